Background: an optimization exercise with open tools, aiming at small area, a short achievable clock period and few clock cycles per item. Do not read the settings as production practice.
Where RTL was checked, it was by simulation tests only, not by an equivalence proof against the original.
Runs are listed by start time; runs that overlapped did not see each other's results, and the first one shown may already differ from the original design.
The series may have gaps, and a smaller design here may also do less where the tests do not look.
The RTL of run 2 was laid out without a check of its function.
Power and IR drop assume default switching activity.

===== design/flow/config.mk =====
export PLATFORM = sky130hd
export DESIGN_NAME = iac_core
export DESIGN_NICKNAME = iac_core
export VERILOG_FILES = /design/flow/design.v
export SDC_FILE = /design/flow/constraint.sdc
export NUM_CORES = 4
export LEC_CHECK = 0
export CAP_MARGIN = 20
export CORE_MARGIN = 2
export CORE_UTILIZATION = 40
export SLEW_MARGIN = 20

===== design/flow/constraint.sdc =====
create_clock -name core_clock -period 10.0 [get_ports {clk}]
set_input_delay 2.0000 -clock core_clock [delete_from_list [all_inputs] [get_ports {clk}]]
set_output_delay 2.0000 -clock core_clock [all_outputs]
set_load 0.01 [all_outputs]

===== design/flow/design.v =====
module iac_core (
    input  wire        clk,
    input  wire        rst,
    input  wire        cmd_valid,
    output wire        cmd_ready,
    input  wire [31:0] cmd,
    input  wire [63:0] cursor,
    input  wire [3:0]  coil_in,
    input  wire [31:0] now_ms,
    output reg         rsp_valid,
    output reg  [1:0]  rsp_status,
    output reg  [88:0] rsp_data,
    output reg         ent_valid,
    output reg  [36:0] ent_data,
    output wire [3:0]  coil_out,
    output reg         coil_wr,
    output wire        drv_power,
    output wire        drv_moving_o,
    output wire [15:0] tick_ms
);
    localparam integer LOG_CAP         = 32;    
    localparam [31:0]  IDLE_TIMEOUT_MS = 32'd300;
    localparam [15:0]  TICK_MIN        = 16'd1;
    localparam [15:0]  TICK_MAX        = 16'd500;
    localparam [15:0]  TICK_RESET      = 16'd10;
    localparam [1:0] ST_OK = 2'b00, ST_REJ = 2'b01, ST_ILL = 2'b10;
    localparam [1:0] DIR_NONE = 2'b00, DIR_FWD = 2'b01, DIR_REV = 2'b10;
    localparam [2:0] TK_NONE = 3'd0, TK_INIT = 3'd1, TK_FWD = 3'd2, TK_REV = 3'd3,
                     TK_NULL = 3'd4, TK_SKIP = 3'd5, TK_NOPHASE = 3'd6;
    localparam [4:0] OP_DRV_ENABLE = 5'h01, OP_DRV_DISABLE = 5'h02, OP_DRV_START_CONT = 5'h03,
                     OP_DRV_START_FIXED = 5'h04, OP_DRV_STOP = 5'h05, OP_DRV_TICK = 5'h06,
                     OP_DRV_SET_INTERVAL = 5'h07, OP_DRV_SNAPSHOT = 5'h08, OP_MON_EDGE = 5'h09,
                     OP_MON_POLL_IDLE = 5'h0A, OP_MON_SNAPSHOT = 5'h0B, OP_LOG_DRAIN = 5'h0C,
                     OP_LOG_EXPORT = 5'h0D, OP_LOG_CLEAR = 5'h0E, OP_LOG_STATUS = 5'h0F,
                     OP_RESET_POSITIONS = 5'h10, OP_PT_PATTERN = 5'h11, OP_PT_CLASSIFY = 5'h12;
    localparam [1:0] S_IDLE = 2'd0, S_EXEC = 2'd1, S_EMIT2 = 2'd2, S_STREAM = 2'd3;
    function [3:0] pattern_for_phase(input [1:0] p);
        case (p)
            2'd0: pattern_for_phase = 4'b0101;
            2'd1: pattern_for_phase = 4'b0110;
            2'd2: pattern_for_phase = 4'b1010;
            default: pattern_for_phase = 4'b1001;
        endcase
    endfunction
    function [2:0] classify(input [3:0] x);
        case (x)
            4'b0000: classify = 3'b101;    
            4'b1111: classify = 3'b100;    
            4'b0101: classify = 3'b000;    
            4'b0110: classify = 3'b001;    
            4'b1010: classify = 3'b010;    
            4'b1001: classify = 3'b011;    
            default: classify = 3'b110;    
        endcase
    endfunction
    reg        drv_enabled, drv_moving;
    reg [1:0]  drv_dir, drv_phase;
    reg [23:0] drv_remaining;
    reg [31:0] drv_pos, drv_total;
    reg [15:0] drv_tick_ms;
    reg [3:0]  drv_coil_out;
    reg [3:0]  mon_raw;
    reg [31:0] mon_last_change;
    reg        mon_lp_valid;
    reg [1:0]  mon_lp;
    reg [31:0] mon_pos;
    reg [1:0]  mon_dir;
    reg [4:0]  log_head, log_tail;
    reg [5:0]  log_count;
    reg        log_ovf;
    reg [31:0] log_total, log_gen;
    reg [36:0] log_buf [0:LOG_CAP-1];
    assign coil_out     = drv_coil_out;
    assign drv_power    = drv_enabled;
    assign drv_moving_o = drv_moving;
    assign tick_ms      = drv_tick_ms;
    reg [1:0]  state;
    reg [31:0] c_cmd;
    reg [63:0] c_cursor;
    reg [3:0]  c_coil;
    reg [31:0] c_now;
    reg [4:0]  str_idx;
    reg [5:0]  str_left;
    assign cmd_ready = (state == S_IDLE);
    wire [4:0]  op   = c_cmd[31:27];
    wire        dbit = c_cmd[26];
    wire [1:0]  rsv  = c_cmd[25:24];
    wire [23:0] arg  = c_cmd[23:0];
    reg legal;
    always @(*) begin
        case (op)
            OP_DRV_ENABLE, OP_DRV_DISABLE, OP_DRV_STOP, OP_DRV_TICK, OP_DRV_SNAPSHOT,
            OP_MON_EDGE, OP_MON_POLL_IDLE, OP_MON_SNAPSHOT, OP_LOG_DRAIN, OP_LOG_EXPORT,
            OP_LOG_CLEAR, OP_LOG_STATUS, OP_RESET_POSITIONS:
                legal = (rsv == 2'b00) && !dbit && (arg == 24'd0);
            OP_DRV_START_CONT:
                legal = (rsv == 2'b00) && (arg == 24'd0);
            OP_DRV_START_FIXED:
                legal = (rsv == 2'b00);
            OP_DRV_SET_INTERVAL:
                legal = (rsv == 2'b00) && !dbit;
            OP_PT_PATTERN:
                legal = (rsv == 2'b00) && !dbit && (arg[23:2] == 22'd0);
            OP_PT_CLASSIFY:
                legal = (rsv == 2'b00) && !dbit && (arg[23:4] == 20'd0);
            default:
                legal = 1'b0;
        endcase
    end
    wire [1:0]  tick_phase = (drv_dir == DIR_FWD) ? drv_phase + 2'd1 : drv_phase - 2'd1;
    wire [31:0] tick_pos   = (drv_dir == DIR_FWD) ? drv_pos + 32'd1 : drv_pos - 32'd1;
    wire [15:0] clamped_tick = (arg < {8'd0, TICK_MIN}) ? TICK_MIN :
                               (arg > {8'd0, TICK_MAX}) ? TICK_MAX : arg[15:0];
    wire [2:0]  edge_cls  = classify(c_coil);
    wire        edge_chg  = (c_coil != mon_raw);
    wire [1:0]  edge_d    = edge_cls[1:0] - mon_lp;
    reg  [2:0]  edge_tk;
    always @(*) begin
        if (!edge_chg)                edge_tk = TK_NONE;
        else if (edge_cls[2])         edge_tk = TK_NOPHASE;
        else if (!mon_lp_valid)       edge_tk = TK_INIT;
        else if (edge_d == 2'd1)      edge_tk = TK_FWD;
        else if (edge_d == 2'd3)      edge_tk = TK_REV;
        else if (edge_d == 2'd0)      edge_tk = TK_NULL;
        else                          edge_tk = TK_SKIP;
    end
    wire [31:0] elapsed = c_now - mon_last_change;
    wire        is_idle = (elapsed > IDLE_TIMEOUT_MS);
    wire [31:0] drain_s     = (c_cursor[63:32] == log_gen) ? c_cursor[31:0] : 32'd0;
    wire [31:0] drain_delta = log_total - drain_s;
    wire [5:0]  drain_n     = (drain_delta < {26'd0, log_count}) ? drain_delta[5:0] : log_count;
    wire [4:0]  drain_start = log_tail + log_count[4:0] - drain_n[4:0];
    always @(posedge clk) begin
        if (rst) begin
            state           <= S_IDLE;
            rsp_valid       <= 1'b0;
            rsp_status      <= 2'b00;
            rsp_data        <= 89'd0;
            ent_valid       <= 1'b0;
            ent_data        <= 37'd0;
            coil_wr         <= 1'b0;
            drv_enabled     <= 1'b0;
            drv_moving      <= 1'b0;
            drv_dir         <= DIR_NONE;
            drv_phase       <= 2'd0;
            drv_remaining   <= 24'd0;
            drv_pos         <= 32'd0;
            drv_total       <= 32'd0;
            drv_tick_ms     <= TICK_RESET;
            drv_coil_out    <= 4'b0000;
            mon_raw         <= 4'b0000;
            mon_last_change <= 32'd0;
            mon_lp_valid    <= 1'b0;
            mon_lp          <= 2'd0;
            mon_pos         <= 32'd0;
            mon_dir         <= DIR_NONE;
            log_head        <= 5'd0;
            log_tail        <= 5'd0;
            log_count       <= 6'd0;
            log_ovf         <= 1'b0;
            log_total       <= 32'd0;
            log_gen         <= 32'd0;
            str_idx         <= 5'd0;
            str_left        <= 6'd0;
        end else begin
            rsp_valid <= 1'b0;
            ent_valid <= 1'b0;
            coil_wr   <= 1'b0;
            case (state)
            S_IDLE: begin
                if (cmd_valid) begin
                    c_cmd    <= cmd;
                    c_cursor <= cursor;
                    c_coil   <= coil_in;
                    c_now    <= now_ms;
                    state    <= S_EXEC;
                end
            end
            S_EXEC: begin
                state      <= S_IDLE;
                rsp_valid  <= 1'b1;
                rsp_status <= ST_OK;
                rsp_data   <= 89'd0;
                if (!legal) begin
                    rsp_status <= ST_ILL;
                end else begin
                    case (op)
                    OP_DRV_ENABLE: drv_enabled <= 1'b1;
                    OP_DRV_DISABLE: begin
                        drv_enabled   <= 1'b0;
                        drv_moving    <= 1'b0;
                        drv_remaining <= 24'd0;
                        drv_coil_out  <= 4'b0000;
                        coil_wr       <= 1'b1;
                    end
                    OP_DRV_START_CONT: begin
                        if (!drv_enabled) begin
                            rsp_status <= ST_REJ;
                        end else begin
                            drv_moving    <= 1'b1;
                            drv_remaining <= 24'd0;
                            drv_dir       <= dbit ? DIR_REV : DIR_FWD;
                        end
                    end
                    OP_DRV_START_FIXED: begin
                        if (!drv_enabled || arg == 24'd0) begin
                            rsp_status <= ST_REJ;
                        end else begin
                            drv_moving    <= 1'b1;
                            drv_remaining <= arg;
                            drv_dir       <= dbit ? DIR_REV : DIR_FWD;
                        end
                    end
                    OP_DRV_STOP: begin
                        drv_moving    <= 1'b0;
                        drv_remaining <= 24'd0;
                    end
                    OP_DRV_TICK: begin
                        if (drv_moving) begin
                            drv_phase    <= tick_phase;
                            drv_pos      <= tick_pos;
                            drv_total    <= drv_total + 32'd1;
                            drv_coil_out <= pattern_for_phase(tick_phase);
                            coil_wr      <= 1'b1;
                            rsp_data[0]  <= 1'b1;
                            if (drv_remaining != 24'd0) begin
                                drv_remaining <= drv_remaining - 24'd1;
                                if (drv_remaining == 24'd1) begin
                                    drv_moving  <= 1'b0;
                                    drv_enabled <= 1'b0;
                                    rsp_valid   <= 1'b0;
                                    state       <= S_EMIT2;
                                end
                            end
                        end
                    end
                    OP_DRV_SET_INTERVAL: begin
                        drv_tick_ms     <= clamped_tick;
                        rsp_data[15:0]  <= clamped_tick;
                    end
                    OP_DRV_SNAPSHOT:
                        rsp_data[85:0] <= {drv_enabled, drv_moving, drv_phase, drv_pos,
                                           drv_total, drv_tick_ms, drv_dir};
                    OP_MON_EDGE: begin
                        rsp_data[6:0] <= {edge_chg, edge_cls, edge_tk};
                        if (edge_chg) begin
                            log_buf[log_head] <= {c_now, c_coil, drv_moving};
                            log_head <= log_head + 5'd1;
                            if (log_count == 6'd32) begin
                                log_tail <= log_tail + 5'd1;
                                log_ovf  <= 1'b1;
                            end else begin
                                log_count <= log_count + 6'd1;
                            end
                            log_total <= log_total + 32'd1;
                            if (!edge_cls[2]) begin
                                mon_lp       <= edge_cls[1:0];
                                mon_lp_valid <= 1'b1;
                                if (edge_tk == TK_FWD) begin
                                    mon_dir <= DIR_FWD;
                                    mon_pos <= mon_pos + 32'd1;
                                end else if (edge_tk == TK_REV) begin
                                    mon_dir <= DIR_REV;
                                    mon_pos <= mon_pos - 32'd1;
                                end
                            end
                            mon_raw         <= c_coil;
                            mon_last_change <= c_now;
                        end
                    end
                    OP_MON_POLL_IDLE: begin
                        rsp_data[0] <= is_idle;
                        if (is_idle) mon_dir <= DIR_NONE;
                    end
                    OP_MON_SNAPSHOT:
                        rsp_data[69:0] <= {mon_raw, mon_pos, mon_dir, mon_last_change};
                    OP_LOG_DRAIN: begin
                        rsp_data <= {19'd0, drain_n, log_gen, log_total};
                        str_idx  <= drain_start;
                        str_left <= drain_n;
                        if (drain_n != 6'd0) state <= S_STREAM;
                    end
                    OP_LOG_EXPORT: begin
                        rsp_data[24:0] <= {19'd0, log_count};
                        str_idx  <= log_tail;
                        str_left <= log_count;
                        if (log_count != 6'd0) state <= S_STREAM;
                    end
                    OP_LOG_CLEAR: begin
                        log_count <= 6'd0;
                        log_head  <= 5'd0;
                        log_tail  <= 5'd0;
                        log_ovf   <= 1'b0;
                        log_total <= 32'd0;
                        log_gen   <= log_gen + 32'd1;
                    end
                    OP_LOG_STATUS:
                        rsp_data[50:0] <= {19'd0, log_count, 25'd32, log_ovf};
                    OP_RESET_POSITIONS: begin
                        drv_pos   <= 32'd0;
                        mon_pos   <= 32'd0;
                        drv_total <= 32'd0;
                    end
                    OP_PT_PATTERN:
                        rsp_data[3:0] <= pattern_for_phase(arg[1:0]);
                    OP_PT_CLASSIFY:
                        rsp_data[2:0] <= classify(arg[3:0]);
                    default: ;
                    endcase
                end
            end
            S_EMIT2: begin
                drv_remaining <= 24'd0;
                drv_coil_out  <= 4'b0000;
                coil_wr       <= 1'b1;
                rsp_valid     <= 1'b1;
                rsp_status    <= ST_OK;
                rsp_data      <= 89'd1;
                state         <= S_IDLE;
            end
            S_STREAM: begin
                ent_valid <= 1'b1;
                ent_data  <= log_buf[str_idx];
                str_idx   <= str_idx + 5'd1;
                str_left  <= str_left - 6'd1;
                if (str_left == 6'd1) state <= S_IDLE;
            end
            default: state <= S_IDLE;
            endcase
        end
    end
endmodule

===== design/flow/run.sh =====
#!/bin/bash
# synth_recipe.tcl (not shown) runs the flow's synth.tcl, then flattens the netlist and writes it again
# the make line also repeats each setting of config.mk as NAME=value (left out here)
make -C /OpenROAD-flow-scripts/flow DESIGN_CONFIG=/design/flow/config.mk WORK_HOME=/design/flow/orfs CLKGATE_MAP_FILE= SYNTH_SCRIPT=/design/flow/synth_recipe.tcl finish

==> results of run 1 <==
power by group through the flow:
| stage | registers [mW] | clock network, mW | logic, mW |
|---|---|---|---|
| 3_5_place_dp | 7.91 | 0 | 0.433 |
| 5_1_grt | 7.75 | 7.29 | 0.473 |
| 3_3_place_gp | 7.91 | 0 | 0.426 |
| 6_report | 7.76 | 6.88 | 0.436 |
| 2_1_floorplan | 7.93 | 0 | 0.217 |
| 4_1_cts | 7.75 | 7.01 | 0.434 |
metrics by stage:
| stage | cell area [µm²] | instances | total power [mW] | util (%) |
|---|---|---|---|---|
| after floorplan | 75200 | 5291 | 8.15 | - |
| after detailed placement | 81200 | 7898 | 8.34 | 43.4 |
| after CTS | 87400 | 8234 | 15.2 | 46.7 |
| final | 87400 | 8237 | 15.1 | 46.7 |
| after global placement | 81200 | 7898 | 8.33 | 43.4 |
| after global routing | 87400 | 8235 | 15.5 | 46.7 |
Yosys cell counts, types with 29 or more instances:
| cell | number |
|---|---|
| edfxtp_1 | 1316 |
| nor2_1 | 496 |
| dfxtp_1 | 409 |
| mux4_2 | 370 |
| nand2_1 | 346 |
| a21oi_1 | 257 |
| clkbuf_1 | 242 |
| o21ai_0 | 195 |
| ha_1 | 161 |
| nand3_1 | 135 |
| inv_1 | 124 |
| mux2i_1 | 123 |
| a22oi_1 | 122 |
| xnor2_1 | 114 |
| xor2_1 | 102 |
| nor3_1 | 81 |
| a211oi_1 | 68 |
| nand4_1 | 50 |
| and3_1 | 46 |
| a21o_1 | 38 |
| buf_1 | 32 |
| nand2b_1 | 30 |
| nor2b_1 | 29 |
layer usage:
metal | part of all wire (%) | GRT usage (%) | wire (µm)
met3 | 7.0 | 3.89 | 15300
met5 | 0.011 | 0 | 25
met1 | 44 | 32.3 | 95600
met4 | 3.5 | 7.88 | 7650
met2 | 46 | 34.6 | 101000
sequential cells by signal, summed over array words and instances, names as in the netlist, 37 cells and up:
name,count
rsp_data,86
log_buf,1184
c_cursor,64
ent_data,37
layout make-up:
type / instances / area share, %
sequential: 1725 / 54.6
multi-input combinational: 3155 / 30.0
clock buffer: 223 / 5.54
timing repair buffer: 399 / 4.32
tap: 2495 / 3.57
clock inverter: 113 / 1.44
inverter: 125 / 0.537
antenna: 2 / 0.00573
worst max path at each step:
stage | cells after the start | slack (ns) | startpoint | endpoint
6_report | 28 | 1.67 | log_gen[19] | str_idx[4]
5_1_grt | 28 | 1.00 | log_gen[19] | str_idx[4]
2_1_floorplan | 4 | 1.24 | rst | c_cmd[0]
4_1_cts | 28 | 1.66 | log_gen[19] | str_idx[4]
3_5_place_dp | 28 | 1.71 | log_gen[19] | str_idx[4]
3_3_place_gp | 28 | 1.78 | log_gen[19] | str_idx[4]
worst max-delay path: cells and delay by family, from the launching register on:
kind / cells / cell delay (ns)
xor gates and xnor gates: 4 / 0.62
and+or+nand+nor: 8 / 2.67
adders and majority gates: 3 / 1.36
buffers and inverters: 3 / 0.49
muxes: 2 / 0.60
AOI/OAI and AO/OA: 8 / 1.92
DFF: 1 / 0.48
cell families after synthesis:
kind of cell,after synthesis,share of synthesized area [%]
other cells,1,0.00499
buf+inv,411,2.12
mux,498,12.8
flops,1725,63.5
fa+ha+maj,166,2.81
simple gates,1354,8.30
compound gates,918,7.99
xor+xnor,216,2.52
==> metrics.csv, run 1 <==
stage,metric,value,unit
run_status,status,finished clean,
pwr,netSwitchingFraction,21.5,%
placed_design,place_hpwl,139000,µm
min_path,hold_class,reg -> reg,
setup_path,crit_path_start_kind,flip-flop,
final_layout,drive_gt1_share,15.2,%
final_layout,multi_input_area,0.0262,mm²
synth,ys_warn_count,1,
setup_path,crit_slowest_cell,nor4_1,
cts,numCtsBuffers,183,
synth,ys_top_cells_by_area,"edfxtp_1, mux4_2, dfxtp_1",
cts,ctsHtreeMaxLevel,4,
cts,ctsLongestPathBuffers,3,
cts,clk_pin_slew_worst_paths,0.06,ns
flow_run,cap_viol_max_count,0,
synth,synth_cells,5289,
grt,antenna_found_initial,4,
setup_path,cp_slowest_stage_delay,0.77,ns
placed_design,io_buffers,285,
grt,overflow,0,
final_layout,register_area,0.0477,mm²
timing,worst_pin_slew,1.18,ns
cts,post_cts_buffers,0,
setup_path,r2r_setup_slack,1.67,ns
timing,period_minus_slack,8.33,ns
synth,yosys.cell_types.count,107,
setup_path,rr_endpoint,str_idx[4],
synth,ys_seq_area_share,63.5,%
pwr,ir_worst_vdd,0.162,mV
synth,synth_flop_cell,edfxtp_1,
final_layout,final_cell_mix,"edfxtp_1, nor2_1, dfxtp_1",
synth,yosysTopAreaCell,edfxtp_1,
setup_path,critical_path_peak_fanout,17,
detailed_routing,vias_per_cell,5.75,
setup_path,crit_type,reg -> reg,
final_layout,layout_commonest_cell,edfxtp_1,
setup_path,cp_data_arrival_time,9.02,ns
synth,synth_edf_count,1316,
setup_path,critPathCaptureType,flip-flop,
cts,cts_tree,built,
floorplan,dieArea,0.191,mm²
timing,tns,0,ns
placed_design,place_congestion,0.920,
timing,rsz0062_at_grt,false,
floorplan,die_h,438,µm
cts,cts_root_buf,clkbuf_16,
grt,grt_max_degree,148,
pwr,p_leak,28.2,nW
pwr,power_density,173,mW/mm²
grt,grt_pass1_wl,317000,µm
timing,finalHoldViolCount,0,
final_layout,fillers,16300,
floorplan,initial_core_util,40.2,%
floorplan,design.portCount,289,
floorplan,std_cell_rows,159,
pwr,p_int,11.8,mW
grt,grt_pass1_vias,45400,
detailed_routing,vias,47400,
setup_path,r2r_start,log_gen[19],
synth,async_reset_ff_share,0,%
detailed_routing,wl,219000,µm
floorplan,coreArea,0.187,mm²
final_layout,syn_to_final_growth,16.2,%
cts,worstSkewPairLatency,0.84,ns
timing,finalSetupViolCount,0,
setup_path,critPathRequiredTime,10.70,ns
setup_path,reg2reg_depth,28,
timing,setup_slack,1.67,ns
min_path,min_path_cells,2,
synth,synth.avg_cell_area,14.2,µm²
timing,fmax,0.120,GHz
final_layout,nNetsFinal,5890,
placed_design,dp_slack,1.71,ns
detailed_routing,firstDrtPassIters,5,
min_path,worstHoldStart,log_ovf,
timing,skew,0.0456,ns
detailed_routing,drt-initial-drc-count,5180,
timing,fin_crit_sh,83.3,%
cts,clock_sinks,1725,
detailed_routing,postRouteAntennaNets,0,
cts,cts_hold_buf,0,
pwr,p_comb_share,2.9,%
min_path,holdPathEnd,log_ovf,
cts,cts-resized-gates,0,
pwr,switching_power,3.24,mW
pwr,pwr-share-seq,51.4,%
detailed_routing,drc,0,
synth,syn_area,0.0752,mm²
pwr,pwr-share-clk,45.7,%
floorplan,die_w,438,µm
timing,hold_slack,0.470,ns
timing,relSlewSlack,21.4,%
synth,ys_ff_latch,1725,
grt,track_usage,22.5,%
timing,slew_viol_final,0,
detailed_routing,wire_per_inst,26.6,µm
synth,synthDominantCellAreaShare,52.6,%
Testbench counts, summed over its fixed seeds: cycles 58,900, commands 24,000.
==> run 2: changes to the inputs <==
==> design/flow/design.v (replaced) <==
module iac_core (
    input  wire        clk,
    input  wire        rst,
    input  wire        cmd_valid,
    output reg         cmd_ready,
    input  wire [31:0] cmd,
    input  wire [63:0] cursor,
    input  wire [3:0]  coil_in,
    input  wire [31:0] now_ms,
    output reg         rsp_valid,
    output reg  [1:0]  rsp_status,
    output reg  [88:0] rsp_data,
    output reg         ent_valid,
    output reg  [36:0] ent_data,
    output wire [3:0]  coil_out,
    output reg         coil_wr,
    output wire        drv_power,
    output wire        drv_moving_o,
    output wire [15:0] tick_ms
);
    localparam [31:0]  IDLE_TIMEOUT_MS = 32'd300;
    localparam [15:0]  TICK_MIN        = 16'd1;
    localparam [15:0]  TICK_MAX        = 16'd500;
    localparam [15:0]  TICK_RESET      = 16'd10;
    localparam [1:0] ST_OK = 2'b00, ST_REJ = 2'b01, ST_ILL = 2'b10;
    localparam [1:0] DIR_NONE = 2'b00, DIR_FWD = 2'b01, DIR_REV = 2'b10;
    localparam [2:0] TK_NONE = 3'd0, TK_INIT = 3'd1, TK_FWD = 3'd2, TK_REV = 3'd3,
                     TK_NULL = 3'd4, TK_SKIP = 3'd5, TK_NOPHASE = 3'd6;
    localparam [4:0] OP_DRV_ENABLE = 5'h01, OP_DRV_DISABLE = 5'h02, OP_DRV_START_CONT = 5'h03,
                     OP_DRV_START_FIXED = 5'h04, OP_DRV_STOP = 5'h05, OP_DRV_TICK = 5'h06,
                     OP_DRV_SET_INTERVAL = 5'h07, OP_DRV_SNAPSHOT = 5'h08, OP_MON_EDGE = 5'h09,
                     OP_MON_POLL_IDLE = 5'h0A, OP_MON_SNAPSHOT = 5'h0B, OP_LOG_DRAIN = 5'h0C,
                     OP_LOG_EXPORT = 5'h0D, OP_LOG_CLEAR = 5'h0E, OP_LOG_STATUS = 5'h0F,
                     OP_RESET_POSITIONS = 5'h10, OP_PT_PATTERN = 5'h11, OP_PT_CLASSIFY = 5'h12;
    function [3:0] pattern_for_phase(input [1:0] p);
        case (p)
            2'd0: pattern_for_phase = 4'b0101;
            2'd1: pattern_for_phase = 4'b0110;
            2'd2: pattern_for_phase = 4'b1010;
            default: pattern_for_phase = 4'b1001;
        endcase
    endfunction
    function [2:0] classify(input [3:0] x);
        case (x)
            4'b0000: classify = 3'b101;    
            4'b1111: classify = 3'b100;    
            4'b0101: classify = 3'b000;    
            4'b0110: classify = 3'b001;    
            4'b1010: classify = 3'b010;    
            4'b1001: classify = 3'b011;    
            default: classify = 3'b110;    
        endcase
    endfunction
    function [31:0] step32(input [31:0] x, input up);
        integer i, d;
        reg [31:0] p, pn;
        begin
            p = x ~^ {32{up}};
            for (d = 1; d < 32; d = d * 2) begin
                pn = p;
                for (i = d; i < 32; i = i + 1)
                    pn[i] = p[i] & p[i-d];
                p = pn;
            end
            step32 = x ^ {p[30:0], 1'b1};
        end
    endfunction
    function lt6(input [5:0] a, input [5:0] b);
        integer i;
        reg r, e;
        begin
            r = 1'b0; e = 1'b1;
            for (i = 5; i >= 0; i = i - 1) begin
                r = r | (e & !a[i] & b[i]);
                e = e & (a[i] ~^ b[i]);
            end
            lt6 = r;
        end
    endfunction
    function gt9(input [8:0] x, input [8:0] k);
        integer i;
        reg r, e;
        begin
            r = 1'b0; e = 1'b1;
            for (i = 8; i >= 0; i = i - 1) begin
                if (!k[i]) r = r | (e & x[i]);
                e = e & (x[i] ~^ k[i]);
            end
            gt9 = r;
        end
    endfunction
    function [31:0] sub32(input [31:0] a, input [31:0] b);
        integer i, d;
        reg [31:0] g, p, gn, pn, nb;
        begin
            nb = ~b;
            g  = a & nb;
            p  = a ^ nb;
            g[0] = g[0] | p[0];
            for (d = 1; d < 32; d = d * 2) begin
                gn = g; pn = p;
                for (i = d; i < 32; i = i + 1) begin
                    gn[i] = g[i] | (p[i] & g[i-d]);
                    pn[i] = p[i] & p[i-d];
                end
                g = gn; p = pn;
            end
            sub32 = (a ^ nb) ^ {g[30:0], 1'b1};
        end
    endfunction
    function eqp1_32(input [31:0] a, input [31:0] b);
        integer i;
        reg [31:0] x;
        reg r;
        begin
            x = a ^ b;
            r = x[0];
            for (i = 0; i < 31; i = i + 1)
                r = r & (x[i+1] ~^ (x[i] & b[i]));
            eqp1_32 = r;
        end
    endfunction
    function eqp1_26(input [25:0] a, input [25:0] b);
        integer i;
        reg [25:0] x;
        reg r;
        begin
            x = a ^ b;
            r = x[0];
            for (i = 0; i < 25; i = i + 1)
                r = r & (x[i+1] ~^ (x[i] & b[i]));
            eqp1_26 = r;
        end
    endfunction
    reg        drv_enabled, drv_moving;
    reg [1:0]  drv_dir, drv_phase;
    reg [23:0] drv_remaining;
    reg [31:0] drv_pos, drv_total;
    reg [15:0] drv_tick_ms;
    reg [3:0]  drv_coil_out;
    reg [3:0]  mon_raw;
    reg [31:0] mon_last_change;
    reg        mon_lp_valid;
    reg [1:0]  mon_lp;
    reg [31:0] mon_pos;
    reg [1:0]  mon_dir;
    reg [4:0]  log_head;            
    reg [5:0]  log_count;
    reg        log_ovf;
    reg [31:0] log_total, log_gen;
    reg [36:0] log_buf [0:31];
    assign coil_out     = drv_coil_out;
    assign drv_power    = drv_enabled;
    assign drv_moving_o = drv_moving;
    assign tick_ms      = drv_tick_ms;
    reg        s1_v;
    reg [4:0]  s1_op;
    reg        s1_legal;
    reg        s1_stream;           
    reg        s1_d;
    reg [23:0] s1_arg;
    reg [3:0]  s1_coil;
    reg [31:0] s1_now;
    reg [5:0]  s1_dlo;              
    reg        s1_dhz;              
    reg        s1_dm1;              
    reg [4:0]  s1_start;            
    reg        s1_app;              
    reg [31:0] str_ptr;             
    reg [5:0]  str_rem;             
    reg        emit2;               
    wire go = s1_v && cmd_ready;
    wire [4:0]  i_op  = cmd[31:27];
    wire        i_d   = cmd[26];
    wire [1:0]  i_rsv = cmd[25:24];
    wire [23:0] i_arg = cmd[23:0];
    reg i_legal;
    always @(*) begin
        case (i_op)
            OP_DRV_ENABLE, OP_DRV_DISABLE, OP_DRV_STOP, OP_DRV_TICK, OP_DRV_SNAPSHOT,
            OP_MON_EDGE, OP_MON_POLL_IDLE, OP_MON_SNAPSHOT, OP_LOG_DRAIN, OP_LOG_EXPORT,
            OP_LOG_CLEAR, OP_LOG_STATUS, OP_RESET_POSITIONS:
                i_legal = (i_rsv == 2'b00) && !i_d && (i_arg == 24'd0);
            OP_DRV_START_CONT:
                i_legal = (i_rsv == 2'b00) && (i_arg == 24'd0);
            OP_DRV_START_FIXED:
                i_legal = (i_rsv == 2'b00);
            OP_DRV_SET_INTERVAL:
                i_legal = (i_rsv == 2'b00) && !i_d;
            OP_PT_PATTERN:
                i_legal = (i_rsv == 2'b00) && !i_d && (i_arg[23:2] == 22'd0);
            OP_PT_CLASSIFY:
                i_legal = (i_rsv == 2'b00) && !i_d && (i_arg[23:4] == 20'd0);
            default:
                i_legal = 1'b0;
        endcase
    end
    wire i_stream = i_legal && (i_op == OP_LOG_DRAIN || i_op == OP_LOG_EXPORT);
    wire        i_geq   = (cursor[63:32] == log_gen);
    wire [31:0] i_cs    = cursor[31:0];
    wire [31:0] i_dlo_w = sub32({26'd0, log_total[5:0]}, {26'd0, i_cs[5:0]});
    wire [6:0]  i_dlo_e = i_dlo_w[6:0];
    wire        i_dhz_e = i_dlo_e[6] ? eqp1_26(log_total[31:6], i_cs[31:6])
                                     : (log_total[31:6] == i_cs[31:6]);
    wire        i_dm1_e = eqp1_32(i_cs, log_total);
    wire [5:0]  i_dlo   = i_geq ? i_dlo_e[5:0] : log_total[5:0];
    wire        i_dhz   = i_geq ? i_dhz_e : (log_total[31:6] == 26'd0);
    wire        i_dm1   = i_geq ? i_dm1_e : (&log_total);
    wire [31:0] i_start_w = sub32({27'd0, log_head}, {27'd0, i_dlo[4:0]});
    wire [4:0]  i_start = i_start_w[4:0];
    wire [4:0]  op   = s1_op;
    wire        dbit = s1_d;
    wire [23:0] arg  = s1_arg;
    wire x_tick   = s1_legal && op == OP_DRV_TICK;
    wire x_edge   = s1_legal && op == OP_MON_EDGE;
    wire x_drain  = s1_legal && op == OP_LOG_DRAIN;
    wire [1:0]  tick_phase = (drv_dir == DIR_FWD) ? drv_phase + 2'd1 : drv_phase - 2'd1;
    wire [31:0] tick_pos   = step32(drv_pos, drv_dir == DIR_FWD);
    wire        tick_last  = (drv_remaining == 24'd1);
    wire [31:0] rem_dec    = step32({8'd0, drv_remaining}, 1'b0);
    wire [15:0] clamped_tick = (arg == 24'd0) ? TICK_MIN :
                               ((arg[23:9] != 15'd0) || gt9(arg[8:0], TICK_MAX[8:0])) ? TICK_MAX :
                               arg[15:0];
    wire [2:0]  edge_cls  = classify(s1_coil);
    wire        edge_chg  = (s1_coil != mon_raw);
    wire [1:0]  edge_d    = edge_cls[1:0] - mon_lp;
    reg  [2:0]  edge_tk;
    always @(*) begin
        if (!edge_chg)                edge_tk = TK_NONE;
        else if (edge_cls[2])         edge_tk = TK_NOPHASE;
        else if (!mon_lp_valid)       edge_tk = TK_INIT;
        else if (edge_d == 2'd1)      edge_tk = TK_FWD;
        else if (edge_d == 2'd3)      edge_tk = TK_REV;
        else if (edge_d == 2'd0)      edge_tk = TK_NULL;
        else                          edge_tk = TK_SKIP;
    end
    wire x_append = x_edge && edge_chg;
    wire [31:0] head_p1  = step32({27'd0, log_head}, 1'b1);
    wire [31:0] count_p1 = step32({26'd0, log_count}, 1'b1);
    wire [31:0] elapsed = sub32(s1_now, mon_last_change);
    wire        is_idle = (elapsed[31:9] != 23'd0) || gt9(elapsed[8:0], IDLE_TIMEOUT_MS[8:0]);
    wire [31:0] dlo_p1 = step32({26'd0, s1_dlo}, 1'b1);
    wire [5:0]  d_lo = s1_app ? dlo_p1[5:0] : s1_dlo;
    wire        d_hz = s1_app ? (s1_dm1 || (s1_dhz && s1_dlo != 6'd63)) : s1_dhz;
    wire        d_small = d_hz && lt6(d_lo, log_count);
    wire [5:0]  drain_n = d_small ? d_lo : log_count;
    wire        use_d   = x_drain && d_small;
    wire [5:0]  str_n   = use_d ? d_lo : log_count;
    wire [31:0] tail_w  = sub32({27'd0, log_head}, {27'd0, log_count[4:0]});
    wire [4:0]  str_start = use_d ? s1_start : tail_w[4:0];
    wire        new_str   = go && s1_stream;
    wire [31:0] rd_sel    = new_str ? (32'd1 << str_start) : str_ptr;
    wire        ent_v_nx  = new_str ? (str_n != 6'd0) : (str_rem != 6'd0);
    wire [5:0]  rem_src   = new_str ? str_n : str_rem;
    wire [31:0] rem_m1    = step32({26'd0, rem_src}, 1'b0);
    wire [5:0]  rem_nx    = (rem_src != 6'd0) ? rem_m1[5:0] : 6'd0;
    wire        emit2_nx  = go && x_tick && drv_moving && tick_last;
    wire        s1_v_nx   = cmd_ready ? cmd_valid : s1_v;
    wire        s1_str_nx = cmd_ready ? i_stream : s1_stream;
    wire [5:0]  t_nx      = new_str ? str_n : str_rem;
    wire        t_le1     = (t_nx[5:1] == 5'd0);
    wire        t_eq2     = (t_nx == 6'd2);
    wire        rdy_nx    = !s1_v_nx || (!emit2_nx && (t_le1 || (t_eq2 && !s1_str_nx)));
    always @(posedge clk) begin
        if (go && x_append)
            log_buf[log_head] <= {s1_now, s1_coil, drv_moving};
    end
    reg [36:0] rd_data;
    integer ri;
    always @(*) begin
        rd_data = 37'd0;
        for (ri = 0; ri < 32; ri = ri + 1)
            rd_data = rd_data | ({37{rd_sel[ri]}} & log_buf[ri]);
    end
    always @(posedge clk) begin
        ent_data <= rd_data;
    end
    always @(posedge clk) begin
        if (cmd_ready) begin
            s1_op     <= i_op;
            s1_legal  <= i_legal;
            s1_d      <= i_d;
            s1_arg    <= i_arg;
            s1_coil   <= coil_in;
            s1_now    <= now_ms;
            s1_dlo    <= i_dlo;
            s1_dhz    <= i_dhz;
            s1_dm1    <= i_dm1;
            s1_start  <= i_start;
            s1_app    <= go && x_append;
        end
    end
    reg [88:0] rd_nx;
    always @(*) begin
        rd_nx = 89'd0;
        if (s1_legal) begin
            case (op)
            OP_DRV_TICK:         rd_nx[0] = drv_moving;
            OP_DRV_SET_INTERVAL: rd_nx[15:0] = clamped_tick;
            OP_DRV_SNAPSHOT:     rd_nx[85:0] = {drv_enabled, drv_moving, drv_phase, drv_pos,
                                                drv_total, drv_tick_ms, drv_dir};
            OP_MON_EDGE:         rd_nx[6:0] = {edge_chg, edge_cls, edge_tk};
            OP_MON_POLL_IDLE:    rd_nx[0] = is_idle;
            OP_MON_SNAPSHOT:     rd_nx[69:0] = {mon_raw, mon_pos, mon_dir, mon_last_change};
            OP_LOG_DRAIN:        rd_nx[88:0] = {19'd0, drain_n, log_gen, log_total};
            OP_LOG_EXPORT:       rd_nx[24:0] = {19'd0, log_count};
            OP_LOG_STATUS:       rd_nx[50:0] = {19'd0, log_count, 25'd32, log_ovf};
            OP_PT_PATTERN:       rd_nx[3:0] = pattern_for_phase(arg[1:0]);
            OP_PT_CLASSIFY:      rd_nx[2:0] = classify(arg[3:0]);
            default: ;
            endcase
        end
        if (emit2) rd_nx = 89'd1;
    end
    reg [1:0] rs_nx;
    always @(*) begin
        rs_nx = ST_OK;
        if (!s1_legal)
            rs_nx = ST_ILL;
        else if ((op == OP_DRV_START_CONT && !drv_enabled) ||
                 (op == OP_DRV_START_FIXED && (!drv_enabled || arg == 24'd0)))
            rs_nx = ST_REJ;
        if (emit2) rs_nx = ST_OK;
    end
    always @(posedge clk) begin
        rsp_data   <= rd_nx;
        rsp_status <= rs_nx;
    end
    always @(posedge clk) begin
        if (rst) begin
            cmd_ready       <= 1'b1;
            s1_v            <= 1'b0;
            s1_stream       <= 1'b0;
            rsp_valid       <= 1'b0;
            ent_valid       <= 1'b0;
            coil_wr         <= 1'b0;
            emit2           <= 1'b0;
            str_rem         <= 6'd0;
            str_ptr         <= 32'd1;
            drv_enabled     <= 1'b0;
            drv_moving      <= 1'b0;
            drv_dir         <= DIR_NONE;
            drv_phase       <= 2'd0;
            drv_remaining   <= 24'd0;
            drv_pos         <= 32'd0;
            drv_total       <= 32'd0;
            drv_tick_ms     <= TICK_RESET;
            drv_coil_out    <= 4'b0000;
            mon_raw         <= 4'b0000;
            mon_last_change <= 32'd0;
            mon_lp_valid    <= 1'b0;
            mon_lp          <= 2'd0;
            mon_pos         <= 32'd0;
            mon_dir         <= DIR_NONE;
            log_head        <= 5'd0;
            log_count       <= 6'd0;
            log_ovf         <= 1'b0;
            log_total       <= 32'd0;
            log_gen         <= 32'd0;
        end else begin
            cmd_ready <= rdy_nx;
            s1_v      <= s1_v_nx;
            s1_stream <= s1_str_nx;
            ent_valid <= ent_v_nx;
            str_rem   <= rem_nx;
            str_ptr   <= {rd_sel[30:0], rd_sel[31]};
            emit2     <= emit2_nx;
            rsp_valid <= (go && !emit2_nx) || emit2;
            coil_wr   <= 1'b0;
            if (emit2) begin
                drv_coil_out <= 4'b0000;
                coil_wr      <= 1'b1;
            end
            if (go && s1_legal) begin
                case (op)
                OP_DRV_ENABLE: drv_enabled <= 1'b1;
                OP_DRV_DISABLE: begin
                    drv_enabled   <= 1'b0;
                    drv_moving    <= 1'b0;
                    drv_remaining <= 24'd0;
                    drv_coil_out  <= 4'b0000;
                    coil_wr       <= 1'b1;
                end
                OP_DRV_START_CONT: begin
                    if (drv_enabled) begin
                        drv_moving    <= 1'b1;
                        drv_remaining <= 24'd0;
                        drv_dir       <= dbit ? DIR_REV : DIR_FWD;
                    end
                end
                OP_DRV_START_FIXED: begin
                    if (drv_enabled && arg != 24'd0) begin
                        drv_moving    <= 1'b1;
                        drv_remaining <= arg;
                        drv_dir       <= dbit ? DIR_REV : DIR_FWD;
                    end
                end
                OP_DRV_STOP: begin
                    drv_moving    <= 1'b0;
                    drv_remaining <= 24'd0;
                end
                OP_DRV_TICK: begin
                    if (drv_moving) begin
                        drv_phase    <= tick_phase;
                        drv_pos      <= tick_pos;
                        drv_total    <= step32(drv_total, 1'b1);
                        drv_coil_out <= pattern_for_phase(tick_phase);
                        coil_wr      <= 1'b1;
                        if (drv_remaining != 24'd0) begin
                            drv_remaining <= rem_dec[23:0];
                            if (tick_last) begin
                                drv_moving  <= 1'b0;
                                drv_enabled <= 1'b0;
                            end
                        end
                    end
                end
                OP_DRV_SET_INTERVAL: drv_tick_ms <= clamped_tick;
                OP_MON_EDGE: begin
                    if (edge_chg) begin
                        log_head <= head_p1[4:0];
                        if (log_count == 6'd32)
                            log_ovf  <= 1'b1;
                        else
                            log_count <= count_p1[5:0];
                        log_total <= step32(log_total, 1'b1);
                        if (!edge_cls[2]) begin
                            mon_lp       <= edge_cls[1:0];
                            mon_lp_valid <= 1'b1;
                            if (edge_tk == TK_FWD) begin
                                mon_dir <= DIR_FWD;
                                mon_pos <= step32(mon_pos, 1'b1);
                            end else if (edge_tk == TK_REV) begin
                                mon_dir <= DIR_REV;
                                mon_pos <= step32(mon_pos, 1'b0);
                            end
                        end
                        mon_raw         <= s1_coil;
                        mon_last_change <= s1_now;
                    end
                end
                OP_MON_POLL_IDLE: begin
                    if (is_idle) mon_dir <= DIR_NONE;
                end
                OP_LOG_CLEAR: begin
                    log_count <= 6'd0;
                    log_head  <= 5'd0;
                    log_ovf   <= 1'b0;
                    log_total <= 32'd0;
                    log_gen   <= step32(log_gen, 1'b1);
                end
                OP_RESET_POSITIONS: begin
                    drv_pos   <= 32'd0;
                    mon_pos   <= 32'd0;
                    drv_total <= 32'd0;
                end
                default: ;
                endcase
            end
        end
    end
endmodule
--- a/design/flow/config.mk
+++ b/design/flow/config.mk
@@ -7,5 +7,8 @@
 export LEC_CHECK = 0
+export ABC_CLOCK_PERIOD_IN_PS = 3000
 export CAP_MARGIN = 20
 export CORE_MARGIN = 2
-export CORE_UTILIZATION = 40
+export CORE_UTILIZATION = 60
+export PLACE_DENSITY = 0.7
+export SETUP_SLACK_MARGIN = 5
 export SLEW_MARGIN = 20
==> metrics.csv, run 2 <==
stage,metric,value,unit,change
run_status,status,finished clean,,
pwr,power_density,194,mW/mm²,+13%
timing,relSlewSlack,21.3,%,-0.086 points
min_path,min_path_cells,1,,-1
pwr,p_int,11.8,mW,+0.12%
final_layout,largestRegisters,"log_buf: 1184 flops, rsp_data: 86 flops, ent_data: 37 flops",,
cts,clock_sinks,1698,,-1.6%
setup_path,critPathCaptureType,flip-flop,,
synth,synth_edf_count,1265,,-3.9%
placed_design,place_hpwl,124000,µm,-11%
min_path,holdPathEnd,drv_dir[0],,
synth,yosysTopAreaCell,edfxtp_1,,
detailed_routing,wl,218000,µm,-0.58%
detailed_routing,drc,0,,unchanged
synth,synth.avg_cell_area,13.2,µm²,-7.4%
detailed_routing,vias,48300,,+2.0%
synth,ys_seq_area_share,67.4,%,+3.9 points
detailed_routing,vias_per_cell,6.72,,+17%
timing,tns,0,ns,unchanged
cts,post_cts_buffers,0,,unchanged
grt,grt_pass1_vias,46300,,+1.8%
setup_path,cp_data_arrival_time,5.64,ns,-3.38 ns
setup_path,rr_endpoint,ent_data[29],,
pwr,pwr-share-seq,51.7,%,+0.3 points
pwr,p_comb_share,7.7,%,+4.8 points
synth,syn_area,0.0692,mm²,-7.9%
timing,finalHoldViolCount,0,,unchanged
floorplan,initial_core_util,60.5,%,+20 points
floorplan,design.portCount,289,,unchanged
synth,ys_top_cells_by_count,"edfxtp_1, dfxtp_1, nor2_1, a22oi_1, nand2_1",,
timing,fin_crit_sh,49.2,%,-34 points
synth,ys_warn_count,1,,unchanged
setup_path,r2r_start,log_count[0],,
timing,fmax,0.203,GHz,+69%
synth,async_reset_ff_share,0,%,unchanged
setup_path,crit_slowest_cell,mux2i_4,,
detailed_routing,postRouteAntennaNets,0,,unchanged
timing,period_minus_slack,4.92,ns,-3.41 ns
cts,worstSkewPairLatency,0.80,ns,-0.04 ns
cts,cts_root_buf,clkbuf_16,,
timing,skew,0.0422,ns,-0.00337 ns
floorplan,die_h,344,µm,-21%
final_layout,layout_commonest_cell,edfxtp_1,,
setup_path,crit_path_frequent_cell,a22oi_1,,
grt,overflow,0,,unchanged
grt,antenna_found_initial,5,,+1
placed_design,io_buffers,285,,unchanged
setup_path,r2r_setup_slack,5.08,ns,+3.41 ns
setup_path,reg2reg_depth,13,,-54%
placed_design,place_congestion,0.945,,+2.7%
final_layout,largest_reg_flops,1184,,unchanged
min_path,hold_class,reg -> reg,,
timing,worst_pin_slew,1.18,ns,+0.00130 ns
cts,cts_hold_buf,0,,unchanged
synth,yosys.cell_types.count,99,,-7.5%
setup_path,crit_type,reg -> reg,,
final_layout,final_cell_mix,"edfxtp_1, dfxtp_1, a22oi_1",,
cts,cts_tree,built,,
grt,grt_pass1_wl,312000,µm,-1.4%
final_layout,drive_gt1_share,8.71,%,-6.4 points
floorplan,dieArea,0.118,mm²,-38%
timing,finalSetupViolCount,0,,unchanged
floorplan,coreArea,0.114,mm²,-39%
pwr,switching_power,3.65,mW,+13%
synth,synthDominantCellAreaShare,54.9,%,+2.3 points
synth,synth_cells,5258,,-0.59%
floorplan,die_w,344,µm,-21%
detailed_routing,wire_per_inst,30.3,µm,+14%
setup_path,cp-startpoint,log_count[0],,
pwr,ir_worst_vdd,0.176,mV,+8.3%
grt,track_usage,36.6,%,+14 points
setup_path,critical_path_peak_fanout,26,,+9
final_layout,top_register,log_buf,,
cts,ctsHtreeMaxLevel,4,,unchanged
grt,grt_max_degree,112,,-24%
synth,synth_flop_cell,edfxtp_1,,
setup_path,cp_slowest_stage_delay,0.78,ns,about the same
floorplan,std_cell_rows,124,,-22%
setup_path,crit_path_start_kind,flip-flop,,
placed_design,dp_slack,4.62,ns,+2.91 ns
pwr,pwr-share-clk,40.6,%,-5.1 points
flow_run,cap_viol_max_count,0,,unchanged
cts,numCtsBuffers,168,,-8.2%
synth,synth_most_common_cell,edfxtp_1,,
timing,setup_slack,5.08,ns,+3.41 ns
synth,ys_ff_latch,1698,,-1.6%
timing,slew_viol_final,0,,unchanged
detailed_routing,drt-initial-drc-count,7115,,+37%
setup_path,critPathRequiredTime,10.73,ns,+0.03 ns
timing,rsz0062_at_grt,false,,
detailed_routing,firstDrtPassIters,9,,+4
final_layout,fillers,7864,,-52%
final_layout,nNetsFinal,5793,,-1.6%
final_layout,syn_to_final_growth,15.2,%,
pwr,p_leak,26.2,nW,-6.9%
cts,cts-resized-gates,0,,unchanged
cts,clk_pin_slew_worst_paths,0.06,ns,about the same
pwr,netSwitchingFraction,23.6,%,+2.1 points
synth,ys_top_cells_by_area,"edfxtp_1, dfxtp_1, a22oi_1",,
min_path,worstHoldStart,s1_d,,
cts,ctsLongestPathBuffers,3,,unchanged
setup_path,path_cells,ha_1 -> inv_1 -> fa_1 -> a21o_1 -> a21oi_1 -> xnor2_1 -> a21boi_1 -> a22oi_1 -> mux2i_4 -> buf_4 -> a22oi_1 -> nand4_1 -> or4_1,,
[run 2: changes by cell type after synthesis, moves of 63 or more]
cell      previous run  this run
a221oi_1            16       102
a21oi_1            257       192
nand4_1             50       146
nor2_1             496       425
mux2i_1            123        25
a22o_1               6       116
mux4_2             370         0
a22oi_1            122       423
o21ai_0            195       132
[run 2: per-layer routing]
layer | GRT usage [%] | vias to the layer above | wire (µm)
met5 | 0 | - | 0
met4 | 17.9 | 0 | 11800
met3 | 7.24 | 591 | 24000
met2 | 59.2 | 3026 | 102000
met1 | 47.8 | 23800 | 79800
li1 | - | 20900 | -
[run 2: area by class of cell]
type / instances / area [µm²] / area share, %
Clock buffer: 240 / 4810 / 6.04
Clock inverter: 68 / 711 / 0.891
Timing Repair Buffer: 409 / 3820 / 4.80
Multi-Input combinational cell: 3125 / 21300 / 26.8
Inverter: 131 / 492 / 0.617
Tap cell: 1512 / 1890 / 2.37
Sequential cell: 1698 / 46700 / 58.5
Antenna cell: 3 / 7.51 / 0.00941
[run 2: metrics by stage]
stage / area [µm²] / instances / utilization (%) / hold slack (ns) / total power [mW]
after detailed placement: 74100 / 6870 / 64.8 / 0.452 / 9.30
after global routing: 79700 / 7186 / 69.7 / 0.494 / 15.9
after floorplan: 69200 / 5260 / - / 0.432 / 8.79
after global placement: 74100 / 6869 / 64.8 / 0.443 / 9.28
after CTS: 79700 / 7178 / 69.7 / 0.460 / 15.5
final: 79700 / 7186 / 69.7 / 0.455 / 15.5
[run 2: power by group through the flow]
stage | Sequential (mW) | Combinational [mW] | Clock (mW)
6_report | 8.01 | 1.20 | 6.29
5_1_grt | 8.01 | 1.28 | 6.60
4_1_cts | 8.02 | 1.14 | 6.32
3_5_place_dp | 8.17 | 1.13 | 0
3_3_place_gp | 8.17 | 1.12 | 0
2_1_floorplan | 8.22 | 0.570 | 0
[run 2: how the worst max path moves through the flow]
stage / endpoint / slack (ns) / cells past startpoint
floorplan: log_buf[27][0] / 5.28 / 8
global placement: s1_start[4] / 4.72 / 15
detailed placement: s1_start[4] / 4.62 / 15
CTS: ent_data[29] / 5.25 / 13
global route: ent_data[36] / 5.03 / 14
finish: ent_data[29] / 5.08 / 13
[run 2: worst max-delay path: cells and delay by family, from the launching register on]
kind,cells,cell delay [ns]
AOI/OAI and AO/OA,5,1.52
muxes,1,0.78
adders and majority gates,2,0.71
buffers and inverters,2,0.70
DFF,1,0.60
and+or+nand+nor,2,0.31
xor gates and xnor gates,1,0.21
[run 2: logic make-up after synthesis]
logic type      synth area share, %
compound gates                 13.2
xor+xnor                       3.66
fa+ha+maj                      2.32
buf+inv                        2.55
flops                          67.4
mux                           0.475
other cells                 0.00542
simple gates                   10.4
==> run 3: changes to the inputs <==
--- a/design/flow/design.v
+++ b/design/flow/design.v
@@ -122,2 +122,14 @@
     endfunction
+    function eqp1_6(input [5:0] a, input [5:0] b);
+        integer i;
+        reg [5:0] x;
+        reg r;
+        begin
+            x = a ^ b;
+            r = x[0];
+            for (i = 0; i < 5; i = i + 1)
+                r = r & (x[i+1] ~^ (x[i] & b[i]));
+            eqp1_6 = r;
+        end
+    endfunction
     function eqp1_26(input [25:0] a, input [25:0] b);
@@ -146,3 +158,4 @@
     reg [1:0]  mon_dir;
-    reg [4:0]  log_head;            
+    wire [4:0] log_head = log_total[4:0];
+    reg  [4:0] log_tail;            
     reg [5:0]  log_count;
@@ -164,6 +177,4 @@
     reg [5:0]  s1_dlo;              
-    reg        s1_dhz;              
-    reg        s1_dm1;              
+    reg        s1_used;             
     reg [4:0]  s1_start;            
-    reg        s1_app;              
     reg [31:0] str_ptr;             
@@ -198,14 +209,2 @@
     wire i_stream = i_legal && (i_op == OP_LOG_DRAIN || i_op == OP_LOG_EXPORT);
-    wire        i_geq   = (cursor[63:32] == log_gen);
-    wire [31:0] i_cs    = cursor[31:0];
-    wire [31:0] i_dlo_w = sub32({26'd0, log_total[5:0]}, {26'd0, i_cs[5:0]});
-    wire [6:0]  i_dlo_e = i_dlo_w[6:0];
-    wire        i_dhz_e = i_dlo_e[6] ? eqp1_26(log_total[31:6], i_cs[31:6])
-                                     : (log_total[31:6] == i_cs[31:6]);
-    wire        i_dm1_e = eqp1_32(i_cs, log_total);
-    wire [5:0]  i_dlo   = i_geq ? i_dlo_e[5:0] : log_total[5:0];
-    wire        i_dhz   = i_geq ? i_dhz_e : (log_total[31:6] == 26'd0);
-    wire        i_dm1   = i_geq ? i_dm1_e : (&log_total);
-    wire [31:0] i_start_w = sub32({27'd0, log_head}, {27'd0, i_dlo[4:0]});
-    wire [4:0]  i_start = i_start_w[4:0];
     wire [4:0]  op   = s1_op;
@@ -237,3 +236,3 @@
     wire x_append = x_edge && edge_chg;
-    wire [31:0] head_p1  = step32({27'd0, log_head}, 1'b1);
+    wire [31:0] tail_p1  = step32({27'd0, log_tail}, 1'b1);
     wire [31:0] count_p1 = step32({26'd0, log_count}, 1'b1);
@@ -241,13 +240,32 @@
     wire        is_idle = (elapsed[31:9] != 23'd0) || gt9(elapsed[8:0], IDLE_TIMEOUT_MS[8:0]);
-    wire [31:0] dlo_p1 = step32({26'd0, s1_dlo}, 1'b1);
-    wire [5:0]  d_lo = s1_app ? dlo_p1[5:0] : s1_dlo;
-    wire        d_hz = s1_app ? (s1_dm1 || (s1_dhz && s1_dlo != 6'd63)) : s1_dhz;
-    wire        d_small = d_hz && lt6(d_lo, log_count);
-    wire [5:0]  drain_n = d_small ? d_lo : log_count;
-    wire        use_d   = x_drain && d_small;
-    wire [5:0]  str_n   = use_d ? d_lo : log_count;
-    wire [31:0] tail_w  = sub32({27'd0, log_head}, {27'd0, log_count[4:0]});
-    wire [4:0]  str_start = use_d ? s1_start : tail_w[4:0];
+    wire        x_clear  = s1_legal && op == OP_LOG_CLEAR;
+    wire        app_now  = go && x_append;
+    wire        clr_now  = go && x_clear;
+    wire [31:0] total_p1 = step32(log_total, 1'b1);
+    wire        i_geq    = (cursor[63:32] == log_gen);
+    wire [31:0] i_cs     = cursor[31:0];
+    wire [31:0] c_dla_w  = sub32({26'd0, log_total[5:0]}, {26'd0, i_cs[5:0]});
+    wire [31:0] c_dlb_w  = sub32({26'd0, total_p1[5:0]}, {26'd0, i_cs[5:0]});
+    wire        c_hza    = c_dla_w[6] ? eqp1_26(log_total[31:6], i_cs[31:6])
+                                      : (log_total[31:6] == i_cs[31:6]);
+    wire        c_m1a    = eqp1_32(i_cs, log_total);
+    wire        c_hzb    = c_m1a || (c_hza && c_dla_w[5:0] != 6'd63);
+    wire        z_hza    = (log_total[31:6] == 26'd0);
+    wire        z_hzb    = (total_p1[31:6] == 26'd0);
+    wire [5:0]  dlo_a    = i_geq ? c_dla_w[5:0] : log_total[5:0];
+    wire [5:0]  dlo_b    = i_geq ? c_dlb_w[5:0] : total_p1[5:0];
+    wire        hz_a     = i_geq ? c_hza : z_hza;
+    wire        hz_b     = i_geq ? c_hzb : z_hzb;
+    wire [5:0]  cnt_b    = (log_count == 6'd32) ? log_count : count_p1[5:0];
+    wire        used_a   = hz_a && lt6(dlo_a, log_count);
+    wire        used_b   = hz_b && lt6(dlo_b, cnt_b);
+    wire        i_used   = !clr_now && (app_now ? used_b : used_a);
+    wire [5:0]  i_dlo    = app_now ? dlo_b : dlo_a;
+    wire [4:0]  i_start  = i_geq ? i_cs[4:0] : 5'd0;
+    wire [5:0]  drain_n = s1_used ? s1_dlo : log_count;
+    wire        use_d   = x_drain && s1_used;
+    wire [5:0]  str_n   = use_d ? s1_dlo : log_count;
+    wire [31:0] start_oh = use_d ? (32'd1 << s1_start) : (32'd1 << log_tail);
     wire        new_str   = go && s1_stream;
-    wire [31:0] rd_sel    = new_str ? (32'd1 << str_start) : str_ptr;
+    wire [31:0] rd_sel    = new_str ? start_oh : str_ptr;
     wire        ent_v_nx  = new_str ? (str_n != 6'd0) : (str_rem != 6'd0);
@@ -286,6 +304,4 @@
             s1_dlo    <= i_dlo;
-            s1_dhz    <= i_dhz;
-            s1_dm1    <= i_dm1;
+            s1_used   <= i_used;
             s1_start  <= i_start;
-            s1_app    <= go && x_append;
         end
@@ -354,3 +370,3 @@
             mon_dir         <= DIR_NONE;
-            log_head        <= 5'd0;
+            log_tail        <= 5'd0;
             log_count       <= 6'd0;
@@ -420,8 +436,9 @@
                     if (edge_chg) begin
-                        log_head <= head_p1[4:0];
-                        if (log_count == 6'd32)
+                        if (log_count == 6'd32) begin
                             log_ovf  <= 1'b1;
+                            log_tail <= tail_p1[4:0];
+                        end
                         else
                             log_count <= count_p1[5:0];
-                        log_total <= step32(log_total, 1'b1);
+                        log_total <= total_p1;
                         if (!edge_cls[2]) begin
@@ -446,3 +463,3 @@
                     log_count <= 6'd0;
-                    log_head  <= 5'd0;
+                    log_tail  <= 5'd0;
                     log_ovf   <= 1'b0;
==> design/flow/flow/run.sh (new file) <==
#!/bin/bash
set -euo pipefail
bash standard.sh SETUP_SLACK_MARGIN=6.5 finish > standard_make.log 2>&1
==> design/flow/standard.sh (new file) <==
#!/bin/bash
# synth_recipe.tcl (not shown) runs the flow's synth.tcl, then flattens the netlist and writes it again
# the make line also repeats each setting of config.mk as NAME=value (left out here)
make -C /OpenROAD-flow-scripts/flow DESIGN_CONFIG=/design/flow/config.mk WORK_HOME=/design/flow/orfs CLKGATE_MAP_FILE= SYNTH_SCRIPT=/design/flow/synth_recipe.tcl "${@:-finish}"
--- a/design/flow/config.mk
+++ b/design/flow/config.mk
@@ -12,3 +12,2 @@
 export PLACE_DENSITY = 0.7
-export SETUP_SLACK_MARGIN = 5
 export SLEW_MARGIN = 20
removed: design/flow/run.sh
==> metrics.csv, run 3 <==
stage,metric,value,unit,change
synth,ys_seq_area_share,67.1,%,-0.26 points
cts,numCtsBuffers,166,,-1.2%
grt,antenna_found_initial,6,,+1
final_layout,finish.utilization,73.2,%,+3.5 points
setup_path,crit_slowest_cell,or4_4,,
setup_path,critPathCaptureType,flip-flop,,
setup_path,cp_slowest_stage_delay,0.44,ns,-0.34 ns
timing,skew,0.0454,ns,+0.00320 ns
cts,cts_root_buf,clkbuf_16,,
min_path,hold_class,reg -> reg,,
grt,grt_pass1_vias,47600,,+3.0%
setup_path,crit_path_start_kind,flip-flop,,
synth,synth_edf_count,1263,,-0.16%
grt,grt_pass1_wl,323000,µm,+3.6%
timing,fin_crit_sh,37.7,%,-11 points
final_layout,top_register,log_buf,,
detailed_routing,vias_per_cell,6.75,,+0.48%
detailed_routing,drt-initial-drc-count,6850,,-3.7%
cts,ctsHtreeMaxLevel,4,,unchanged
setup_path,crit_type,reg -> reg,,
setup_path,path_buf_inv,2,,unchanged
detailed_routing,postRouteAntennaNets,0,,unchanged
final_layout,largestRegisters,"log_buf: 1184 flops, rsp_data: 86 flops, ent_data: 37 flops",,
cts,worstSkewPairLatency,0.79,ns,about the same
setup_path,crit_family,compound AO/OA/AOI/OAI gates,,
final_layout,largest_reg_flops,1184,,unchanged
pwr,finalPower,15.6,mW,+0.37%
synth,synth_most_common_cell,edfxtp_1,,
timing,slew_viol_final,0,,unchanged
floorplan,die_w,344,µm,+0.13%
synth,ys_ff_latch,1696,,-0.12%
synth,synth_flop_cell,edfxtp_1,,
floorplan,std_cell_rows,124,,unchanged
timing,fmax,0.265,GHz,+30%
pwr,power_density,185,mW/mm²,-4.6%
synth,ys_top_cells_by_area,"edfxtp_1, dfxtp_1, a22oi_1",,
floorplan,design.portCount,289,,unchanged
cts,cts_tree,built,,
timing,finalHoldViolCount,0,,unchanged
timing,rsz0062_at_grt,true,,
placed_design,io_buffers,285,,unchanged
final_layout,layout_commonest_cell,edfxtp_1,,
final_layout,nNetsFinal,6020,,+3.9%
setup_path,critPathRequiredTime,10.68,ns,-0.05 ns
detailed_routing,vias,50100,,+3.8%
setup_path,cp_data_arrival_time,4.45,ns,-1.19 ns
placed_design,place_hpwl,125000,µm,+0.69%
flow_run,cap_viol_max_count,0,,unchanged
floorplan,initial_core_util,60.6,%,+0.076 points
pwr,p_leak,28.8,nW,+9.7%
detailed_routing,firstDrtPassIters,6,,-3
pwr,ir_worst_vdd,0.186,mV,+5.6%
synth,async_reset_ff_share,0,%,unchanged
cts,clock_sinks,1696,,-0.12%
final_layout,drive_gt1_share,15.4,%,+6.6 points
timing,period_minus_slack,3.77,ns,-1.15 ns
timing,finalSetupViolCount,0,,unchanged
synth,synthDominantCellAreaShare,54.6,%,-0.23 points
detailed_routing,wl,232000,µm,+6.4%
floorplan,coreArea,0.115,mm²,+0.14%
detailed_routing,drc,0,,unchanged
synth,synth_cells,5364,,+2.0%
timing,tns,0,ns,unchanged
setup_path,path_cells,inv_1 -> ha_2 -> inv_2 -> fa_2 -> a21oi_4 -> o221ai_4 -> a211o_4 -> a31oi_4 -> o41ai_4 -> xor2_1 -> or4_4 -> nor4_4 -> a211oi_4 -> o32a_1,,
floorplan,dieArea,0.118,mm²,+0.26%
synth,synth.avg_cell_area,12.9,µm²,-1.7%
floorplan,die_h,344,µm,+0.13%
synth,syn_area,0.0694,mm²,+0.26%
cts,ctsLongestPathBuffers,3,,unchanged
final_layout,syn_to_final_growth,20.8,%,
grt,track_usage,38.0,%,+1.4 points
timing,setup_slack,6.23,ns,+1.15 ns
placed_design,dp_slack,3.88,ns,-0.748 ns
timing,hold_slack,0.478,ns,+0.0224 ns
synth,ys_top_cells_by_count,"edfxtp_1, dfxtp_1, nor2_1, nand2_1, a22oi_1",,
timing,relSlewSlack,30.9,%,+9.6 points
final_layout,multi_input_area,0.0234,mm²,+9.8%
final_layout,final_cell_mix,"edfxtp_1, dfxtp_1, nor2_1",,
run_status,status,finished clean,,
final_layout,fillers,7457,,-5.2%
synth,ys_warn_count,1,,unchanged
synth,yosysTopAreaCell,edfxtp_1,,
final_layout,register_area,0.0466,mm²,about the same
grt,overflow,0,,unchanged
detailed_routing,wire_per_inst,31.2,µm,+3.0%
placed_design,place_congestion,0.949,,+0.36%
setup_path,critical_path_peak_fanout,4,,-85%
grt,grt_max_degree,94,,-16%
timing,worst_pin_slew,1.03,ns,-0.148 ns
cts,clk_pin_slew_worst_paths,0.06,ns,about the same
synth,yosys.cell_types.count,97,,-2.0%
run 3: cell types whose count changed after synthesis, sizes merged, moves of 21 or more:
cell    previous run  this run
or4               29         8
a221oi           121       201
nor3              74        99
nor2             427       399
nand4            146       125
buf              103        82
o31ai             12        35
nand2            287       366
xnor2            130       102
a21oi            193       262
a22oi            424       304
clkbuf           203       241
a222oi            62         4
a22o             116       198
run 3: cell type report:
class,count,share of cell area [%]
multi-input combinational,3225,28.0
timing repair buffer,550,7.02
clock buffer,242,5.68
tap,1512,2.26
inverter,125,0.571
antenna,4,0.0119
sequential,1696,55.6
clock inverter,68,0.880
run 3: worst register-to-register path: stages, from the launching register on:
cell,delay [ns]
edfxtp_1,0.42
inv_1,0.09
ha_2,0.18
inv_2,0.04
fa_2,0.37
a21oi_4,0.18
o221ai_4,0.12
a211o_4,0.38
a31oi_4,0.25
o41ai_4,0.10
xor2_1,0.16
or4_4,0.44
nor4_4,0.41
a211oi_4,0.16
o32a_1,0.37
run 3: stage by stage:
stage | area (µm²) | instances
2_1_floorplan | 69700 | 5366
3_3_place_gp | 74500 | 6964
3_5_place_dp | 74500 | 6964
4_1_cts | 82400 | 7358
5_1_grt | 83900 | 7419
6_report | 83900 | 7422
run 3: logic make-up (layout without fill, tap and decap cells):
family | Yosys count | in the layout | synth area share (%)
compound gates | 1285 | 1286 | 13.3
xor+xnor | 276 | 276 | 3.48
fa+ha+maj | 121 | 121 | 2.21
buf+inv | 448 | 985 | 2.57
flops | 1696 | 1696 | 67.1
mux | 52 | 52 | 0.768
other cells | 1 | 7 | 0.00540
simple gates | 1485 | 1487 | 10.5
run 3: what timing repair did:
action                                   CTS  global route
endpoints found under the hold margin      0             0
gates resized for setup                  645           184
endpoints found under the setup margin  1596           270
pin swaps                                 90            62
gates cloned                               9            12
setup buffers                             75            47
hold buffers                               0             0
run 3: final timing paths:
path	start	end	slack, ns	cells after the start
worst max-delay path	s1_now[0]	rsp_data[0]	6.23	14
worst min-delay path	mon_last_change[24]	mon_last_change[24]	0.48	2
worst max register to register	s1_now[0]	rsp_data[0]	6.23	14
worst min register to register	mon_last_change[24]	mon_last_change[24]	0.48	2
run 3: per-layer routing:
layer  wire (µm)  GRT usage, %  vias up  part of all wire (%)
met5          29             0        -                 0.013
met4       15200          21.7        4                   6.6
met3       27500          8.01      653                    12
met2      107000          60.6     3376                    46
met1       81700          48.7    24700                    35
li1            -             -    21400                     -
run 3: where the power goes:
group          total, mW  internal (mW)  switching, mW
Sequential          7.93           7.83         0.0941
Clock               6.29           3.59           2.71
Combinational       1.33          0.460          0.874
Total               15.6           11.9           3.68
Testbench counts for the RTL of run 3, summed over its fixed seeds: cycles 32,015, commands 24,000.
==> run 4: changes to the inputs <==
--- a/design/flow/design.v
+++ b/design/flow/design.v
@@ -122,2 +122,19 @@
     endfunction
+    function lt32(input [31:0] a, input [31:0] b);
+        integer i, d;
+        reg [31:0] l, e, ln, en;
+        begin
+            l = ~a & b;
+            e = a ~^ b;
+            for (d = 1; d < 32; d = d * 2) begin
+                ln = l; en = e;
+                for (i = 0; i + d < 32; i = i + 2 * d) begin
+                    ln[i] = l[i+d] | (e[i+d] & l[i]);
+                    en[i] = e[i+d] & e[i];
+                end
+                l = ln; e = en;
+            end
+            lt32 = l[0];
+        end
+    endfunction
     function eqp1_6(input [5:0] a, input [5:0] b);
@@ -154,2 +171,4 @@
     reg [31:0] mon_last_change;
+    reg [31:0] mon_lc_end;          
+    reg        mon_lc_wrap;         
     reg        mon_lp_valid;
@@ -208,3 +227,3 @@
     end
-    wire i_stream = i_legal && (i_op == OP_LOG_DRAIN || i_op == OP_LOG_EXPORT);
+    wire i_stream = (i_op == OP_LOG_DRAIN || i_op == OP_LOG_EXPORT);
     wire [4:0]  op   = s1_op;
@@ -238,4 +257,7 @@
     wire [31:0] count_p1 = step32({26'd0, log_count}, 1'b1);
-    wire [31:0] elapsed = sub32(s1_now, mon_last_change);
-    wire        is_idle = (elapsed[31:9] != 23'd0) || gt9(elapsed[8:0], IDLE_TIMEOUT_MS[8:0]);
+    wire        now_ge_lc = !lt32(s1_now, mon_last_change);
+    wire        now_lt_le = lt32(s1_now, mon_lc_end);
+    wire        is_idle = !(mon_lc_wrap ? (now_ge_lc || now_lt_le) : (now_ge_lc && now_lt_le));
+    wire [31:0] now_end = sub32(s1_now, 32'd0 - (IDLE_TIMEOUT_MS + 32'd1));
+    wire        now_wrap = (s1_now[31:9] == 23'h7FFFFF) && gt9(s1_now[8:0], 9'd210);
     wire        x_clear  = s1_legal && op == OP_LOG_CLEAR;
@@ -254,11 +276,11 @@
     wire        z_hzb    = (total_p1[31:6] == 26'd0);
-    wire [5:0]  dlo_a    = i_geq ? c_dla_w[5:0] : log_total[5:0];
-    wire [5:0]  dlo_b    = i_geq ? c_dlb_w[5:0] : total_p1[5:0];
-    wire        hz_a     = i_geq ? c_hza : z_hza;
-    wire        hz_b     = i_geq ? c_hzb : z_hzb;
     wire [5:0]  cnt_b    = (log_count == 6'd32) ? log_count : count_p1[5:0];
-    wire        used_a   = hz_a && lt6(dlo_a, log_count);
-    wire        used_b   = hz_b && lt6(dlo_b, cnt_b);
-    wire        i_used   = !clr_now && (app_now ? used_b : used_a);
-    wire [5:0]  i_dlo    = app_now ? dlo_b : dlo_a;
+    wire        used_ca  = c_hza && lt6(c_dla_w[5:0], log_count);
+    wire        used_cb  = c_hzb && lt6(c_dlb_w[5:0], cnt_b);
+    wire        used_za  = z_hza && lt6(log_total[5:0], log_count);
+    wire        used_zb  = z_hzb && lt6(total_p1[5:0], cnt_b);
+    wire        i_used   = !clr_now && (i_geq ? (app_now ? used_cb : used_ca)
+                                              : (app_now ? used_zb : used_za));
+    wire [5:0]  i_dlo    = i_geq ? (app_now ? c_dlb_w[5:0] : c_dla_w[5:0])
+                                 : (app_now ? total_p1[5:0] : log_total[5:0]);
     wire [4:0]  i_start  = i_geq ? i_cs[4:0] : 5'd0;
@@ -268,3 +290,3 @@
     wire [31:0] start_oh = use_d ? (32'd1 << s1_start) : (32'd1 << log_tail);
-    wire        new_str   = go && s1_stream;
+    wire        new_str   = go && s1_stream && s1_legal;
     wire [31:0] rd_sel    = new_str ? start_oh : str_ptr;
@@ -366,2 +388,4 @@
             mon_last_change <= 32'd0;
+            mon_lc_end      <= IDLE_TIMEOUT_MS + 32'd1;
+            mon_lc_wrap     <= 1'b0;
             mon_lp_valid    <= 1'b0;
@@ -456,2 +480,4 @@
                         mon_last_change <= s1_now;
+                        mon_lc_end      <= now_end;
+                        mon_lc_wrap     <= now_wrap;
                     end
==> metrics.csv, run 4 <==
stage,metric,value,unit,change
synth,ys_warn_count,1,,unchanged
setup_path,crit_type,reg -> reg,,
timing,slew_viol_final,0,,unchanged
final_layout,nNetsFinal,6346,,+5.4%
final_layout,drive_gt1_share,18.5,%,+3.1 points
synth,yosysTopAreaCell,edfxtp_1,,
floorplan,initial_core_util,60.7,%,+0.10 points
timing,fin_crit_sh,39.6,%,+1.9 points
detailed_routing,wl,268000,µm,+15%
setup_path,reg2reg_depth,17,,+3
timing,fmax,0.252,GHz,-4.9%
synth,synthDominantCellAreaShare,53.6,%,-1.0 points
pwr,p_int,12.0,mW,+1.3%
grt,track_usage,42.8,%,+4.8 points
detailed_routing,drt-initial-drc-count,8666,,+27%
flow_run,cap_viol_max_count,0,,unchanged
min_path,min_path_cells,1,,-1
pwr,pwr-share-clk,40.4,%,about the same
synth,ys_top_cells_by_area,"edfxtp_1, dfxtp_1, a22oi_1",,
grt,grt_pass1_vias,51200,,+7.6%
placed_design,place_congestion,0.939,,-1.0%
setup_path,critPathCaptureType,flip-flop,,
min_path,hold_class,reg -> reg,,
synth,synth_cells,5498,,+2.5%
timing,finalHoldViolCount,0,,unchanged
detailed_routing,firstDrtPassIters,7,,+1
floorplan,coreArea,0.117,mm²,+1.8%
detailed_routing,drc,0,,unchanged
timing,tns,0,ns,unchanged
floorplan,die_w,347,µm,+0.95%
timing,worst_pin_slew,1.10,ns,+0.0645 ns
timing,relSlewSlack,26.9,%,-4.0 points
min_path,holdPathEnd,mon_lc_end[3],,
detailed_routing,vias_per_cell,7.05,,+4.3%
grt,antenna_found_initial,19,,+13
placed_design,place_hpwl,131000,µm,+4.5%
cts,cts_root_buf,clkbuf_16,,
cts,clock_sinks,1729,,+1.9%
detailed_routing,wire_per_inst,34.6,µm,+11%
pwr,finalPower,16.0,mW,+2.8%
synth,synth_edf_count,1263,,unchanged
run_status,status,finished clean,,
pwr,ir_worst_vdd,0.189,mV,+1.9%
setup_path,critical_path_peak_fanout,8,,+4
setup_path,r2r_setup_slack,6.04,ns,-0.19 ns
final_layout,largest_reg_flops,1184,,unchanged
grt,grt_pass1_wl,367000,µm,+14%
placed_design,io_buffers,285,,unchanged
timing,skew,0.0585,ns,+0.0130 ns
min_path,worstHoldStart,mon_lc_end[3],,
pwr,pwr-share-seq,50.9,%,about the same
setup_path,r2r_start,s1_op[0],,
floorplan,design.portCount,289,,unchanged
cts,cts_hold_buf,0,,unchanged
setup_path,cp_data_arrival_time,4.64,ns,+0.19 ns
timing,period_minus_slack,3.96,ns,+0.194 ns
cts,clk_pin_slew_worst_paths,0.07,ns,about the same
detailed_routing,postRouteAntennaNets,0,,unchanged
setup_path,crit_slowest_cell,or4_1,,
final_layout,syn_to_final_growth,24.3,%,
cts,numCtsBuffers,169,,+1.8%
detailed_routing,vias,54500,,+8.7%
setup_path,crit_path_start_kind,flip-flop,,
pwr,netSwitchingFraction,24.7,%,+1.1 points
synth,ys_top_cells_by_count,"edfxtp_1, dfxtp_1, nor2_1, a22oi_1, nand2_1",,
timing,hold_slack,0.471,ns,-0.00666 ns
floorplan,die_h,347,µm,+0.95%
timing,rsz0062_at_grt,true,,
cts,ctsHtreeMaxLevel,4,,unchanged
final_layout,top_register,log_buf,,
grt,grt_max_degree,94,,unchanged
pwr,p_comb_share,8.7,%,about the same
final_layout,largestRegisters,"log_buf: 1184 flops, rsp_data: 86 flops, ent_data: 37 flops",,
setup_path,critPathRequiredTime,10.67,ns,about the same
setup_path,cp_slowest_stage_delay,0.57,ns,+0.13 ns
cts,ctsLongestPathBuffers,3,,unchanged
synth,async_reset_ff_share,0,%,unchanged
grt,overflow,0,,unchanged
floorplan,std_cell_rows,125,,+0.81%
synth,synth.avg_cell_area,12.9,µm²,-0.55%
final_layout,fillers,7124,,-4.5%
synth,yosys.cell_types.count,83,,-14%
timing,finalSetupViolCount,0,,unchanged
setup_path,path_cells,buf_6 -> buf_6 -> or3b_4 -> nor3_4 -> buf_12 -> buf_12 -> buf_12 -> buf_8 -> buf_12 -> mux2i_4 -> buf_6 -> o21ai_4 -> buf_6 -> buf_16 -> a22oi_1 -> nand3_1 -> or4_1,,
cts,worstSkewPairLatency,0.83,ns,+0.04 ns
final_layout,layout_commonest_cell,edfxtp_1,,
final_layout,final_cell_mix,"edfxtp_1, dfxtp_1, nor2_1",,
synth,ys_ff_latch,1729,,+1.9%
pwr,power_density,182,mW/mm²,-2.0%
pwr,p_leak,30.4,nW,+5.6%
synth,syn_area,0.0708,mm²,+1.9%
cts,cts_tree,built,,
setup_path,rr_endpoint,ent_data[16],,
synth,synth_most_common_cell,edfxtp_1,,
floorplan,dieArea,0.121,mm²,+1.9%
pwr,switching_power,3.96,mW,+7.7%
synth,ys_seq_area_share,66.8,%,-0.34 points
synth,synth_flop_cell,edfxtp_1,,
## run 4: changes by cell type after synthesis, moves of 40 or more
cell and delta:
a22o_1 -54, a22oi_1 +107, xnor2_1 +54, clkbuf_1 +55, a221oi_1 -74, a21oi_1 -40
xor2_1 -49
## run 4: per-layer routing
metal  part of all wire (%)  vias up  global-route usage [%]
li1                       -    22300                       -
met1                     32    26200                    51.7
met2                     44     4632                    65.5
met3                     15     1308                    13.2
met4                    8.9       16                    30.5
met5                  0.040        -                       0
## run 4: how the worst max path moves through the flow
stage | startpoint | to | slack (ns) | cells past startpoint
3_5_place_dp | cursor[63] | s1_used | 4.63 | 7
6_report | s1_op[0] | ent_data[16] | 6.04 | 17
3_3_place_gp | cursor[63] | s1_used | 4.64 | 7
5_1_grt | s1_op[0] | ent_data[16] | 6.06 | 17
4_1_cts | cmd_ready | cmd_ready | 5.94 | 2
2_1_floorplan | cursor[1] | s1_used | 5.84 | 10
## run 4: power by group through the flow
stage / Sequential [mW] / Combinational, mW / Clock, mW
5_1_grt: 8.15 / 1.45 / 6.70
2_1_floorplan: 8.43 / 0.484 / 0
3_5_place_dp: 8.31 / 1.12 / 0
4_1_cts: 8.14 / 1.27 / 6.37
3_3_place_gp: 8.31 / 1.10 / 0
6_report: 8.14 / 1.39 / 6.46
## run 4: repair_timing
item / 4_1_cts / 5_1_grt
setup buffers: 213 / 46
endpoints found under the setup margin: 1561 / 893
pin swaps: 165 / 108
gates resized for setup: 742 / 135
gates cloned: 44 / 8
## run 4: cell families after synthesis
logic type	share of synthesized area (%)
fa+ha+maj	2.83
compound gates	12.9
simple gates	10.7
buf+inv	2.60
mux	0.744
xor+xnor	3.48
other cells	0.00530
flops	66.8
## run 4: layout make-up
cell class / instances / area (µm²) / area share (%)
multi-input combinational: 3301 / 24500 / 27.9
sequential: 1729 / 47300 / 53.8
antenna: 6 / 15.0 / 0.0171
tap: 1524 / 1910 / 2.17
clock inverter: 76 / 851 / 0.967
inverter: 135 / 519 / 0.590
timing repair buffer: 721 / 8120 / 9.23
clock buffer: 239 / 4730 / 5.38
## run 4: critical path: cells and delay by family, from the launching register on
| kind | cells | cell delay, ns |
|---|---|---|
| buffers and inverters | 10 | 1.35 |
| multiplexers | 1 | 0.28 |
| AND/OR/NAND/NOR | 4 | 1.35 |
| flip-flops | 1 | 0.42 |
| AO/OA/AOI/OAI | 2 | 0.44 |
## run 4: per-stage QoR
stage          utilization (%)  instances  setup slack [ns]  area (µm²)
2_1_floorplan                -       5500              5.84       71100
5_1_grt                   75.5       7726              6.06       87900
4_1_cts                   74.4       7671              5.94       86700
3_3_place_gp              65.1       7098              4.64       75900
3_5_place_dp              65.1       7099              4.63       75900
6_report                  75.5       7731              6.04       87900
Testbench counts for the RTL of run 4, summed over its fixed seeds: cycles 32,015, commands 24,000.
==> run 5: changes to the inputs <==
--- a/design/flow/design.v
+++ b/design/flow/design.v
@@ -197,2 +197,3 @@
     reg        s1_used;             
+    reg        s1_strl;             
     reg [4:0]  s1_start;            
@@ -270,6 +271,7 @@
     wire [31:0] c_dlb_w  = sub32({26'd0, total_p1[5:0]}, {26'd0, i_cs[5:0]});
-    wire        c_hza    = c_dla_w[6] ? eqp1_26(log_total[31:6], i_cs[31:6])
-                                      : (log_total[31:6] == i_cs[31:6]);
+    wire        c_bor    = lt6(log_total[5:0], i_cs[5:0]);
+    wire        c_hza    = c_bor ? eqp1_26(log_total[31:6], i_cs[31:6])
+                                 : (log_total[31:6] == i_cs[31:6]);
     wire        c_m1a    = eqp1_32(i_cs, log_total);
-    wire        c_hzb    = c_m1a || (c_hza && c_dla_w[5:0] != 6'd63);
+    wire        c_hzb    = c_m1a || (c_hza && i_cs[5:0] != total_p1[5:0]);
     wire        z_hza    = (log_total[31:6] == 26'd0);
@@ -277,4 +279,14 @@
     wire [5:0]  cnt_b    = (log_count == 6'd32) ? log_count : count_p1[5:0];
-    wire        used_ca  = c_hza && lt6(c_dla_w[5:0], log_count);
-    wire        used_cb  = c_hzb && lt6(c_dlb_w[5:0], cnt_b);
+    wire [31:0] lb_a_w   = sub32({26'd0, log_total[5:0]}, {26'd0, log_count});
+    wire [31:0] lb_b_w   = sub32({26'd0, total_p1[5:0]}, {26'd0, cnt_b});
+    wire [5:0]  lb_a     = lb_a_w[5:0];
+    wire [5:0]  lb_b     = lb_b_w[5:0];
+    wire        lw_a     = lt6(log_total[5:0], lb_a);
+    wire        lw_b     = lt6(total_p1[5:0], lb_b);
+    wire        gb_a     = lt6(lb_a, i_cs[5:0]);
+    wire        gb_b     = lt6(lb_b, i_cs[5:0]);
+    wire        le_a     = !lt6(log_total[5:0], i_cs[5:0]);
+    wire        le_b     = !lt6(total_p1[5:0], i_cs[5:0]);
+    wire        used_ca  = c_hza && (lw_a ? (gb_a || le_a) : (gb_a && le_a));
+    wire        used_cb  = c_hzb && (lw_b ? (gb_b || le_b) : (gb_b && le_b));
     wire        used_za  = z_hza && lt6(log_total[5:0], log_count);
@@ -287,6 +299,6 @@
     wire [5:0]  drain_n = s1_used ? s1_dlo : log_count;
-    wire        use_d   = x_drain && s1_used;
+    wire        use_d   = s1_used;
     wire [5:0]  str_n   = use_d ? s1_dlo : log_count;
     wire [31:0] start_oh = use_d ? (32'd1 << s1_start) : (32'd1 << log_tail);
-    wire        new_str   = go && s1_stream && s1_legal;
+    wire        new_str   = go && s1_strl;
     wire [31:0] rd_sel    = new_str ? start_oh : str_ptr;
@@ -326,3 +338,4 @@
             s1_dlo    <= i_dlo;
-            s1_used   <= i_used;
+            s1_used   <= i_used && i_legal && i_op == OP_LOG_DRAIN;
+            s1_strl   <= i_legal && i_stream;
             s1_start  <= i_start;
==> design/flow/flow/run.sh (replaced) <==
#!/bin/bash
set -euo pipefail
bash standard.sh "BUFFER_PORTS_ARGS=-buffer_cell sky130_fd_sc_hd__buf_4" \
    SETUP_SLACK_MARGIN=6.5 finish > standard_make.log 2>&1
==> metrics.csv, run 5 <==
stage,metric,value,unit,change
final_layout,multi_input_area,0.0231,mm²,-5.6%
final_layout,final_area,0.0826,mm²,-6.1%
setup_path,cp_slowest_stage_delay,0.54,ns,-0.03 ns
run_status,status,finished clean,,
floorplan,coreArea,0.118,mm²,+1.2%
floorplan,die_h,349,µm,+0.34%
setup_path,critPathRequiredTime,10.65,ns,-0.02 ns
timing,rsz0062_at_grt,true,,
detailed_routing,wire_per_inst,30.7,µm,-11%
setup_path,path_cells,buf_4 -> inv_2 -> ha_4 -> xnor2_1 -> nor4_2 -> nand4_1 -> or4_1 -> o21ba_2 -> o32ai_2 -> a31oi_4 -> a211oi_2,,
setup_path,reg2reg_depth,15,,-2
synth,yosysTopAreaCell,edfxtp_1,,
setup_path,critPathCaptureType,flip-flop,,
final_layout,drive_gt1_share,15.9,%,-2.6 points
cts,cts_tree,built,,
detailed_routing,vias,51000,,-6.4%
detailed_routing,vias_per_cell,6.77,,-3.9%
final_layout,fillers,8129,,+14%
pwr,power_density,190,mW/mm²,+4.7%
detailed_routing,top_layer,met5,,
cts,clock_sinks,1730,,+0.058%
min_path,min_path_cells,2,,+1
floorplan,dieArea,0.122,mm²,+0.68%
final_layout,largest_reg_flops,1184,,unchanged
final_layout,syn_to_final_growth,15.9,%,
synth,ys_ff_latch,1730,,+0.058%
pwr,pwr-share-clk,40.4,%,about the same
final_layout,layout_commonest_cell,edfxtp_1,,
placed_design,place_hpwl,132000,µm,+0.66%
detailed_routing,wl_met2,108000,µm,-7.6%
pwr,pwr-share-seq,51.4,%,+0.5 points
setup_path,critical_path_peak_fanout,3,,-5
timing,period_minus_slack,3.71,ns,-0.249 ns
timing,tns,0,ns,unchanged
min_path,hold_class,reg -> reg,,
synth,yosys.cell_types.count,90,,+8.4%
final_layout,top_register,log_buf,,
synth,synth_flop_cell,edfxtp_1,,
grt,grt_pass1_vias,48500,,-5.3%
synth,ys_warn_count,1,,unchanged
floorplan,std_cell_rows,126,,+0.80%
timing,fmax,0.269,GHz,+6.7%
cts,ctsLongestPathBuffers,3,,unchanged
placed_design,io_buffers,285,,unchanged
grt,grt_max_degree,100,,+6.4%
cts,clk_pin_slew_worst_paths,0.07,ns,about the same
synth,async_reset_ff_share,0,%,unchanged
detailed_routing,firstDrtPassIters,8,,+1
grt,track_usage,37.2,%,-5.6 points
synth,ys_top_cells_by_count,"edfxtp_1, dfxtp_1, nor2_1, a22oi_1, nand2_1",,
pwr,p_comb_share,8.2,%,-0.5 points
final_layout,nNetsFinal,6152,,-3.1%
timing,slew_viol_final,0,,unchanged
timing,skew,0.0505,ns,-0.00797 ns
detailed_routing,wl_met3,26600,µm,-34%
setup_path,crit_type,in -> reg,,
final_layout,largestRegisters,"log_buf: 1184 flops, rsp_data: 86 flops, ent_data: 37 flops",,
floorplan,design.portCount,289,,unchanged
cts,cts_root_buf,clkbuf_16,,
final_layout,register_area,0.0473,mm²,about the same
final_layout,final_cell_mix,"edfxtp_1, dfxtp_1, buf_4",,
detailed_routing,postRouteAntennaNets,0,,unchanged
timing,finalSetupViolCount,0,,unchanged
setup_path,crit_path_start_kind,primary input,,
setup_path,cp_data_arrival_time,4.36,ns,-0.28 ns
flow_run,cap_viol_max_count,0,,unchanged
pwr,ir_worst_vdd,0.192,mV,+1.3%
grt,grt_pass1_wl,329000,µm,-10%
floorplan,initial_core_util,60.4,%,-0.31 points
timing,relSlewSlack,30.6,%,+3.7 points
grt,overflow,0,,unchanged
synth,syn_area,0.0713,mm²,+0.69%
synth,synth.avg_cell_area,12.9,µm²,+0.13%
floorplan,die_w,349,µm,+0.34%
detailed_routing,wl_met1,84600,µm,-2.1%
synth,ys_seq_area_share,66.4,%,-0.42 points
synth,synth_most_common_cell,edfxtp_1,,
synth,synth_cells,5529,,+0.56%
pwr,netSwitchingFraction,24.4,%,-0.33 points
synth,ys_top_cells_by_area,"edfxtp_1, dfxtp_1, a22oi_1",,
placed_design,place_congestion,0.943,,+0.36%
cts,worstSkewPairLatency,0.82,ns,about the same
setup_path,crit_slowest_cell,or4_1,,
cts,numCtsBuffers,171,,+1.2%
timing,hold_slack,0.469,ns,-0.00165 ns
timing,fin_crit_sh,37.1,%,-2.5 points
detailed_routing,wl,231000,µm,-14%
pwr,p_int,11.9,mW,-1.3%
pwr,switching_power,3.84,mW,-3.0%
timing,finalHoldViolCount,0,,unchanged
detailed_routing,drt-initial-drc-count,7504,,-13%
synth,synth_edf_count,1264,,+0.079%
synth,synthDominantCellAreaShare,53.3,%,-0.33 points
timing,worst_pin_slew,1.04,ns,-0.0556 ns
grt,antenna_found_initial,8,,-11
pwr,p_leak,28.5,nW,-6.3%
placed_design,dpl_cell_area,0.0756,mm²,-0.35%
cts,ctsHtreeMaxLevel,4,,unchanged
detailed_routing,drc,0,,unchanged
==> run 5: changes by cell type after synthesis, sizes merged, moves of 22 or more <==
cell | previous run | this run
a21oi | 218 | 251
nor3 | 113 | 91
and2 | 18 | 43
nand2 | 333 | 307
o21ai | 152 | 124
xor2 | 125 | 149
==> run 5: critical path, delay by kind of cell <==
kind | cells | cell delay (ns)
buf+inv | 2 | 0.17
compound gates | 4 | 0.79
xor+xnor | 1 | 0.16
simple gates | 3 | 1.03
fa+ha+maj | 1 | 0.21
==> run 5: logic make-up (layout without fill, tap and decap cells) <==
family	Yosys count	in the layout	share of synthesized area [%]
flip-flops	1730	1730	66.4
other	1	4	0.00526
AO/OA/AOI/OAI	1322	1322	13.4
adder cells (fa/ha/maj)	177	177	3.13
buffers and inverters	494	958	2.67
XOR/XNOR	285	285	3.51
multiplexers	20	20	0.286
AND/OR/NAND/NOR	1500	1501	10.6
==> run 5: path summary, 6_finish.rpt <==
| path | end | slack [ns] | from |
|---|---|---|---|
| min | mon_lc_end[1] | 0.47 | mon_lc_end[1] |
| min reg2reg | mon_lc_end[1] | 0.47 | mon_lc_end[1] |
| max reg2reg | s1_used | 6.32 | log_count[0] |
| max | s1_used | 6.29 | cursor[24] |
==> run 5: through the flow <==
step / setup slack, ns / instances / power, mW / utilization [%]
after floorplan: 6.13 / 5531 / 8.87 / -
after global placement: 5.45 / 7143 / 9.37 / 64.1
after detailed placement: 5.43 / 7143 / 9.39 / 64.1
after CTS: 6.29 / 7494 / 15.6 / 69.5
after global routing: 6.19 / 7533 / 16.1 / 70.1
final: 6.29 / 7533 / 15.7 / 70.1
==> run 5: layout make-up <==
| cell class | count | area share [%] |
|---|---|---|
| clock buffer | 237 | 5.66 |
| antenna | 1 | 0.00303 |
| timing repair buffer | 479 | 4.90 |
| clock inverter | 85 | 1.07 |
| timing repair inverter | 1 | 0.00606 |
| sequential | 1730 | 57.3 |
| inverter | 156 | 0.742 |
| tap | 1536 | 2.33 |
| multi-input combinational | 3308 | 28.0 |
==> run 5: power by group through the flow <==
stage          clock [mW]  combinational, mW  sequential [mW]
5_1_grt              6.62               1.36             8.09
3_5_place_dp            0               1.11             8.28
6_report             6.34               1.29             8.09
3_3_place_gp            0               1.10             8.27
4_1_cts              6.36               1.20             8.09
2_1_floorplan           0              0.494             8.38
==> run 5: per-layer routing <==
layer | vias to the layer above | track usage, %
met1 | 25100 | 49.7
met5 | - | 0
met2 | 3380 | 60.1
met3 | 605 | 6.77
li1 | 22000 | -
met4 | 6 | 16.2
==> run 5: timing repair <==
item	CTS	global route
setup endpoints to repair	1275	1181
setup buffers	26	34
pin swaps	25	9
gates cloned	3	4
gates resized for setup	120	74
hold buffers	0	0
endpoints found under the hold margin	0	0
Testbench counts for the RTL of run 5, summed over its fixed seeds: cycles 32,015, commands 24,000.
==> run 6: changes to the inputs <==
==> design/flow/flow/run.sh (replaced) <==
#!/bin/bash
# The standard layout (the standard flow's constraints and clock period) with:
#  - plain buf_4 port buffers instead of the delay buffers buffer_ports
#    picks by default,
#  - clock tree sinks clustered in somewhat larger groups and no dummy loads.
set -euo pipefail
bash standard.sh "BUFFER_PORTS_ARGS=-buffer_cell sky130_fd_sc_hd__buf_4" \
    "CTS_ARGS=-sink_clustering_enable -repair_clock_nets -dont_use_dummy_load -sink_clustering_size 20 -sink_clustering_max_diameter 60" \
    SETUP_SLACK_MARGIN=6.5 finish > standard_make.log 2>&1
==> metrics.csv, run 6 <==
stage,metric,value,unit,change
run_status,status,finished clean,,
detailed_routing,firstDrtPassIters,9,,+1
synth,async_reset_ff_share,0,%,unchanged
setup_path,crit_path_start_kind,primary input,,
final_layout,nNetsFinal,6112,,-0.65%
placed_design,io_buffers,285,,unchanged
floorplan,design.portCount,289,,unchanged
synth,synth_edf_count,1264,,unchanged
setup_path,critical_path_peak_fanout,3,,unchanged
setup_path,critPathCaptureType,flip-flop,,
pwr,ir_worst_vdd,0.192,mV,+0.12%
final_layout,final_cell_mix,"edfxtp_1, dfxtp_1, buf_4",,
grt,overflow,0,,unchanged
timing,relSlewSlack,29.5,%,-1.1 points
synth,synth_cells,5529,,unchanged
grt,grt_max_degree,100,,unchanged
grt,grt_pass1_vias,47900,,-1.2%
final_layout,largest_reg_flops,1184,,unchanged
timing,skew,0.0760,ns,+0.0255 ns
detailed_routing,wl,229000,µm,-1.0%
synth,yosys.cell_types.count,90,,unchanged
timing,period_minus_slack,3.71,ns,-0.00652 ns
placed_design,dpl_cell_area,0.0756,mm²,unchanged
final_layout,drive_gt1_share,14.5,%,-1.4 points
detailed_routing,wire_per_inst,31.2,µm,+1.5%
synth,ys_top_cells_by_area,"edfxtp_1, dfxtp_1, a22oi_1",,
pwr,power_density,174,mW/mm²,-8.7%
synth,ys_top_cells_by_count,"edfxtp_1, dfxtp_1, nor2_1, a22oi_1, nand2_1",,
detailed_routing,drt-initial-drc-count,7223,,-3.7%
cts,clk_pin_slew_worst_paths,0.06,ns,about the same
placed_design,dp_slack,5.43,ns,unchanged
cts,worstSkewPairLatency,0.77,ns,-0.05 ns
final_layout,top_register,log_buf,,
cts,cts_tree,built,,
synth,ys_seq_area_share,66.4,%,unchanged
synth,synthDominantCellAreaShare,53.3,%,unchanged
synth,synth.avg_cell_area,12.9,µm²,unchanged
timing,worst_pin_slew,1.06,ns,+0.0170 ns
floorplan,initial_core_util,60.4,%,unchanged
cts,ctsHtreeMaxLevel,4,,unchanged
detailed_routing,postRouteAntennaNets,0,,unchanged
floorplan,die_w,349,µm,unchanged
grt,grt_pass1_wl,327000,µm,-0.65%
pwr,finalPower,14.0,mW,-11%
final_layout,final_area,0.0805,mm²,-2.5%
min_path,min_path_cells,2,,unchanged
pwr,p_leak,27.5,nW,-3.6%
timing,fin_crit_sh,37.1,%,-0.065 points
timing,fmax,0.270,GHz,+0.18%
synth,syn_area,0.0713,mm²,unchanged
detailed_routing,vias,50400,,-1.2%
min_path,hold_class,reg -> reg,,
cts,cts_root_buf,clkbuf_16,,
cts,ctsLongestPathBuffers,3,,unchanged
synth,ys_ff_latch,1730,,unchanged
timing,tns,0,ns,unchanged
floorplan,coreArea,0.118,mm²,unchanged
timing,finalSetupViolCount,0,,unchanged
timing,setup_slack,6.29,ns,+0.00652 ns
grt,antenna_found_initial,9,,+1
setup_path,critPathRequiredTime,10.54,ns,-0.11 ns
setup_path,reg2reg_depth,12,,-3
placed_design,place_congestion,0.943,,unchanged
setup_path,crit_type,in -> reg,,
timing,hold_slack,0.468,ns,-0.00162 ns
timing,rsz0062_at_grt,true,,
setup_path,cp_data_arrival_time,4.24,ns,-0.12 ns
final_layout,layout_commonest_cell,edfxtp_1,,
detailed_routing,drc,0,,unchanged
synth,synth_flop_cell,edfxtp_1,,
cts,clock_sinks,1730,,unchanged
synth,yosysTopAreaCell,edfxtp_1,,
flow_run,cap_viol_max_count,0,,unchanged
final_layout,largestRegisters,"log_buf: 1184 flops, rsp_data: 86 flops, ent_data: 37 flops",,
placed_design,place_hpwl,132000,µm,unchanged
final_layout,syn_to_final_growth,13.0,%,
grt,track_usage,37.0,%,-0.18 points
synth,synth_most_common_cell,edfxtp_1,,
synth,ys_warn_count,1,,unchanged
floorplan,die_h,349,µm,unchanged
cts,cts_hold_buf,0,,unchanged
floorplan,std_cell_rows,126,,unchanged
timing,finalHoldViolCount,0,,unchanged
timing,slew_viol_final,0,,unchanged
detailed_routing,vias_per_cell,6.86,,+1.4%
cts,numCtsBuffers,131,,-23%
floorplan,dieArea,0.122,mm²,unchanged
run 6: changes by cell type in the layout (fill, tap and decap cells not counted), sizes merged:
cell / change
buf: -4
bufinv: -6
clkbuf: -101
clkinv: -62
clkinvlp: -12
diode: +2
inv: -6
run 6: layout make-up:
type / count / area (µm²)
multi-input combinational: 3308 / 23300
inverter: 156 / 609
tap: 1536 / 1920
fill: 8348 / 37400
sequential: 1730 / 47300
antenna: 3 / 7.51
timing repair buffer: 480 / 4110
clock buffer: 131 / 3280
run 6: cells by family (layout without fill, tap and decap cells):
family	count (synthesis)	after routing	share of synthesized area, %
flip-flops	1730	1730	66.4
AO/OA/AOI/OAI	1322	1322	13.4
adder cells (fa/ha/maj)	177	177	3.13
AND/OR/NAND/NOR	1500	1501	10.6
XOR/XNOR	285	285	3.51
other	1	6	0.00526
buffers and inverters	494	767	2.67
multiplexers	20	20	0.286
run 6: routing by layer:
layer | GRT usage (%) | part of all wire, %
met1 | 49.3 | 37
met2 | 59.5 | 46
met3 | 7.02 | 11
met4 | 16.8 | 5.6
met5 | 0 | 0.019
run 6: path summary, 6_finish.rpt:
check | from | end | slack, ns
worst max-delay path | cursor[10] | s1_used | 6.29
worst min-delay path | mon_lc_end[9] | mon_lc_end[9] | 0.47
worst max register to register | log_count[2] | s1_used | 6.32
worst min register to register | mon_lc_end[9] | mon_lc_end[9] | 0.47
run 6: where the power goes:
part	switching (mW)	leakage [nW]	internal, mW
registers	0.0851	15.3	8.00
logic	0.895	10.6	0.396
clock network	2.30	1.61	2.31
run 6: repair_timing:
item / CTS / global route
resized for setup: 137 / 84
pin swaps: 25 / 23
cloned: 3 / 3
setup buffers: 28 / 33
endpoints found under the setup margin: 1276 / 1188
run 6: per-stage QoR:
step	instances	util, %
2_1_floorplan	5531	-
3_3_place_gp	7143	64.1
3_5_place_dp	7143	64.1
4_1_cts	7305	67.7
5_1_grt	7341	68.3
6_report	7344	68.3
run 6: worst max-delay path: stages:
cell and delay (ns):
buf_4 0.12, inv_1 0.09, ha_4 0.22, xnor2_1 0.13, nor4_2 0.38, nand4_1 0.12
or4_4 0.48, o21ba_2 0.24, o32ai_2 0.13, a31oi_4 0.13, a211oi_2 0.20
==> run 7: changes to the inputs <==
==> design/flow/design.v: back to that of run 3 <==
==> metrics.csv, run 7 <==
stage,metric,value,unit,change
cts,cts_tree,built,,
synth,ys_ff_latch,1696,,-2.0%
setup_path,cp-startpoint,s1_now[0],,
pwr,p_comb_share,9.6,%,+0.4 points
min_path,holdPathEnd,rsp_data[20],,
setup_path,crit_family,compound AO/OA/AOI/OAI gates,,
timing,finalSetupViolCount,0,,unchanged
min_path,hold_class,reg -> reg,,
pwr,power_density,169,mW/mm²,-2.7%
cts,ctsLongestPathBuffers,3,,unchanged
grt,grt_max_degree,94,,-6.0%
synth,ys_warn_count,1,,unchanged
timing,rsz0062_at_grt,true,,
setup_path,crit_slowest_cell,nor4_4,,
cts,cts_hold_buf,0,,unchanged
placed_design,place_hpwl,126000,µm,-4.1%
floorplan,dieArea,0.118,mm²,-2.5%
timing,worst_pin_slew,1.11,ns,+0.0492 ns
cts,worstSkewPairLatency,0.76,ns,about the same
pwr,ir_worst_vdd,0.188,mV,-2.0%
detailed_routing,vias,49500,,-1.7%
min_path,worstHoldStart,mon_last_change[20],,
setup_path,path_cells,inv_1 -> ha_2 -> inv_2 -> fa_2 -> a21oi_4 -> o221ai_4 -> a211o_4 -> a31oi_4 -> o41ai_4 -> xor2_1 -> or4_4 -> nor4_4 -> a211oi_4 -> o32a_1,,
setup_path,crit_path_start_kind,flip-flop,,
synth,async_reset_ff_share,0,%,unchanged
cts,ctsHtreeMaxLevel,3,,-1
setup_path,critPathRequiredTime,10.59,ns,+0.05 ns
detailed_routing,wl,229000,µm,+0.23%
setup_path,reg2reg_depth,14,,+2
final_layout,top_register,log_buf,,
grt,grt_pass1_vias,46400,,-3.2%
final_layout,drive_gt1_share,16.8,%,+2.3 points
setup_path,cp_slowest_stage_delay,0.45,ns,-0.03 ns
setup_path,crit_type,reg -> reg,,
detailed_routing,postRouteAntennaNets,0,,unchanged
pwr,switching_power,3.18,mW,-3.1%
grt,track_usage,37.7,%,+0.70 points
synth,synthDominantCellAreaShare,54.6,%,+1.4 points
flow_run,cap_viol_max_count,0,,unchanged
synth,synth.avg_cell_area,12.9,µm²,+0.42%
floorplan,die_w,344,µm,-1.3%
grt,antenna_found_initial,5,,-4
synth,synth_edf_count,1263,,-0.079%
cts,clk_pin_slew_worst_paths,0.06,ns,about the same
pwr,netSwitchingFraction,23.5,%,+0.039 points
pwr,finalPower,13.5,mW,-3.2%
setup_path,critical_path_peak_fanout,4,,+1
setup_path,crit_cells,14,,+3
final_layout,syn_to_final_growth,15.3,%,
synth,yosysTopAreaCell,edfxtp_1,,
pwr,p_leak,27.2,nW,-1.0%
synth,ys_top_cells_by_area,"edfxtp_1, dfxtp_1, a22oi_1",,
synth,ys_top_cells_by_count,"edfxtp_1, dfxtp_1, nor2_1, nand2_1, a22oi_1",,
final_layout,final_cell_mix,"edfxtp_1, buf_4, dfxtp_1",,
final_layout,fillers,7889,,-5.5%
setup_path,cp_data_arrival_time,4.41,ns,+0.17 ns
setup_path,r2r_setup_slack,6.18,ns,-0.14 ns
floorplan,coreArea,0.115,mm²,-2.9%
pwr,p_int,10.4,mW,-3.3%
pwr,pwr-share-clk,31.8,%,-1.2 points
synth,synth_cells,5364,,-3.0%
synth,ys_seq_area_share,67.1,%,+0.76 points
floorplan,std_cell_rows,124,,-1.6%
final_layout,layout_commonest_cell,edfxtp_1,,
setup_path,critPathCaptureType,flip-flop,,
cts,cts_root_buf,clkbuf_16,,
placed_design,place_congestion,0.955,,+1.3%
timing,relSlewSlack,26.2,%,-3.3 points
setup_path,r2r_start,s1_now[0],,
pwr,pwr-share-seq,58.6,%,+0.8 points
timing,slew_viol_final,0,,unchanged
timing,fin_crit_sh,38.2,%,+1.1 points
detailed_routing,wire_per_inst,31.7,µm,+1.7%
detailed_routing,vias_per_cell,6.85,,-0.22%
grt,overflow,0,,unchanged
synth,yosys.cell_types.count,97,,+7.8%
placed_design,io_buffers,285,,unchanged
cts,clock_sinks,1696,,-2.0%
final_layout,largest_reg_flops,1184,,unchanged
synth,synth_flop_cell,edfxtp_1,,
run_status,status,finished clean,,
detailed_routing,firstDrtPassIters,6,,-3
setup_path,path_buf_inv,2,,unchanged
grt,grt_pass1_wl,320000,µm,-2.2%
floorplan,initial_core_util,60.6,%,+0.20 points
detailed_routing,drt-initial-drc-count,6940,,-3.9%
final_layout,nNetsFinal,5982,,-2.1%
final_layout,largestRegisters,"log_buf: 1184 flops, rsp_data: 86 flops, ent_data: 37 flops",,
timing,tns,0,ns,unchanged
detailed_routing,drc,0,,unchanged
cts,numCtsBuffers,119,,-9.2%
synth,synth_most_common_cell,edfxtp_1,,
timing,finalHoldViolCount,0,,unchanged
min_path,min_path_cells,2,,unchanged
setup_path,rr_endpoint,rsp_data[0],,
timing,skew,0.0961,ns,+0.0201 ns
synth,syn_area,0.0694,mm²,-2.6%
floorplan,die_h,344,µm,-1.3%
floorplan,design.portCount,289,,unchanged
timing,fmax,0.262,GHz,-2.9%
timing,period_minus_slack,3.82,ns,+0.112 ns
[run 7: per-layer routing]
metal | wire length (µm) | share of wire [%] | track usage, % | vias up
li1 | - | - | - | 21200
met5 | 13 | 0.0057 | 0 | -
met1 | 79800 | 35 | 48.9 | 24300
met4 | 14000 | 6.1 | 19.1 | 2
met2 | 107000 | 46 | 60.8 | 3405
met3 | 29000 | 13 | 7.66 | 666
[run 7: kinds of logic (layout without fill, tap and decap cells)]
family                   count (synthesis)  count (layout)  synth area share [%]
AO/OA/AOI/OAI                         1285            1286                  13.3
XOR/XNOR                               276             276                  3.48
adder cells (fa/ha/maj)                121             121                  2.21
buffers and inverters                  448             803                  2.57
flip-flops                            1696            1696                  67.1
multiplexers                            52              52                 0.768
other                                    1               4               0.00540
AND/OR/NAND/NOR                       1485            1487                  10.5
[run 7: power groups by stage]
| stage | Sequential (mW) | Combinational (mW) | Clock, mW |
|---|---|---|---|
| after floorplan | 8.17 | 0.508 | 0 |
| after global placement | 8.12 | 1.00 | 0 |
| after detailed placement | 8.12 | 1.02 | 0 |
| after CTS | 7.93 | 1.20 | 4.31 |
| after global routing | 7.94 | 1.37 | 4.54 |
| final | 7.93 | 1.30 | 4.30 |
[run 7: worst reg2reg max path: cells and delay by family (launching register included)]
kind	cells	cell delay (ns)
adders and majority gates	2	0.55
AOI/OAI and AO/OA	7	1.60
DFF	1	0.40
xor gates and xnor gates	1	0.15
and+or+nand+nor	2	0.89
buffers and inverters	2	0.12
[run 7: repair_timing]
item / in CTS / in global routing
gates resized for setup: 268 / 99
setup endpoints to repair: 1427 / 325
cloned: 12 / 8
setup buffers: 82 / 49
pin swaps: 63 / 35
[run 7: worst max path at each step]
stage	slack (ns)	to
floorplan	5.72	s1_used
global placement	4.42	s1_used
detailed placement	4.39	s1_used
CTS	6.26	s1_used
global route	6.09	s1_used
finish	6.18	rsp_data[0]
[run 7: per-stage QoR]
stage	area (µm²)	utilization, %	cells	worst slack [ns]	hold slack, ns
2_1_floorplan	69700	-	5366	5.72	0.427
3_3_place_gp	73800	64.5	6966	4.42	0.459
3_5_place_dp	73800	64.5	6966	4.39	0.467
4_1_cts	79000	69.0	7179	6.26	0.469
5_1_grt	80100	69.9	7236	6.09	0.486
6_report	80100	69.9	7237	6.18	0.454
[run 7: final cells by class]
cell class / instances / area [µm²] / share of cell area (%)
Antenna cell: 1 / 2.50 / 0.00313
Timing Repair Buffer: 559 / 5270 / 6.59
Inverter: 125 / 473 / 0.591
Multi-Input combinational cell: 3225 / 22800 / 28.5
Sequential cell: 1696 / 46600 / 58.2
Tap cell: 1512 / 1890 / 2.36
Clock buffer: 119 / 2980 / 3.72
Testbench counts for the RTL of run 7, summed over its fixed seeds: cycles 32,015, commands 24,000.
==> run 8: changes to the inputs <==
==> design/flow/design.v: back to that of run 5 <==
--- a/design/flow/config.mk
+++ b/design/flow/config.mk
@@ -10,4 +10,4 @@
 export CORE_MARGIN = 2
-export CORE_UTILIZATION = 60
-export PLACE_DENSITY = 0.7
+export CORE_UTILIZATION = 55
+export PLACE_DENSITY = 0.65
 export SLEW_MARGIN = 20
==> metrics.csv, run 8 <==
stage,metric,value,unit,change
floorplan,die_w,364,µm,+5.8%
setup_path,critical_path_peak_fanout,5,,+1
final_layout,largest_reg_flops,1184,,unchanged
synth,synth_comb_area_leader,compound AO/OA/AOI/OAI gates,,
final_layout,drive_gt1_share,14.2,%,-2.6 points
timing,rsz0062_at_grt,true,,
detailed_routing,drt-initial-drc-count,6496,,-6.4%
synth,yosys.cell_types.count,90,,-7.2%
timing,tns,0,ns,unchanged
floorplan,design.portCount,289,,unchanged
setup_path,cp_slowest_stage_delay,0.35,ns,-0.10 ns
synth,ys_ff_latch,1730,,+2.0%
timing,setup_slack,6.26,ns,+0.0767 ns
synth,ys_top_cells_by_count,"edfxtp_1, dfxtp_1, nor2_1, a22oi_1, nand2_1",,
floorplan,coreArea,0.129,mm²,+13%
setup_path,crit_path_start_kind,primary input,,
grt,use_met1,45.9,%,-3.0 points
placed_design,dpl_cell_area,0.0758,mm²,+2.8%
grt,grt_max_degree,91,,-3.2%
final_layout,final_area,0.0806,mm²,+0.69%
pwr,netSwitchingFraction,23.6,%,+0.034 points
pwr,pwr-share-clk,33.2,%,+1.4 points
synth,synth_edf_count,1264,,+0.079%
timing,slew_viol_final,0,,unchanged
pwr,p_comb_share,9.1,%,-0.5 points
floorplan,initial_core_util,55.2,%,-5.4 points
detailed_routing,wl,233000,µm,+1.5%
pwr,pwr-share-seq,57.7,%,-0.9 points
synth,ys_seq_area_share,66.4,%,-0.76 points
grt,antenna_found_initial,7,,+2
placed_design,place_congestion,0.918,,-3.8%
synth,ys_top_cells_by_area,"edfxtp_1, dfxtp_1, a22oi_1",,
final_layout,fin_cells,7543,,+4.2%
setup_path,crit_slowest_cell,ha_1,,
synth,synthMuxAreaShare,0.286,%,-0.48 points
synth,yosys.area_share.xor_xnor,3.51,%,+0.031 points
setup_path,crit_type,in -> reg,,
setup_path,path_cells,buf_4 -> inv_1 -> ha_1 -> xor2_2 -> nand4_1 -> nor4_2 -> nand3_1 -> o32ai_2 -> a31oi_4 -> a211oi_1,,
detailed_routing,drc,0,,unchanged
final_layout,top_register,log_buf,,
cts,cts_hold_buf,0,,unchanged
flow_run,cap_viol_max_count,0,,unchanged
floorplan,dieArea,0.132,mm²,+12%
synth,synth_most_common_cell,edfxtp_1,,
setup_path,critPathCaptureType,flip-flop,,
grt,overflow,0,,unchanged
timing,period_minus_slack,3.74,ns,-0.0767 ns
detailed_routing,postRouteAntennaNets,0,,unchanged
synth,async_reset_ff_share,0,%,unchanged
synth,synth.avg_cell_area,12.9,µm²,-0.42%
setup_path,crit_cells,10,,-4
cts,cts_tree,built,,
pwr,p_leak,27.4,nW,+0.85%
detailed_routing,vias,49900,,+0.79%
timing,fin_crit_sh,37.4,%,-0.77 points
detailed_routing,firstDrtPassIters,8,,+2
final_layout,syn_to_final_growth,13.1,%,
final_layout,final_cell_mix,"edfxtp_1, dfxtp_1, buf_4",,
final_layout,layout_commonest_cell,edfxtp_1,,
synth,synth-adder-area-share,3.13,%,+0.91 points
timing,finalHoldViolCount,0,,unchanged
timing,worst_pin_slew,1.00,ns,-0.103 ns
synth,synthSimpleGateAreaFrac,10.6,%,+0.095 points
final_layout,nNetsFinal,6101,,+2.0%
cts,clk_pin_slew_worst_paths,0.06,ns,about the same
floorplan,std_cell_rows,132,,+6.5%
cts,ctsHtreeMaxLevel,4,,+1
run_status,status,finished clean,,
cts,cts_root_buf,clkbuf_16,,
setup_path,path_buf_inv,2,,unchanged
setup_path,cp_data_arrival_time,4.28,ns,-0.13 ns
placed_design,io_buffers,285,,unchanged
synth,syn_area,0.0713,mm²,+2.6%
synth,ys_warn_count,1,,unchanged
grt,met3_usage,6.05,%,-1.6 points
min_path,hold_class,reg -> reg,,
grt,grt_pass1_wl,332000,µm,+3.7%
grt,grt_pass1_vias,47500,,+2.3%
final_layout,largestRegisters,"log_buf: 1184 flops, rsp_data: 86 flops, ent_data: 37 flops",,
pwr,switching_power,3.30,mW,+3.5%
grt,track_usage,34.8,%,-2.9 points
cts,clock_sinks,1730,,+2.0%
timing,skew,0.0931,ns,-0.00302 ns
detailed_routing,wire_per_inst,30.9,µm,-2.6%
cts,numCtsBuffers,131,,+10%
placed_design,place_inst,7347,,+5.5%
cts,ctsLongestPathBuffers,3,,unchanged
min_path,min_path_cells,1,,-1
floorplan,die_h,364,µm,+5.8%
synth,synth_cells,5529,,+3.1%
synth,yosysTopAreaCell,edfxtp_1,,
timing,fmax,0.267,GHz,+2.1%
setup_path,critPathRequiredTime,10.54,ns,-0.05 ns
pwr,ir_worst_vdd,0.187,mV,-0.83%
synth,synth_flop_cell,edfxtp_1,,
placed_design,place_hpwl,134000,µm,+5.8%
setup_path,crit_family,compound AO/OA/AOI/OAI gates,,
placed_design,dp_slack,5.25,ns,+0.855 ns
pwr,power_density,174,mW/mm²,+2.7%
pwr,finalPower,14.0,mW,+3.4%
pwr,p_int,10.7,mW,+3.3%
synth,synth_compound_area_share,13.4,%,+0.10 points
grt,met2_usage,56.9,%,-3.9 points
final_layout,finish.utilization,62.5,%,-7.4 points
detailed_routing,vias_per_cell,6.62,,-3.3%
timing,relSlewSlack,32.8,%,+6.6 points
grt,gr-max-usage-layer,met2,,
cts,worstSkewPairLatency,0.80,ns,+0.04 ns
setup_path,reg2reg_depth,12,,-2
timing,hold_slack,0.464,ns,+0.00986 ns
timing,finalSetupViolCount,0,,unchanged
synth,synthDominantCellAreaShare,53.3,%,-1.4 points
## run 8: changes by cell type in the layout (fill, tap and decap cells not counted), sizes merged, moves of 30 or more
cell	change
a22oi	+87
nand2	-60
a22o	-51
a221oi	-64
inv	+30
buf	-80
xnor2	+34
a222oi	+34
dfxtp	+33
ha	+48
a211oi	+39
nand3	+50
## run 8: power by group through the flow
stage          combinational, mW  sequential, mW  clock (mW)
2_1_floorplan              0.494            8.38           0
3_3_place_gp                1.10            8.27           0
3_5_place_dp                1.12            8.27           0
4_1_cts                     1.22            8.08        4.67
5_1_grt                     1.35            8.09        4.92
6_report                    1.27            8.08        4.64
## run 8: cell type report
class,instances,area (µm²)
Multi-Input combinational cell,3307,23100
Fill cell,9968,48400
Antenna cell,7,17.5
Inverter,156,613
Clock buffer,131,3280
Timing Repair inverter,1,5.00
Timing Repair Buffer,469,4090
Sequential cell,1730,47300
Tap cell,1742,2180
## run 8: kinds of logic (layout without fill, tap and decap cells)
| kind of cell | count (synthesis) | count (layout) |
|---|---|---|
| xor gates and xnor gates | 285 | 285 |
| and+or+nand+nor | 1500 | 1500 |
| muxes | 20 | 20 |
| adders and majority gates | 177 | 177 |
| buffers and inverters | 494 | 757 |
| DFF | 1730 | 1730 |
| other | 1 | 10 |
| AOI/OAI and AO/OA | 1322 | 1322 |
## run 8: final timing paths
check / slack, ns / endpoint / start
worst max-delay path: 6.26 / s1_used / cursor[2]
worst min-delay path: 0.46 / drv_dir[0] / s1_d
worst max register to register: 6.32 / s1_used / log_total[0]
worst min register to register: 0.46 / drv_dir[0] / s1_d
## run 8: repair_timing
| item | CTS | global route |
|---|---|---|
| endpoints found under the hold margin | 0 | 0 |
| gates resized for setup | 138 | 68 |
| pin swaps | 27 | 15 |
| cloned | 4 | 4 |
| setup endpoints to repair | 1471 | 1189 |
| setup buffers | 32 | 18 |
## run 8: routing by layer
metal | routed length (µm) | vias to the layer above
met2 | 110000 | 2911
met3 | 23600 | 506
li1 | - | 21700
met5 | 24 | -
met1 | 87800 | 24800
met4 | 11500 | 4
Testbench counts for the RTL of run 8, summed over its fixed seeds: cycles 32,015, commands 24,000.
==> run 9: changes to the inputs <==
--- a/design/flow/flow/run.sh
+++ b/design/flow/flow/run.sh
@@ -8,2 +8,2 @@
     "CTS_ARGS=-sink_clustering_enable -repair_clock_nets -dont_use_dummy_load -sink_clustering_size 20 -sink_clustering_max_diameter 60" \
-    SETUP_SLACK_MARGIN=6.5 finish > standard_make.log 2>&1
+    SETUP_SLACK_MARGIN=6.75 finish > standard_make.log 2>&1
--- a/design/flow/config.mk
+++ b/design/flow/config.mk
@@ -10,4 +10,4 @@
 export CORE_MARGIN = 2
-export CORE_UTILIZATION = 55
-export PLACE_DENSITY = 0.65
+export CORE_UTILIZATION = 60
+export PLACE_DENSITY = 0.7
 export SLEW_MARGIN = 20
==> metrics.csv, run 9 <==
stage,metric,value,unit,change
cts,cts_tree,built,,
min_path,worstHoldStart,mon_lc_end[1],,
setup_path,critPathRequiredTime,10.52,ns,-0.02 ns
synth,async_reset_ff_share,0,%,unchanged
detailed_routing,postRouteAntennaNets,0,,unchanged
placed_design,place_congestion,0.972,,+5.9%
pwr,ir_worst_vdd,0.175,mV,-6.2%
setup_path,crit_path_start_kind,primary input,,
floorplan,std_cell_rows,126,,-4.5%
grt,grt_pass1_vias,48400,,+1.8%
synth,ys_warn_count,1,,unchanged
cts,ctsLongestPathBuffers,3,,unchanged
grt,antenna_found_initial,8,,+1
final_layout,largestRegisters,"log_buf: 1184 flops, rsp_data: 86 flops, ent_data: 37 flops",,
setup_path,critical_path_peak_fanout,3,,-2
setup_path,cp_data_arrival_time,4.26,ns,-0.02 ns
timing,slew_viol_final,0,,unchanged
placed_design,io_buffers,285,,unchanged
setup_path,cp-startpoint,cursor[9],,
setup_path,r2r_setup_slack,6.28,ns,-0.04 ns
floorplan,die_h,349,µm,-4.2%
synth,ys_top_cells_by_area,"edfxtp_1, dfxtp_1, a22oi_1",,
detailed_routing,drc,0,,unchanged
cts,clock_sinks,1730,,unchanged
timing,period_minus_slack,3.73,ns,-0.0101 ns
placed_design,dp_slack,5.46,ns,+0.209 ns
grt,track_usage,37.4,%,+2.6 points
detailed_routing,vias_per_cell,6.88,,+3.9%
floorplan,die_w,349,µm,-4.2%
detailed_routing,firstDrtPassIters,8,,unchanged
min_path,min_path_cells,2,,+1
synth,synth_cells,5529,,unchanged
synth,yosysTopAreaCell,edfxtp_1,,
detailed_routing,wl_met2,107000,µm,-2.6%
pwr,p_leak,27.9,nW,+1.7%
final_layout,syn_to_final_growth,14.5,%,
detailed_routing,wl_met3,26400,µm,+12%
floorplan,design.portCount,289,,unchanged
final_layout,final_cell_mix,"edfxtp_1, dfxtp_1, buf_4",,
timing,rsz0062_at_grt,true,,
synth,synthDominantCellAreaShare,53.3,%,unchanged
grt,overflow,0,,unchanged
floorplan,coreArea,0.118,mm²,-8.6%
final_layout,nNetsFinal,6149,,+0.79%
timing,setup_slack,6.27,ns,+0.0101 ns
detailed_routing,wire_per_inst,31.4,µm,+1.5%
detailed_routing,vias,50800,,+1.7%
timing,finalHoldViolCount,0,,unchanged
synth,ys_seq_area_share,66.4,%,unchanged
synth,yosys.cell_types.count,90,,unchanged
min_path,hold_class,reg -> reg,,
synth,ys_top_cells_by_count,"edfxtp_1, dfxtp_1, nor2_1, a22oi_1, nand2_1",,
synth,synth_edf_count,1264,,unchanged
timing,skew,0.0758,ns,-0.0173 ns
synth,ys_ff_latch,1730,,unchanged
setup_path,rr_endpoint,s1_used,,
detailed_routing,wl_met1,83700,µm,-4.7%
synth,syn_area,0.0713,mm²,unchanged
synth,synth_flop_cell,edfxtp_1,,
grt,grt_max_degree,82,,-9.9%
grt,grt_pass1_wl,330000,µm,-0.59%
detailed_routing,wl,231000,µm,-0.64%
setup_path,reg2reg_depth,18,,+6
synth,synth.avg_cell_area,12.9,µm²,unchanged
cts,worstSkewPairLatency,0.76,ns,-0.04 ns
timing,tns,0,ns,unchanged
timing,finalSetupViolCount,0,,unchanged
timing,fin_crit_sh,37.3,%,-0.10 points
timing,worst_pin_slew,0.970,ns,-0.0341 ns
timing,fmax,0.268,GHz,+0.27%
final_layout,top_register,log_buf,,
run_status,status,finished clean,,
cts,ctsHtreeMaxLevel,4,,unchanged
floorplan,dieArea,0.122,mm²,-8.2%
floorplan,initial_core_util,60.4,%,+5.2 points
cts,clk_pin_slew_worst_paths,0.06,ns,about the same
flow_run,cap_viol_max_count,0,,unchanged
pwr,power_density,172,mW/mm²,-1.0%
setup_path,cp_slowest_stage_delay,0.56,ns,+0.21 ns
final_layout,largest_reg_flops,1184,,unchanged
min_path,holdPathEnd,mon_lc_end[1],,
final_layout,drive_gt1_share,16.2,%,+2.0 points
cts,cts_root_buf,clkbuf_16,,
setup_path,critPathCaptureType,flip-flop,,
detailed_routing,top_layer,met5,,
final_layout,layout_commonest_cell,edfxtp_1,,
setup_path,path_cells,buf_4 -> inv_1 -> ha_1 -> xor2_1 -> nand4_1 -> or4_4 -> o21ba_2 -> o32ai_2 -> a31oi_4 -> a211oi_2,,
placed_design,place_hpwl,132000,µm,-1.6%
timing,relSlewSlack,35.1,%,+2.3 points
cts,numCtsBuffers,131,,unchanged
detailed_routing,drt-initial-drc-count,7463,,+15%
synth,synth_most_common_cell,edfxtp_1,,
setup_path,crit_type,in -> reg,,
setup_path,crit_slowest_cell,or4_4,,
setup_path,r2r_start,log_count[0],,
[run 9: cell counts after synthesis]
Identical to the previous run, type by type.
[run 9: critical path, delay by kind of cell]
family	cells	cell delay [ns]
AND/OR/NAND/NOR	2	0.70
XOR/XNOR	1	0.30
adder cells (fa/ha/maj)	1	0.33
buffers and inverters	2	0.14
AO/OA/AOI/OAI	4	0.78
[run 9: logic make-up after synthesis]
| kind of cell | share of synthesized area [%] |
|---|---|
| muxes | 0.286 |
| buffers and inverters | 2.67 |
| DFF | 66.4 |
| xor gates and xnor gates | 3.51 |
| other | 0.00526 |
| adders and majority gates | 3.13 |
| AOI/OAI and AO/OA | 13.4 |
| and+or+nand+nor | 10.6 |
[run 9: repair_timing]
item	4_1_cts	5_1_grt
gates resized for setup	259	147
endpoints found under the setup margin	1445	1233
pin swaps	34	28
hold buffers	0	0
cloned	6	6
setup buffers	56	37
[run 9: layout make-up]
cell class / count / area, µm²
Tap cell: 1536 / 1920
Sequential cell: 1730 / 47400
Timing Repair inverter: 1 / 5.00
Fill cell: 8235 / 36400
Inverter: 156 / 624
Clock buffer: 131 / 3280
Timing Repair Buffer: 512 / 4740
Multi-Input combinational cell: 3312 / 23600
Antenna cell: 3 / 7.51
[run 9: how the worst max path moves through the flow]
stage                     endpoint  depth (start not counted)
after detailed placement   s1_used                         12
after floorplan            s1_used                         10
final                      s1_used                         10
after CTS                  s1_used                         15
after global placement     s1_used                         15
after global routing       s1_used                         18
[run 9: layer usage]
metal  vias up  global-route usage (%)
li1      21800                       -
met1     25000                    49.6
met2      3307                    59.1
met3       659                    7.12
met4         2                    19.2
met5         -                       0
[run 9: stage by stage]
step	instances	utilization [%]	hold WS (ns)	area [µm²]	power [mW]
CTS	7335	68.3	0.468	80600	14.0
global placement	7142	64.2	0.438	75700	9.37
global route	7379	69.2	0.502	81600	14.4
detailed placement	7142	64.2	0.460	75700	9.39
floorplan	5531	-	0.432	71900	8.87
finish	7381	69.2	0.468	81600	14.0
[run 9: power by group]
| part | switching [mW] | total, mW | internal (mW) |
|---|---|---|---|
| Sequential | 0.0902 | 8.09 | 8.00 |
| Clock | 2.30 | 4.61 | 2.31 |
| Combinational | 0.909 | 1.32 | 0.409 |

separate check: timing with driven ports:
The results above use ideal ports. As a check the final layouts listed here were re-extracted and re-timed, cells and wires unchanged. Step 1 assumes that a clkbuf_16 drives the clock port and a buf_2 every other input. Step 2 times the ports against the registers' clock, not the clock port: input delays grow and output delays shrink by t, the midpoint of the rising clock arrivals with the driver on. a / b / c = no drivers / after step 1 / after step 2; a / b = the first two.
| run | shift t [ns] | setup WS [ns] | worst setup path at the end | clock arrival spread, ns | slew at the worst register clock pin (ns) |
|---|---|---|---|---|---|
| run 1 | 0.909 | 1.675 / 1.675 / 1.675 | register to register | 0.045 / 0.046 | 0.07 / 0.07 |
| run 2 | 0.852 | 5.083 / 5.083 / 4.539 | input to register | 0.045 / 0.046 | 0.07 / 0.07 |
| run 3 | 0.852 | 6.231 / 6.231 / 5.495 | input to register | 0.045 / 0.046 | 0.07 / 0.07 |
| run 4 | 0.887 | 6.036 / 6.036 / 5.477 | input to register | 0.061 / 0.060 | 0.08 / 0.08 |
| run 5 | 0.869 | 6.286 / 6.324 / 5.466 | input to register | 0.050 / 0.051 | 0.07 / 0.07 |
| run 6 | 0.809 | 6.292 / 6.325 / 5.537 | input to register | 0.080 / 0.080 | 0.09 / 0.09 |
| run 7 | 0.797 | 6.180 / 6.180 / 5.425 | input to register | 0.108 / 0.108 | 0.08 / 0.08 |
| run 8 | 0.832 | 6.257 / 6.269 / 5.437 | input to register | 0.102 / 0.102 | 0.08 / 0.08 |
| run 9 | 0.806 | 6.267 / 6.281 / 5.514 | input to register | 0.080 / 0.080 | 0.08 / 0.08 |
After both steps every run listed still meets setup and hold.
